From an optimization exercise on the open Yosys and OpenROAD flow, aimed at small area; shortcuts taken in it are not production practice.
Where RTL was checked, it was by simulation tests only, not by an equivalence proof against the original.
The runs stand in the order in which they began. Some may have run side by side, so a run need not build on the results above it, and the first need not be the original design.
Some runs may be left out. An edit can pass the tests and still lose a function that they never use.
For runs 3 to 6, only the layout was checked, not whether the RTL still works.

$ cat design/flow/design.v
module ssd_decoder (
    input             clk,
    input             rst,
    input      [63:0] cfg_min1,
    input      [63:0] cfg_max1,
    input      [63:0] cfg_min0,
    input      [63:0] cfg_max0,
    input      [63:0] cfg_mingap,
    input      [63:0] cfg_maxgap,
    input      [63:0] cfg_maxbit,
    input       [4:0] cfg_preamble_bits,
    input             cfg_cksum_formula,
    input       [2:0] cfg_program_bytes,
    input       [2:0] cfg_unknown_bytes,
    input      [63:0] cfg_start,
    input             edge_valid,
    input             edge_end,
    input      [63:0] edge_pos,
    output            edge_ready,
    output reg        frame_valid,
    output reg [63:0] frame_start,
    output reg [63:0] frame_end,
    output reg  [3:0] frame_type,
    output reg  [3:0] frame_flags,
    output reg [31:0] frame_data1,
    output reg [31:0] frame_data2,
    output            halted,
    output reg  [1:0] hcause
);
    localparam [3:0] S_HUNT      = 4'h0,
                     S_PREAMBLE  = 4'h1,
                     S_PSTART    = 4'h2,
                     S_CMD       = 4'h3,
                     S_DSTART    = 4'h4,
                     S_DATA      = 4'h5,
                     S_DSTART_CK = 4'h6,
                     S_CKSUM     = 4'h7,
                     S_PEND      = 4'h8,
                     S_GAPSKIP   = 4'h9,
                     S_HALTED    = 4'hF;
    localparam [1:0] SYM_ZERO = 2'd0, SYM_ONE = 2'd1, SYM_GAP = 2'd2, SYM_ERR = 2'd3;
    localparam [1:0] BIT_ZERO = 2'd0, BIT_ONE = 2'd1, BIT_BERR = 2'd2, BIT_FERR = 2'd3;
    localparam [3:0] F_PREAMBLE = 4'd0, F_PSBIT = 4'd1, F_COMMAND = 4'd2, F_DSBIT = 4'd3,
                     F_CAR_DATA = 4'd4, F_CHECKSUM = 4'd5, F_PEBIT = 4'd6, F_ERROR = 4'd7;
    localparam [3:0] FL_BIT = 4'b0001, FL_FRAMING = 4'b0010, FL_PACKET = 4'b0100,
                     FL_CHECKSUM = 4'b1000;
    localparam [31:0] K_HALF_BIT = 32'd1, K_UNEXP_GAP = 32'd2, K_UNEXP_ZERO = 32'd3,
                      K_BIT_ERROR = 32'd4, K_FRAMING = 32'd5, K_UNEXP_ONE = 32'd6;
    localparam [1:0] H_NONE = 2'd0, H_EXHAUSTED = 2'd2, H_EDGE_FAULT = 2'd3;
    localparam [1:0] M_UNKNOWN = 2'd0, M_PROGRAM = 2'd1, M_RACE = 2'd2;
    reg  [3:0] st;
    reg [63:0] cur;        
    reg [31:0] pcnt;       
    reg [63:0] pstart;     
    reg [63:0] ustart;     
    reg  [7:0] shreg;      
    reg  [2:0] bidx;       
    reg  [1:0] mode;
    reg  [2:0] car_index;
    reg  [7:0] cks;
    reg        half;       
    reg  [1:0] sym1;       
    reg        fault1;     
    reg [63:0] bit_a;      
    wire cfg_ok = (cfg_min1 >= 64'd1) && (cfg_min1 <= cfg_max1) &&
                  (cfg_max1 < cfg_min0) && (cfg_min0 <= cfg_max0) &&
                  (cfg_preamble_bits >= 5'd8) && (cfg_preamble_bits <= 5'd22) &&
                  ((cfg_program_bytes == 3'd4) || (cfg_program_bytes == 3'd6)) &&
                  (cfg_unknown_bytes >= 3'd1) && (cfg_unknown_bytes <= 3'd6);
    wire running = (st != S_HALTED) && cfg_ok;
    wire [64:0] diff  = {1'b0, edge_pos} - {1'b0, cur};
    wire [63:0] len   = diff[63:0];
    wire        fault = diff[64] || (len == 64'd0);    
    wire in_one  = (len >= cfg_min1)   && (len <= cfg_max1);
    wire in_zero = (len >= cfg_min0)   && (len <= cfg_max0);
    wire in_gap  = (len >= cfg_mingap) && (len <= cfg_maxgap);
    wire [1:0] csym = in_one ? SYM_ONE : in_zero ? SYM_ZERO : SYM_ERR;
    wire [1:0] psym = in_one ? SYM_ONE : in_zero ? SYM_ZERO : in_gap ? SYM_GAP : SYM_ERR;
    wire [63:0] span = edge_pos - bit_a;
    reg  [1:0]  lbit;
    always @* begin
        if (sym1 == SYM_ERR || csym == SYM_ERR || span > cfg_maxbit)
            lbit = BIT_BERR;
        else if (sym1 != csym)
            lbit = BIT_FERR;
        else
            lbit = sym1;    
    end
    wire [7:0] shifted = {shreg[6:0], lbit[0]};
    wire is_bit_state = (st == S_PSTART) || (st == S_CMD) || (st == S_DSTART) ||
                        (st == S_DATA) || (st == S_DSTART_CK) || (st == S_CKSUM);
    wire [32:0] pcnt_inc  = {1'b0, pcnt} + 33'd1;
    wire [31:0] pcnt_next = pcnt_inc[32] ? 32'hFFFF_FFFF : pcnt_inc[31:0];
    wire [31:0] pre_threshold = {26'd0, cfg_preamble_bits, 1'b0};
    reg [2:0] expected;
    always @* begin
        case (mode)
            M_RACE:    expected = 3'd6;
            M_PROGRAM: expected = cfg_program_bytes;
            default:   expected = cfg_unknown_bytes;
        endcase
    end
    function [1:0] mode_of(input [7:0] v);
        mode_of = (v == 8'h02) ? M_RACE : (v == 8'h01) ? M_PROGRAM : M_UNKNOWN;
    endfunction
    reg        take;         
    reg        emit;
    reg [63:0] e_start, e_end;
    reg  [3:0] e_type, e_flags;
    reg [31:0] e_d1, e_d2;
    reg        to_hunt;
    reg [31:0] hunt_pcnt;
    reg  [3:0] st_n;
    reg [31:0] pcnt_n;
    reg [63:0] pstart_n, ustart_n;
    reg  [7:0] shreg_n, cks_n;
    reg  [2:0] bidx_n, car_index_n;
    reg  [1:0] mode_n, hcause_n;
    reg        half_n, fault1_n;
    reg  [1:0] sym1_n;
    reg [63:0] bit_a_n;
    task automatic raise(input [31:0] kind, input [3:0] flag, input [63:0] s, input [63:0] e);
        begin
            emit    = 1'b1;
            e_type  = F_ERROR;
            e_flags = flag;
            e_start = s;
            e_end   = e;
            e_d1    = kind;
            e_d2    = {28'd0, st};
            to_hunt = 1'b1;
            hunt_pcnt = 32'd0;
        end
    endtask
    task automatic bit_fail(input [1:0] b);
        begin
            case (b)
                BIT_BERR: raise(K_BIT_ERROR, FL_BIT,     ustart_n, edge_pos);
                BIT_FERR: raise(K_FRAMING,   FL_FRAMING, ustart_n, edge_pos);
                default:  raise(K_UNEXP_ONE, FL_PACKET,  ustart_n, edge_pos);
            endcase
        end
    endtask
    always @* begin
        take      = 1'b0;
        emit      = 1'b0;
        e_start   = 64'd0;
        e_end     = 64'd0;
        e_type    = 4'd0;
        e_flags   = 4'd0;
        e_d1      = 32'd0;
        e_d2      = 32'd0;
        to_hunt   = 1'b0;
        hunt_pcnt = 32'd0;
        st_n        = st;
        pcnt_n      = pcnt;
        pstart_n    = pstart;
        ustart_n    = ustart;
        shreg_n     = shreg;
        cks_n       = cks;
        bidx_n      = bidx;
        car_index_n = car_index;
        mode_n      = mode;
        hcause_n    = hcause;
        half_n      = half;
        fault1_n    = fault1;
        sym1_n      = sym1;
        bit_a_n     = bit_a;
        if (running && edge_valid) begin
            if (edge_end) begin
                st_n     = S_HALTED;
                hcause_n = H_EXHAUSTED;
            end else if (is_bit_state && !half) begin
                if (st == S_PSTART || st == S_DSTART || st == S_DSTART_CK || bidx == 3'd0)
                    ustart_n = cur;
                take     = 1'b1;
                half_n   = 1'b1;
                sym1_n   = csym;
                fault1_n = fault;
                bit_a_n  = cur;
            end else if (fault || (is_bit_state && fault1)) begin
                st_n     = S_HALTED;
                hcause_n = H_EDGE_FAULT;
            end else begin
                case (st)
                    S_HUNT: begin
                        take = 1'b1;
                        if (csym == SYM_ONE) begin
                            if (pcnt == 32'd0)
                                pstart_n = cur;
                            pcnt_n = pcnt_next;
                            if (pcnt_next >= pre_threshold)
                                st_n = S_PREAMBLE;
                        end else begin
                            pcnt_n = 32'd0;
                        end
                    end
                    S_PREAMBLE: begin
                        case (psym)
                            SYM_ONE: begin
                                take   = 1'b1;
                                pcnt_n = pcnt_next;
                            end
                            SYM_ZERO: begin
                                emit    = 1'b1;
                                e_type  = F_PREAMBLE;
                                e_start = pstart;
                                e_end   = cur;
                                e_d1    = pcnt >> 1;
                                e_d2    = pcnt;
                                st_n    = S_PSTART;
                            end
                            SYM_GAP: raise(K_UNEXP_GAP, FL_PACKET, pstart, edge_pos);
                            default: raise(K_HALF_BIT,  FL_BIT,    pstart, edge_pos);
                        endcase
                    end
                    S_PSTART, S_DSTART, S_DSTART_CK: begin
                        take   = 1'b1;
                        half_n = 1'b0;
                        if (lbit == BIT_ZERO) begin
                            emit    = 1'b1;
                            e_type  = (st == S_PSTART) ? F_PSBIT : F_DSBIT;
                            e_start = ustart;
                            e_end   = edge_pos;
                            shreg_n = 8'd0;
                            bidx_n  = 3'd0;
                            case (st)
                                S_PSTART: begin
                                    cks_n = cfg_cksum_formula ? 8'hFF : 8'h00;
                                    st_n  = S_CMD;
                                end
                                S_DSTART: st_n = S_DATA;
                                default:  st_n = S_CKSUM;
                            endcase
                        end else begin
                            bit_fail(lbit);
                        end
                    end
                    S_CMD, S_DATA, S_CKSUM: begin
                        take   = 1'b1;
                        half_n = 1'b0;
                        if (lbit == BIT_ZERO || lbit == BIT_ONE) begin
                            if (bidx == 3'd7) begin
                                shreg_n = 8'd0;
                                bidx_n  = 3'd0;
                                emit    = 1'b1;
                                e_start = ustart;
                                e_end   = edge_pos;
                                case (st)
                                    S_CMD: begin
                                        mode_n      = mode_of(shifted);
                                        car_index_n = 3'd0;
                                        if (cfg_cksum_formula)
                                            cks_n = cks ^ shifted;
                                        e_type = F_COMMAND;
                                        e_d1   = {24'd0, shifted};
                                        e_d2   = {30'd0, mode_of(shifted)};
                                        st_n   = S_DSTART;
                                    end
                                    S_DATA: begin
                                        cks_n       = cks ^ shifted;
                                        e_type      = F_CAR_DATA;
                                        e_d1        = {24'd0, shifted};
                                        e_d2        = {29'd0, car_index} + 32'd1;
                                        car_index_n = car_index + 3'd1;
                                        if (car_index + 3'd1 == expected)
                                            st_n = S_DSTART_CK;
                                        else
                                            st_n = S_DSTART;
                                    end
                                    default: begin
                                        e_type  = F_CHECKSUM;
                                        e_flags = (shifted == cks) ? 4'd0 : FL_CHECKSUM;
                                        e_d1    = {24'd0, shifted};
                                        e_d2    = {24'd0, cks};
                                        st_n    = S_PEND;
                                    end
                                endcase
                            end else begin
                                shreg_n = shifted;
                                bidx_n  = bidx + 3'd1;
                            end
                        end else begin
                            bit_fail(lbit);
                        end
                    end
                    S_PEND: begin
                        case (psym)
                            SYM_GAP: begin
                                emit    = 1'b1;
                                e_type  = F_PEBIT;
                                e_start = cur;
                                e_end   = edge_pos;
                                pcnt_n  = 32'd0;
                                st_n    = S_GAPSKIP;
                            end
                            SYM_ONE: begin
                                emit      = 1'b1;
                                e_type    = F_PEBIT;
                                e_start   = cur;
                                e_end     = edge_pos;
                                take      = 1'b1;
                                to_hunt   = 1'b1;
                                hunt_pcnt = 32'd1;
                                pstart_n  = cur;
                            end
                            SYM_ZERO: raise(K_UNEXP_ZERO, FL_PACKET, cur, edge_pos);
                            default:  raise(K_HALF_BIT,   FL_BIT,    cur, edge_pos);
                        endcase
                    end
                    S_GAPSKIP: begin
                        if (psym == SYM_GAP)
                            take = 1'b1;
                        else
                            to_hunt = 1'b1;
                    end
                    default: ;
                endcase
                if (to_hunt) begin
                    st_n        = S_HUNT;
                    pcnt_n      = hunt_pcnt;
                    mode_n      = M_UNKNOWN;
                    car_index_n = 3'd0;
                    cks_n       = 8'd0;
                    shreg_n     = 8'd0;
                    bidx_n      = 3'd0;
                    half_n      = 1'b0;
                end
            end
        end
    end
    assign edge_ready = take;
    assign halted     = (st == S_HALTED);
    always @(posedge clk) begin
        if (rst) begin
            st          <= S_HUNT;
            cur         <= cfg_start;
            pcnt        <= 32'd0;
            pstart      <= 64'd0;
            ustart      <= 64'd0;
            shreg       <= 8'd0;
            bidx        <= 3'd0;
            mode        <= M_UNKNOWN;
            car_index   <= 3'd0;
            cks         <= 8'd0;
            hcause      <= H_NONE;
            half        <= 1'b0;
            sym1        <= SYM_ZERO;
            fault1      <= 1'b0;
            bit_a       <= 64'd0;
            frame_valid <= 1'b0;
        end else begin
            st          <= st_n;
            if (take)
                cur     <= edge_pos;
            pcnt        <= pcnt_n;
            pstart      <= pstart_n;
            ustart      <= ustart_n;
            shreg       <= shreg_n;
            bidx        <= bidx_n;
            mode        <= mode_n;
            car_index   <= car_index_n;
            cks         <= cks_n;
            hcause      <= hcause_n;
            half        <= half_n;
            sym1        <= sym1_n;
            fault1      <= fault1_n;
            bit_a       <= bit_a_n;
            frame_valid <= emit;
        end
    end
    always @(posedge clk) begin
        if (emit) begin
            frame_start <= e_start;
            frame_end   <= e_end;
            frame_type  <= e_type;
            frame_flags <= e_flags;
            frame_data1 <= e_d1;
            frame_data2 <= e_d2;
        end
    end
endmodule
$ cat design/flow/run.sh
#!/bin/bash
# synth_recipe.tcl (not shown) runs the flow's synth.tcl, then flattens the netlist and writes it again
# the make line also repeats each setting of config.mk as NAME=value (left out here)
make -C /OpenROAD-flow-scripts/flow DESIGN_CONFIG=/design/flow/config.mk WORK_HOME=/design/flow/orfs CLKGATE_MAP_FILE= SYNTH_SCRIPT=/design/flow/synth_recipe.tcl finish
$ cat design/flow/config.mk
export PLATFORM = sky130hd
export DESIGN_NAME = ssd_decoder
export DESIGN_NICKNAME = ssd_decoder
export VERILOG_FILES = /design/flow/design.v
export SDC_FILE = /design/flow/constraint.sdc
export NUM_CORES = 4
export LEC_CHECK = 0
export CAP_MARGIN = 20
export CORE_MARGIN = 2
export CORE_UTILIZATION = 40
export SLEW_MARGIN = 20
$ cat design/flow/constraint.sdc
create_clock -name core_clock -period 20.0 [get_ports {clk}]
set_input_delay 4.0000 -clock core_clock [delete_from_list [all_inputs] [get_ports {clk}]]
set_output_delay 4.0000 -clock core_clock [all_outputs]
set_load 0.01 [all_outputs]
==> results.ini, run 1 <==
[run_status]
status=timing/DRC/antenna clean

[worst_setup_path]
cp-start-kind=primary input
path_class=primary input to output pin
reg2reg_to=frame_end[30]
r2r_slack_ns=9.39
critPathBufInv=2
cp_max_fo=8
rr_worst_depth=31
cp.required_ns=16.00
worstSetupEndpointType=output pin
cp_top_family=simple AND/OR/NAND/NOR gates
crit_slowest_cell=xor2_1
rr_startpoint=bit_a[0]
max_stage_delay_ns=0.80
crit_chain=clkdlybuf4s50_1 > ha_1 > nand4_1 > nor3_1 > or3b_1 > a211oi_1 > o21ai_0 > a31oi_1 > a21o_1 > xor2_1 > ha_1 > nand4_1 > nor3_1 > nand2_1 > or4_1 > a211oi_1 > o211ai_1 > or3_1 > nand2_1 > o31ai_1 > nand2_1 > a41o_1 > clkdlybuf4s50_1
cp_common_cell=nand2_1
cp.arrival_ns=11.84

[global_route]
antenna_found_initial=15
grt_first_pass_wirelength_um=293400
grt_pass1_vias=45810
grtUsageTotal_pct=31.96
grt_max_degree=151
grt_remaining_overflow=0

[synthesis]
synth_compound_area_share_pct=22.85
synth_comb_area_leader=compound AO/OA/AOI/OAI gates
synth-simple-area-share_pct=17.50
yosysMostFrequentCell=ha_1
postSynthAreaPerCell_um2=8.337
muxShareOfSynthArea_pct=1.941
synth_edf_count=262
seq_area_frac_synth_pct=27.62
yosys-top-cells-area=ha_1 (21%), edfxtp_1 (17%), dfxtp_1 (11%)
yosys_warnings=1
yosys.area.top_type_share_pct=20.65
synth_area_um2=47190
synthAdderAreaFrac_pct=20.74
netlist_instances=5660
ys_types=94
yosysTopAreaCell=ha_1
synth_common_cells=ha_1 (779), inv_1 (646), nand2_1 (542)
synthArstFlopShare_pct=0
synth_seq_cells=520
synthXorXnorAreaFrac_pct=2.227
synth_flop_cell=edfxtp_1

[clock_tree]
cts_tree=built
cts_hold_repair.buffers=0
cts_buffers=59
ctsResizeCount=0
root_buffer=clkbuf_16
clkSinkCount=520
insertion_delay_ns=0.69
htree_levels=2
clkTransAtPathRegs_ns=0.06
clk_path_buf_depth=3
post_cts_buffers=0

[placed_design]
placed_cells=7814
gp_congestion=0.9949
dp_hpwl_um=161700
port_buffers=794

[die]
fp.dieW_um=347.5
rows=126
fp.dieH_um=347.5
ios=797
initial_core_util_pct=40.12
die_area_um2=120700
core_um2=117600

[routing]
drtIter0Drc=4152
drc=0
vias_per_cell=5.876
drt-total-wl_um=199900
wire_per_inst_um=25.20
vias=46600
ant_nets=0
firstDrtPassIters=7

[sta]
clock-skew-final_ns=0.06967
relSlewSlack_pct=21.26
tightest_slew_ns=1.181
holdWs_ns=0.4501
finalHoldViolCount=0
slew_viol_final=0
setup_tns_ns=0
setup_viol=0
period_share_pct=79.21
max_freq_mhz=63.12
rsz0062_at_grt=false
post-route-min-period_ns=15.84

[finish]
fin_cells=7930
finalNetCount=7713
drive_above_1_share_pct=5.759
area_delta_synth_final_pct=24.77
fill_cells=11320

[flow_run]
max_cap_viol_count=0

[min_path]
hp-start=ustart[58]
min_to=ustart[58]
min_path_cells=2
min_path_type=flip-flop to flip-flop

-- worst max path at each step --
stage,slack (ns),end,startpoint,depth (start not counted)
after global placement,4.34,edge_ready,edge_pos[1],23
final,4.16,edge_ready,edge_pos[12],23
after detailed placement,4.32,edge_ready,edge_pos[12],24
after floorplan,1.98,frame_data1[0],edge_pos[34],23
after CTS,4.31,edge_ready,edge_pos[12],24
after global routing,3.65,edge_ready,edge_pos[35],23
-- worst min-delay path, cell delays in order, from the launching register on --
cell and delay (ns):
dfxtp_1 0.31, nand2_1 0.05, a21oi_1 0.05
-- cells in the final DEF (no fill, tap or decap), drive strengths merged, types with 20 or more instances in the layout --
master         instances
clkdlybuf4s50        793
ha                   779
inv                  648
nand2                543
a21oi                479
nor2                 362
edfxtp               262
dfxtp                258
a21o                 235
o21ai                202
nand4                163
nand3                114
clkbuf                86
a211oi                84
nor3                  83
xnor2                 79
a22oi                 75
and2                  75
nor3b                 73
mux2                  68
a31o                  66
a31oi                 65
a222oi                64
buf                   58
nor4                  54
o21a                  50
xor2                  41
nor2b                 40
o211ai                37
and3                  35
o21bai                35
or3                   29
and4                  26
o31ai                 23
or2                   23
clkinv                22
nand2b                21
a211o                 20
-- cells by family after synthesis --
logic type                 count (synthesis)
other                                      1
DFF                                      520
AOI/OAI and AO/OA                       1593
muxes                                     83
adders and majority gates                781
buffers and inverters                    881
and+or+nand+nor                         1681
xor gates and xnor gates                 120
-- metal layers --
metal  track usage [%]  part of all wire, %  routed length [um]  vias up
met4             13.97                  4.9                9886       18
met3             6.316                  7.6               15170      420
met2             54.68                   47               94860     1897
met1             38.85                   40               79870    22130
li1                  -                    -                   -    22130
met5                 0                0.048                  96        -
-- flip-flops by register name, summed over array words and instances (netlist names), 4 cells and up --
| register | flops |
|---|---|
| bit_a | 64 |
| cks | 8 |
| cur | 64 |
| frame_data1 | 31 |
| frame_data2 | 32 |
| frame_end | 64 |
| frame_flags | 4 |
| frame_start | 64 |
| pcnt | 32 |
| pstart | 64 |
| shreg | 7 |
| st | 4 |
| ustart | 64 |
-- through the flow --
| step | cell area (um^2) | setup slack, ns | util (%) |
|---|---|---|---|
| finish | 58880 | 4.158 | 50.06 |
| floorplan | 47190 | 1.982 | - |
| global placement | 56870 | 4.339 | 48.36 |
| CTS | 58830 | 4.314 | 50.03 |
| global route | 58870 | 3.646 | 50.06 |
| detailed placement | 56870 | 4.319 | 48.36 |
-- final cells by class --
class / instances / area, um^2 / share of cell area, %
well taps: 1536 / 1922 / 3.264
multi-input cells: 4260 / 31090 / 52.81
clock inverters: 25 / 247.7 / 0.4208
clock buffers: 86 / 1714 / 2.911
flip-flops and latches: 520 / 13030 / 22.14
inverters: 648 / 2434 / 4.133
diodes: 4 / 10.01 / 0.01700
repair buffers: 851 / 8426 / 14.31
Power of run 1 is not shown: the default activity estimate is doubtful for this run.
==> run 2, diff against run 1 <==
==> design/flow/design.v (replaced) <==
module ssd_decoder (
    input             clk,
    input             rst,
    input      [63:0] cfg_min1,
    input      [63:0] cfg_max1,
    input      [63:0] cfg_min0,
    input      [63:0] cfg_max0,
    input      [63:0] cfg_mingap,
    input      [63:0] cfg_maxgap,
    input      [63:0] cfg_maxbit,
    input       [4:0] cfg_preamble_bits,
    input             cfg_cksum_formula,
    input       [2:0] cfg_program_bytes,
    input       [2:0] cfg_unknown_bytes,
    input      [63:0] cfg_start,
    input             edge_valid,
    input             edge_end,
    input      [63:0] edge_pos,
    output            edge_ready,
    output reg        frame_valid,
    output     [63:0] frame_start,
    output     [63:0] frame_end,
    output      [3:0] frame_type,
    output      [3:0] frame_flags,
    output     [31:0] frame_data1,
    output     [31:0] frame_data2,
    output            halted,
    output      [1:0] hcause
);
    localparam [3:0] S_HUNT      = 4'h0,
                     S_PREAMBLE  = 4'h1,
                     S_PSTART    = 4'h2,
                     S_CMD       = 4'h3,
                     S_DSTART    = 4'h4,
                     S_DATA      = 4'h5,
                     S_DSTART_CK = 4'h6,
                     S_CKSUM     = 4'h7,
                     S_PEND      = 4'h8,
                     S_GAPSKIP   = 4'h9,
                     S_CFG       = 4'hC,    
                     S_BAD       = 4'hD,    
                     S_EXH       = 4'hE,    
                     S_FLT       = 4'hF;    
    localparam [2:0] F_PREAMBLE = 3'd0, F_PSBIT = 3'd1, F_COMMAND = 3'd2, F_DSBIT = 3'd3,
                     F_CAR_DATA = 3'd4, F_CHECKSUM = 3'd5, F_PEBIT = 3'd6, F_ERROR = 3'd7;
    localparam [1:0] M_UNKNOWN = 2'd0, M_PROGRAM = 2'd1, M_RACE = 2'd2;
    reg  [3:0] st;
    reg        step;       
    reg  [2:0] k;          
    reg        half;       
    reg [63:0] cur;        
    reg [63:0] a;          
    reg [63:0] u;          
    reg [31:0] pcnt;
    reg  [7:0] shreg;
    reg  [2:0] bidx;
    reg  [1:0] mode;
    reg  [2:0] ci;         
    reg  [7:0] cks;        
    reg        sone1, szero1, fault1;    
    reg  [2:0] ftype;
    reg b_len, z_len, b_span;
    reg b_min1, b_max1, b_min0, b_max0, b_ming, b_maxg, b_maxb;
    wire is_bit   = (st >= S_PSTART) && (st <= S_CKSUM);
    wire running  = !st[3] || (st == S_PEND) || (st == S_GAPSKIP);
    wire in_cfg   = (st == S_CFG);
    wire [7:0] d_edge  = edge_pos[8*k +: 8];
    wire [7:0] d_cur   = cur[8*k +: 8];
    wire [7:0] d_a     = a[8*k +: 8];
    wire [7:0] d_min1  = cfg_min1[8*k +: 8];
    wire [7:0] d_max1  = cfg_max1[8*k +: 8];
    wire [7:0] d_min0  = cfg_min0[8*k +: 8];
    wire [7:0] d_max0  = cfg_max0[8*k +: 8];
    wire [7:0] d_ming  = cfg_mingap[8*k +: 8];
    wire [7:0] d_maxg  = cfg_maxgap[8*k +: 8];
    wire [7:0] d_maxb  = cfg_maxbit[8*k +: 8];
    wire first = (k == 3'd0);
    wire [7:0] d_x = in_cfg ? (half ? d_min1 : d_min0) : d_edge;
    wire [7:0] d_y = in_cfg ? 8'd0 : (half ? d_a : d_cur);
    wire [8:0] len_s  = {1'b0, d_x} - {1'b0, d_y} - {8'd0, b_len & !first};
    wire [7:0] d_len  = len_s[7:0];
    wire [8:0] span_s = {1'b0, d_edge} - {1'b0, d_cur} - {8'd0, b_span & !first};
    wire [7:0] d_span = span_s[7:0];
    wire [8:0] c_min1 = {1'b0, d_len}  - {1'b0, d_min1} - {8'd0, b_min1 & !first};
    wire [8:0] c_max1 = {1'b0, d_max1} - {1'b0, d_len}  - {8'd0, b_max1 & !first};
    wire [8:0] c_min0 = {1'b0, d_len}  - {1'b0, d_min0} - {8'd0, b_min0 & !first};
    wire [8:0] c_max0 = {1'b0, d_max0} - {1'b0, d_len}  - {8'd0, b_max0 & !first};
    wire [8:0] c_ming = {1'b0, d_len}  - {1'b0, d_ming} - {8'd0, b_ming & !first};
    wire [8:0] c_maxg = {1'b0, d_maxg} - {1'b0, d_len}  - {8'd0, b_maxg & !first};
    wire [8:0] c_maxb = {1'b0, d_maxb} - {1'b0, d_span} - {8'd0, b_maxb & !first};
    wire       z_next = (first | z_len) & (d_len == 8'd0);
    wire fault   = b_len | z_len;             
    wire in_one  = !b_min1 && !b_max1;
    wire in_zero = !b_min0 && !b_max0;
    wire in_gap  = !b_ming && !b_maxg;
    wire span_ok = !b_maxb;
    wire c_err   = !in_one && !in_zero;       
    wire bit_berr = (!sone1 && !szero1) || c_err || !span_ok;
    wire bit_ferr = !bit_berr && (sone1 != in_one);
    wire bit_val  = sone1;
    wire [7:0] shifted = {shreg[6:0], bit_val};
    reg [2:0] expected;
    always @* begin
        case (mode)
            M_RACE:    expected = 3'd6;
            M_PROGRAM: expected = cfg_program_bytes;
            default:   expected = cfg_unknown_bytes;
        endcase
    end
    wire [1:0] new_mode = (shifted == 8'h02) ? M_RACE : (shifted == 8'h01) ? M_PROGRAM : M_UNKNOWN;
    wire cfg_small_ok = (cfg_preamble_bits >= 5'd8) && (cfg_preamble_bits <= 5'd22) &&
                        ((cfg_program_bytes == 3'd4) || (cfg_program_bytes == 3'd6)) &&
                        (cfg_unknown_bytes >= 3'd1) && (cfg_unknown_bytes <= 3'd6);
    wire pcnt_max = &pcnt;
    wire do_step = running && step && edge_valid && !edge_end;
    wire do_pass = (running && !step && edge_valid && !edge_end) || in_cfg;
    reg        take;       
    reg        ld_cur, ld_a, ld_u, ld_flags;
    reg        emit;
    reg  [2:0] e_type;
    reg        err;
    reg  [2:0] e_kind;
    reg  [3:0] st_n;
    reg        half_n;
    reg [31:0] pcnt_n;
    reg  [7:0] shreg_n, cks_n;
    reg  [2:0] bidx_n, ci_n;
    reg  [1:0] mode_n;
    always @* begin
        take    = 1'b0;
        ld_cur  = 1'b0;
        ld_a    = 1'b0;
        ld_u    = 1'b0;
        emit    = 1'b0;
        e_type  = F_ERROR;
        err     = 1'b0;
        e_kind  = 3'd0;
        st_n    = st;
        half_n  = half;
        pcnt_n  = pcnt;
        shreg_n = shreg;
        cks_n   = cks;
        bidx_n  = bidx;
        ci_n    = ci;
        mode_n  = mode;
        if (frame_valid && ftype == F_PEBIT && st == S_HUNT)
            pcnt_n = 32'd1;
        if (running && edge_valid && edge_end) begin
            st_n = S_EXH;
        end else if (do_step) begin
            if (is_bit && !half) begin
                take   = 1'b1;
                ld_a   = 1'b1;
                ld_u   = (st == S_PSTART) || (st == S_DSTART) || (st == S_DSTART_CK) || (bidx == 3'd0);
                half_n = 1'b1;
                pcnt_n = 32'd0;
            end else if (fault || (is_bit && fault1)) begin
                st_n = S_FLT;
            end else begin
                case (st)
                    S_HUNT: begin
                        take   = 1'b1;
                        ld_cur = 1'b1;
                        ld_a   = 1'b1;
                        if (in_one) begin
                            ld_u   = (pcnt[5:0] == 6'd0);
                            pcnt_n = pcnt + 32'd1;
                            if (pcnt[5:0] == {cfg_preamble_bits - 5'd1, 1'b1})
                                st_n = S_PREAMBLE;
                        end else begin
                            pcnt_n = 32'd0;
                        end
                    end
                    S_PREAMBLE: begin
                        if (in_one) begin
                            take   = 1'b1;
                            ld_cur = 1'b1;
                            ld_a   = 1'b1;
                            if (!pcnt_max)
                                pcnt_n = pcnt + 32'd1;
                        end else if (in_zero) begin
                            emit   = 1'b1;
                            e_type = F_PREAMBLE;
                            st_n   = S_PSTART;
                        end else begin
                            ld_a   = 1'b1;
                            err    = 1'b1;
                            e_kind = in_gap ? 3'd2 : 3'd1;
                        end
                    end
                    S_PSTART, S_DSTART, S_DSTART_CK: begin
                        take   = 1'b1;
                        ld_cur = 1'b1;
                        ld_a   = 1'b1;
                        half_n = 1'b0;
                        if (bit_berr) begin
                            err = 1'b1; e_kind = 3'd4;
                        end else if (bit_ferr) begin
                            err = 1'b1; e_kind = 3'd5;
                        end else if (bit_val) begin
                            err = 1'b1; e_kind = 3'd6;
                        end else begin
                            emit   = 1'b1;
                            e_type = (st == S_PSTART) ? F_PSBIT : F_DSBIT;
                            bidx_n = 3'd0;
                            case (st)
                                S_PSTART: begin
                                    cks_n = {8{cfg_cksum_formula}};
                                    st_n  = S_CMD;
                                end
                                S_DSTART: st_n = S_DATA;
                                default:  st_n = S_CKSUM;
                            endcase
                        end
                    end
                    S_CMD, S_DATA, S_CKSUM: begin
                        take   = 1'b1;
                        ld_cur = 1'b1;
                        ld_a   = 1'b1;
                        half_n = 1'b0;
                        if (bit_berr) begin
                            err = 1'b1; e_kind = 3'd4;
                        end else if (bit_ferr) begin
                            err = 1'b1; e_kind = 3'd5;
                        end else begin
                            shreg_n = shifted;
                            bidx_n  = bidx + 3'd1;
                            if (bidx == 3'd7) begin
                                emit = 1'b1;
                                case (st)
                                    S_CMD: begin
                                        mode_n = new_mode;
                                        ci_n   = 3'd0;
                                        if (cfg_cksum_formula)
                                            cks_n = cks ^ shifted;
                                        e_type = F_COMMAND;
                                        st_n   = S_DSTART;
                                    end
                                    S_DATA: begin
                                        cks_n  = cks ^ shifted;
                                        ci_n   = ci + 3'd1;
                                        e_type = F_CAR_DATA;
                                        st_n   = (ci + 3'd1 == expected) ? S_DSTART_CK : S_DSTART;
                                    end
                                    default: begin
                                        e_type = F_CHECKSUM;
                                        st_n   = S_PEND;
                                    end
                                endcase
                            end
                        end
                    end
                    S_PEND: begin
                        ld_a = 1'b1;
                        ld_u = 1'b1;
                        if (in_one) begin
                            emit   = 1'b1;
                            e_type = F_PEBIT;
                            take   = 1'b1;
                            ld_cur = 1'b1;
                            pcnt_n = 32'd0;    
                            st_n   = S_HUNT;
                        end else if (in_zero) begin
                            err = 1'b1; e_kind = 3'd3;
                        end else if (in_gap) begin
                            emit   = 1'b1;
                            e_type = F_PEBIT;
                            pcnt_n = 32'd0;
                            st_n   = S_GAPSKIP;
                        end else begin
                            err = 1'b1; e_kind = 3'd1;
                        end
                    end
                    default: begin    
                        if (in_gap && !in_one && !in_zero) begin
                            take   = 1'b1;
                            ld_cur = 1'b1;
                            ld_a   = 1'b1;
                        end else begin
                            pcnt_n = 32'd0;
                            st_n   = S_HUNT;
                        end
                    end
                endcase
                if (err) begin
                    emit   = 1'b1;
                    e_type = F_ERROR;
                    ci_n   = e_kind;
                    cks_n  = {4'd0, st};
                    pcnt_n = 32'd0;
                    half_n = 1'b0;
                    st_n   = S_HUNT;
                end
            end
        end else if (in_cfg && k == 3'd7) begin
            if (!half) begin
                if (c_max1[8] && !c_max0[8]) half_n = 1'b1;
                else                         st_n   = S_BAD;
            end else begin
                half_n = 1'b0;
                if (!c_max1[8] && !z_next && cfg_small_ok) st_n = S_HUNT;
                else                                         st_n = S_BAD;
            end
        end
    end
    assign edge_ready = take;
    always @(posedge clk) begin
        if (rst) begin
            st          <= S_CFG;
            step        <= 1'b0;
            k           <= 3'd0;
            half        <= 1'b0;
            cur         <= cfg_start;
            pcnt        <= 32'd0;
            frame_valid <= 1'b0;
        end else begin
            st          <= st_n;
            half        <= half_n;
            pcnt        <= pcnt_n;
            frame_valid <= emit;
            if (do_pass) begin
                k    <= k + 3'd1;
                step <= (k == 3'd7) && !in_cfg;
            end else if (take) begin
                step <= 1'b0;
            end
            if (ld_cur)
                cur <= edge_pos;
        end
    end
    always @(posedge clk) begin
        shreg <= shreg_n;
        cks   <= cks_n;
        bidx  <= bidx_n;
        ci    <= ci_n;
        mode  <= mode_n;
        if (emit)
            ftype <= e_type;
        if (ld_a)
            a <= edge_pos;
        if (ld_u)
            u <= cur;
        if (do_step && is_bit && !half) begin
            sone1  <= in_one;
            szero1 <= in_zero && !in_one;
            fault1 <= fault;
        end
        if (do_pass) begin
            b_len  <= len_s[8];
            z_len  <= z_next;
            b_span <= span_s[8];
            b_min1 <= c_min1[8];
            b_max1 <= c_max1[8];
            b_min0 <= c_min0[8];
            b_max0 <= c_max0[8];
            b_ming <= c_ming[8];
            b_maxg <= c_maxg[8];
            b_maxb <= c_maxb[8];
        end
    end
    wire t_pre  = (ftype == F_PREAMBLE);
    wire t_cmd  = (ftype == F_COMMAND);
    wire t_car  = (ftype == F_CAR_DATA);
    wire t_ck   = (ftype == F_CHECKSUM);
    wire t_err  = (ftype == F_ERROR);
    wire t_byte = t_cmd || t_car || t_ck;
    assign frame_start = u;
    assign frame_end   = a;
    assign frame_type  = {1'b0, ftype};
    assign frame_data1 = {1'b0, pcnt[31:1]} |
                         (t_byte ? {24'd0, shreg} : 32'd0) |
                         (t_err  ? {29'd0, ci}    : 32'd0);
    assign frame_data2 = pcnt |
                         (t_cmd  ? {30'd0, mode}  : 32'd0) |
                         (t_car  ? {29'd0, ci}    : 32'd0) |
                         ((t_ck || t_err) ? {24'd0, cks} : 32'd0);
    assign frame_flags = t_ck  ? ((shreg != cks) ? 4'b1000 : 4'b0000) :
                         t_err ? ((ci == 3'd1 || ci == 3'd4) ? 4'b0001 :
                                  (ci == 3'd5)               ? 4'b0010 : 4'b0100) :
                         4'b0000;
    assign halted = (st == S_EXH) || (st == S_FLT);
    assign hcause = {1'b1, st[0]};
endmodule
==> run 2 against run 1 <==
  * Sequential share of layout area is 4.4 points higher
  * Routed wire length is 53% lower
  * Design area is 50% lower
  * Critical endpoint unchanged
  * Highest routed layer unchanged
  * Non-clock buffer count is 35 lower
  * Utilization is 8.8 points higher
  * Cell count is 61% lower
  * First-iteration DRC count is 50% lower
  * Hold slack worse by 0.014 ns
==> results.ini, run 2 <==
[sta]
clock-skew-final_ns=0.02259  ; was 0.06967 ns
rsz0062_at_grt=false  ; unchanged
setup_viol=0  ; unchanged
relSlewSlack_pct=24.68  ; was 21.26%
tightest_slew_ns=1.130  ; was 1.181 ns
period_share_pct=52.71  ; was 79.21%
setup_tns_ns=0  ; unchanged
slew_viol_final=0  ; unchanged
post-route-min-period_ns=10.54  ; was 15.84 ns
finalHoldViolCount=0  ; unchanged
max_freq_mhz=94.85  ; was 63.12 MHz

[synthesis]
netlist_instances=1693  ; was 5660
yosys-top-cells-area=edfxtp_1 (34%), mux4_2 (17%), ha_1 (7.2%)  ; was ha_1 (21%), edfxtp_1 (17%), dfxtp_1 (11%)
synth_flop_cell=edfxtp_1  ; unchanged
synth_edf_count=232  ; was 262
synth_seq_cells=274  ; was 520
seq_area_frac_synth_pct=38.65  ; was 27.62%
yosys.area.top_type_share_pct=34.49  ; was 20.65%
postSynthAreaPerCell_um2=11.93  ; was 8.337 um^2
ys_types=83  ; was 94
synthArstFlopShare_pct=0  ; unchanged
synth_common_cells=edfxtp_1 (232), mux4_2 (152), ha_1 (117), inv_1 (117), nand2_1 (110)  ; was ha_1 (779), inv_1 (646), nand2_1 (542)
yosysMostFrequentCell=edfxtp_1  ; was ha_1
synth_area_um2=20200  ; was 47190 um^2
yosys_warnings=1  ; unchanged
yosysTopAreaCell=edfxtp_1  ; was ha_1

[clock_tree]
ctsResizeCount=0  ; unchanged
cts_buffers=31  ; was 59
post_cts_buffers=0  ; unchanged
htree_levels=1  ; was 2
cts_tree=built  ; unchanged
root_buffer=clkbuf_16  ; unchanged
clkTransAtPathRegs_ns=0.06  ; about the same
clk_path_buf_depth=3  ; unchanged
clkSinkCount=274  ; was 520
cts_hold_repair.buffers=0  ; unchanged
insertion_delay_ns=0.60  ; was 0.69 ns

[worst_setup_path]
cp_max_fo=7  ; was 8
cp.arrival_ns=6.54  ; was 11.84 ns
path_class=primary input to output pin  ; unchanged
crit_slowest_cell=clkdlybuf4s50_1  ; was xor2_1
crit_chain=clkdlybuf4s50_1 > and4b_1 > nand2_1 > o21ai_0 > clkdlybuf4s50_1  ; was clkdlybuf4s50_1 > ha_1 > nand4_1 > nor3_1 > or3b_1 > a211oi_1 > o21ai_0 > a31oi_1 > a21o_1 > xor2_1 > ha_1 > nand4_1 > nor3_1 > nand2_1 > or4_1 > a211oi_1 > o211ai_1 > or3_1 > nand2_1 > o31ai_1 > nand2_1 > a41o_1 > clkdlybuf4s50_1
cp.required_ns=16.00  ; about the same
max_stage_delay_ns=0.67  ; was 0.80 ns
cp-start-kind=primary input  ; unchanged
worstSetupEndpointType=output pin  ; unchanged
cp_common_cell=clkdlybuf4s50_1  ; was nand2_1

[finish]
fin_cells=3101  ; was 7930
finalNetCount=3112  ; was 7713
drive_above_1_share_pct=14.46  ; was 5.759%
layout_commonest_cell=clkdlybuf4s50_1  ; unchanged
mostFrequentLayoutCells=clkdlybuf4s50_1 (792), edfxtp_1 (232), mux4_2 (152)  ; was clkdlybuf4s50_1 (793), ha_1 (779), inv_1 (645)
top_regs=a x64, cur x64, u x64
area_delta_synth_final_pct=45.67  ; was 24.77%

[flow_run]
max_cap_viol_count=0  ; unchanged

[die]
fp.dieH_um=228.7  ; was 347.5 um
initial_core_util_pct=40.43  ; was 40.12%
rows=82  ; was 126
ios=797  ; unchanged
core_um2=49970  ; was 117600 um^2
fp.dieW_um=228.7  ; was 347.5 um
die_area_um2=52310  ; was 120700 um^2

[routing]
drt-total-wl_um=93850  ; was 199900 um
ant_nets=0  ; unchanged
drc=0  ; unchanged
wire_per_inst_um=30.27  ; was 25.20 um
firstDrtPassIters=6  ; was 7
drtIter0Drc=2082  ; was 4152
vias=18100  ; was 46600
vias_per_cell=5.836  ; was 5.876

[global_route]
grt_first_pass_wirelength_um=131400  ; was 293400 um
grt_pass1_vias=17760  ; was 45810
grt_remaining_overflow=0  ; unchanged
antenna_found_initial=22  ; was 15
grtUsageTotal_pct=35.06  ; was 31.96%
grt_max_degree=65  ; was 151

[placed_design]
gp_congestion=1.039  ; was 0.9949
dp_hpwl_um=78850  ; was 161700 um
placed_cells=3034  ; was 7814
port_buffers=793  ; was 794

[min_path]
min_path_type=flip-flop to flip-flop  ; unchanged

[run_status]
status=timing/DRC/antenna clean  ; unchanged

[run 2: cell count changes in the layout (fill, tap and decap cells not counted), moves of 84 or more]
cell and change:
nor2_1 -285, dfxtp_1 -219, inv_1 -528, nand2_1 -431, mux4_2 +152, a21oi_1 -408, ha_1 -662, o21ai_0 -115
nand4_1 -148, nand3_1 -84, a21o_1 -202
[run 2: cells by family after synthesis]
kind of cell,share of synthesized area (%)
flip-flops,38.65
adder cells (fa/ha/maj),8.090
AO/OA/AOI/OAI,9.979
multiplexers,25.77
buffers and inverters,6.138
AND/OR/NAND/NOR,8.914
other,0.03718
XOR/XNOR,2.422
[run 2: per-layer routing]
layer | global-route usage [%] | share of wire, % | up-vias
met1 | 48.65 | 41 | 9043
met4 | 8.824 | 2.4 | 8
met5 | 0 | 0.051 | -
met2 | 53.95 | 45 | 1033
li1 | - | - | 7900
met3 | 10.10 | 11 | 114
[run 2: final cells by class]
cell class / count / area [um^2]
Fill cell: 4126 / 20540
Multi-Input combinational cell: 1152 / 11220
Timing Repair Buffer: 816 / 8108
Sequential cell: 274 / 7819
Tap cell: 672 / 840.8
Clock buffer: 38 / 802.0
Inverter: 120 / 450.4
Clock inverter: 20 / 165.2
Antenna cell: 9 / 22.52
[run 2: per-stage QoR]
stage / hold slack [ns] / setup WS [ns] / utilization (%) / area [um^2]
2_1_floorplan: 0.4207 / 10.37 / - / 20200
4_1_cts: 0.4387 / 9.523 / 58.83 / 29400
6_report: 0.4358 / 9.457 / 58.89 / 29420
5_1_grt: 0.4507 / 9.405 / 58.88 / 29420
3_5_place_dp: 0.4285 / 9.536 / 56.90 / 28430
3_3_place_gp: 0.4287 / 9.517 / 56.90 / 28430
[run 2: worst paths after layout]
check             cells past startpoint          to  slack (ns)  startpoint
setup / recovery                      5  edge_ready        9.46    edge_end
setup reg to reg                     23       st[3]       11.98        k[0]
hold reg to reg                       0       u[36]        0.44     cur[36]
hold / removal                        0       u[36]        0.44     cur[36]
[run 2: critical path: cells and delay by family]
family	cells	cell delay, ns
compound gates	1	0.60
simple gates	2	0.76
buf+inv	2	1.19
Power of run 2 is not shown: the default activity estimate is doubtful for this run.
==> run 3, diff against run 2 <==
--- a/design/flow/design.v
+++ b/design/flow/design.v
@@ -65,28 +65,59 @@
     wire running  = !st[3] || (st == S_PEND) || (st == S_GAPSKIP);
     wire in_cfg   = (st == S_CFG);
-    wire [7:0] d_edge  = edge_pos[8*k +: 8];
-    wire [7:0] d_cur   = cur[8*k +: 8];
-    wire [7:0] d_a     = a[8*k +: 8];
-    wire [7:0] d_min1  = cfg_min1[8*k +: 8];
-    wire [7:0] d_max1  = cfg_max1[8*k +: 8];
-    wire [7:0] d_min0  = cfg_min0[8*k +: 8];
-    wire [7:0] d_max0  = cfg_max0[8*k +: 8];
-    wire [7:0] d_ming  = cfg_mingap[8*k +: 8];
-    wire [7:0] d_maxg  = cfg_maxgap[8*k +: 8];
-    wire [7:0] d_maxb  = cfg_maxbit[8*k +: 8];
+    wire [7:0] ksel = 8'd1 << k;    
+    function [7:0] dig(input [63:0] v, input [7:0] sel);
+        integer i;
+        begin
+            dig = 8'd0;
+            for (i = 0; i < 8; i = i + 1)
+                dig = dig | (v[8*i +: 8] & {8{sel[i]}});
+        end
+    endfunction
+    wire [7:0] d_edge  = dig(edge_pos, ksel);
+    wire [7:0] d_cur   = dig(cur, ksel);
+    wire [7:0] d_a     = dig(a, ksel);
+    wire [7:0] d_min1  = dig(cfg_min1, ksel);
+    wire [7:0] d_max1  = dig(cfg_max1, ksel);
+    wire [7:0] d_min0  = dig(cfg_min0, ksel);
+    wire [7:0] d_max0  = dig(cfg_max0, ksel);
+    wire [7:0] d_ming  = dig(cfg_mingap, ksel);
+    wire [7:0] d_maxg  = dig(cfg_maxgap, ksel);
+    wire [7:0] d_maxb  = dig(cfg_maxbit, ksel);
     wire first = (k == 3'd0);
     wire [7:0] d_x = in_cfg ? (half ? d_min1 : d_min0) : d_edge;
     wire [7:0] d_y = in_cfg ? 8'd0 : (half ? d_a : d_cur);
-    wire [8:0] len_s  = {1'b0, d_x} - {1'b0, d_y} - {8'd0, b_len & !first};
+    function bout(input [7:0] x, input [7:0] y, input bin);
+        integer i;
+        reg b;
+        begin
+            b = bin;
+            for (i = 0; i < 8; i = i + 1)
+                b = (~x[i] & y[i]) | (~(x[i] ^ y[i]) & b);
+            bout = b;
+        end
+    endfunction
+    function [8:0] dsub(input [7:0] x, input [7:0] y, input bin);
+        integer i;
+        reg b;
+        begin
+            b = bin;
+            for (i = 0; i < 8; i = i + 1) begin
+                dsub[i] = x[i] ^ y[i] ^ b;
+                b = (~x[i] & y[i]) | (~(x[i] ^ y[i]) & b);
+            end
+            dsub[8] = b;
+        end
+    endfunction
+    wire [8:0] len_s  = dsub(d_x, d_y, b_len & !first);
     wire [7:0] d_len  = len_s[7:0];
-    wire [8:0] span_s = {1'b0, d_edge} - {1'b0, d_cur} - {8'd0, b_span & !first};
+    wire [8:0] span_s = dsub(d_edge, d_cur, b_span & !first);
     wire [7:0] d_span = span_s[7:0];
-    wire [8:0] c_min1 = {1'b0, d_len}  - {1'b0, d_min1} - {8'd0, b_min1 & !first};
-    wire [8:0] c_max1 = {1'b0, d_max1} - {1'b0, d_len}  - {8'd0, b_max1 & !first};
-    wire [8:0] c_min0 = {1'b0, d_len}  - {1'b0, d_min0} - {8'd0, b_min0 & !first};
-    wire [8:0] c_max0 = {1'b0, d_max0} - {1'b0, d_len}  - {8'd0, b_max0 & !first};
-    wire [8:0] c_ming = {1'b0, d_len}  - {1'b0, d_ming} - {8'd0, b_ming & !first};
-    wire [8:0] c_maxg = {1'b0, d_maxg} - {1'b0, d_len}  - {8'd0, b_maxg & !first};
-    wire [8:0] c_maxb = {1'b0, d_maxb} - {1'b0, d_span} - {8'd0, b_maxb & !first};
+    wire c_min1 = bout(d_len,  d_min1, b_min1 & !first);
+    wire c_max1 = bout(d_max1, d_len,  b_max1 & !first);
+    wire c_min0 = bout(d_len,  d_min0, b_min0 & !first);
+    wire c_max0 = bout(d_max0, d_len,  b_max0 & !first);
+    wire c_ming = bout(d_len,  d_ming, b_ming & !first);
+    wire c_maxg = bout(d_maxg, d_len,  b_maxg & !first);
+    wire c_maxb = bout(d_maxb, d_span, b_maxb & !first);
     wire       z_next = (first | z_len) & (d_len == 8'd0);
     wire fault   = b_len | z_len;             
@@ -113,4 +144,5 @@
                         (cfg_unknown_bytes >= 3'd1) && (cfg_unknown_bytes <= 3'd6);
     wire pcnt_max = &pcnt;
+    wire [31:0] pcnt_inc = pcnt + {31'd0, !pcnt_max};    
     wire do_step = running && step && edge_valid && !edge_end;
     wire do_pass = (running && !step && edge_valid && !edge_end) || in_cfg;
@@ -165,5 +197,5 @@
                         if (in_one) begin
                             ld_u   = (pcnt[5:0] == 6'd0);
-                            pcnt_n = pcnt + 32'd1;
+                            pcnt_n = pcnt_inc;
                             if (pcnt[5:0] == {cfg_preamble_bits - 5'd1, 1'b1})
                                 st_n = S_PREAMBLE;
@@ -177,6 +209,5 @@
                             ld_cur = 1'b1;
                             ld_a   = 1'b1;
-                            if (!pcnt_max)
-                                pcnt_n = pcnt + 32'd1;
+                            pcnt_n = pcnt_inc;
                         end else if (in_zero) begin
                             emit   = 1'b1;
@@ -295,9 +326,9 @@
         end else if (in_cfg && k == 3'd7) begin
             if (!half) begin
-                if (c_max1[8] && !c_max0[8]) half_n = 1'b1;
+                if (c_max1 && !c_max0) half_n = 1'b1;
                 else                         st_n   = S_BAD;
             end else begin
                 half_n = 1'b0;
-                if (!c_max1[8] && !z_next && cfg_small_ok) st_n = S_HUNT;
+                if (!c_max1 && !z_next && cfg_small_ok) st_n = S_HUNT;
                 else                                         st_n = S_BAD;
             end
@@ -350,11 +381,11 @@
             z_len  <= z_next;
             b_span <= span_s[8];
-            b_min1 <= c_min1[8];
-            b_max1 <= c_max1[8];
-            b_min0 <= c_min0[8];
-            b_max0 <= c_max0[8];
-            b_ming <= c_ming[8];
-            b_maxg <= c_maxg[8];
-            b_maxb <= c_maxb[8];
+            b_min1 <= c_min1;
+            b_max1 <= c_max1;
+            b_min0 <= c_min0;
+            b_max0 <= c_max0;
+            b_ming <= c_ming;
+            b_maxg <= c_maxg;
+            b_maxb <= c_maxb;
         end
     end
==> design/flow/flow/run.sh (new file) <==
#!/bin/bash
set -e
export BUFFER_PORTS_ARGS="-buffer_cell sky130_fd_sc_hd__buf_1"
bash standard.sh > standard.log 2>&1
==> design/flow/standard.sh (new file) <==
#!/bin/bash
# synth_recipe.tcl (not shown) runs the flow's synth.tcl, then flattens the netlist and writes it again
# the make line also repeats each setting of config.mk as NAME=value (left out here)
make -C /OpenROAD-flow-scripts/flow DESIGN_CONFIG=/design/flow/config.mk WORK_HOME=/design/flow/orfs CLKGATE_MAP_FILE= SYNTH_SCRIPT=/design/flow/synth_recipe.tcl "${@:-finish}"
removed: design/flow/run.sh
==> run 3 against run 2 <==
  * The run now fails in I/O pin placement (3_2_place_iop)
  * Synthesized cell count fell by 2.8%
  * Synthesized area decreased by 12%
==> results.ini, run 3 <==
[die]
fp.dieH_um=215.0  ; was 228.7 um
fp.dieW_um=215.0  ; was 228.7 um
rows=77  ; was 82
initial_core_util_pct=40.43  ; about the same

[synthesis]
yosys-top-cells-area=edfxtp_1 (39%), a222oi_1 (10%), ha_1 (5.1%)  ; was edfxtp_1 (34%), mux4_2 (17%), ha_1 (7.2%)
postSynthAreaPerCell_um2=10.82  ; was 11.93 um^2
synth_common_cells=edfxtp_1 (232), a222oi_1 (185), nand2_1 (142)  ; was edfxtp_1 (232), mux4_2 (152), ha_1 (117), inv_1 (117), nand2_1 (110)
synthArstFlopShare_pct=0  ; unchanged
netlist_instances=1645  ; was 1693
synth_seq_cells=274  ; unchanged
yosys_warnings=1  ; unchanged
seq_area_frac_synth_pct=43.86  ; was 38.65%
yosysMostFrequentCell=edfxtp_1  ; unchanged
synth_edf_count=232  ; unchanged
yosysTopAreaCell=edfxtp_1  ; unchanged
synth_flop_cell=edfxtp_1  ; unchanged
synth_area_um2=17800  ; was 20200 um^2
ys_types=93  ; was 83
yosys.area.top_type_share_pct=39.13  ; was 34.49%

[run_status]
stop_stage=I/O pin placement (3_2_place_iop)
firstError=[ERROR PPL-0024] Number of IO pins (797) exceeds maximum number of available positions (772). Increase the die perimeter from 859.84um to 1083.92um.
status=stopped before the end  ; was timing/DRC/antenna clean

==> run 3: changes by cell type after synthesis, sizes merged, moves of 23 or more <==
| cell | before | now |
|---|---|---|
| inv | 119 | 43 |
| a222oi | 0 | 185 |
| ha | 117 | 73 |
| mux2 | 95 | 72 |
| mux4 | 158 | 0 |
| nand2 | 110 | 145 |
| a221o | 5 | 35 |
| clkbuf | 56 | 90 |
==> run 3: kinds of logic after synthesis <==
| kind of cell | share of synthesized area, % |
|---|---|
| compound gates | 23.92 |
| simple gates | 10.71 |
| flops | 43.86 |
| buf+inv | 6.255 |
| mux | 6.803 |
| fa+ha+maj | 6.930 |
| xor+xnor | 1.476 |
| other cells | 0.04219 |
==> run 4, diff against run 3 <==
--- a/design/flow/config.mk
+++ b/design/flow/config.mk
@@ -7,5 +7,5 @@
 export LEC_CHECK = 0
 export CAP_MARGIN = 20
-export CORE_MARGIN = 2
-export CORE_UTILIZATION = 40
+export CORE_AREA = 2.5 2.5 227.5 227.5
+export DIE_AREA = 0 0 230 230
 export SLEW_MARGIN = 20
==> run 4 against run 3 <==
  * The run now finishes clean
  * Synthesized cell count unchanged
  * Synthesized area unchanged
==> results.ini, run 4 <==
[run_status]
status=timing/DRC/antenna clean  ; was stopped before the end

[worst_setup_path]
cp_top_family=adder cells
rr_worst_depth=26
critPathBufInv=3
cp_max_fo=4
crit_slowest_cell=fa_1
cp_common_cell=fa_1
rr_startpoint=k[2]
cp_num_cells=24
crit_chain=buf_1 > a222oi_1 > mux2i_1 > a221o_1 > mux2i_1 > a21oi_1 > fa_1 > fa_1 > fa_1 > fa_1 > fa_1 > fa_1 > fa_1 > inv_1 > fa_1 > inv_1 > ha_1 > o21ai_0 > nor2_1 > a211o_1 > nand3b_1 > a21oi_1 > a211oi_2 > mux2_2
worstSetupEndpointType=flip-flop
cp.required_ns=20.47
cp.arrival_ns=10.91
reg2reg_to=st[2]
max_stage_delay_ns=0.47
r2r_slack_ns=11.39
cp-start-kind=primary input
path_class=primary input to flip-flop

[synthesis]
synth_area_um2=17800  ; unchanged
yosysTopAreaCell=edfxtp_1  ; unchanged
synth_flop_cell=edfxtp_1  ; unchanged
ys_types=93  ; unchanged
yosys.area.top_type_share_pct=39.13  ; unchanged
netlist_instances=1645  ; unchanged
muxShareOfSynthArea_pct=6.803  ; unchanged
synth_common_cells=edfxtp_1 (232), a222oi_1 (185), nand2_1 (142)  ; unchanged
synthAdderAreaFrac_pct=6.930  ; unchanged
synth_compound_area_share_pct=23.92  ; unchanged
yosys-top-cells-area=edfxtp_1 (39%), a222oi_1 (10%), ha_1 (5.1%)  ; unchanged
postSynthAreaPerCell_um2=10.82  ; unchanged
synth_edf_count=232  ; unchanged
synth-simple-area-share_pct=10.71  ; unchanged
seq_area_frac_synth_pct=43.86  ; unchanged
synth_seq_cells=274  ; unchanged
synth_comb_area_leader=compound AO/OA/AOI/OAI gates  ; unchanged
yosysMostFrequentCell=edfxtp_1  ; unchanged
yosys_warnings=1  ; unchanged
synthArstFlopShare_pct=0  ; unchanged
synthXorXnorAreaFrac_pct=1.476  ; unchanged

[routing]
drc=0
wire_per_inst_um=29.85
vias_per_cell=6.089
drt-total-wl_um=89830
vias=18320
ant_nets=0
firstDrtPassIters=15
drtIter0Drc=2801

[sta]
holdWs_ns=0.4497
rsz0062_at_grt=false
setup_tns_ns=0
post-route-min-period_ns=10.44
slew_viol_final=0
setup_viol=0
tightest_slew_ns=1.053
clock-skew-final_ns=0.03507
finalHoldViolCount=0
max_freq_mhz=95.76
relSlewSlack_pct=29.78
period_share_pct=52.22

[clock_tree]
ctsResizeCount=0
clkTransAtPathRegs_ns=0.06
htree_levels=1
cts_buffers=30
insertion_delay_ns=0.61
cts_hold_repair.buffers=0
cts_tree=built
clkSinkCount=274
clk_path_buf_depth=3
post_cts_buffers=0
root_buffer=clkbuf_16

[die]
fp.dieW_um=230  ; was 215.0 um
die_area_um2=52900
core_um2=50070
fp.dieH_um=230  ; was 215.0 um
initial_core_util_pct=35.56  ; was 40.43%
ios=797
rows=82  ; was 77

[finish]
layout_commonest_cell=buf_1
fill_cells=4922
mostFrequentLayoutCells=buf_1 (792), edfxtp_1 (232), a222oi_1 (185)
finalNetCount=2986
top_regs=a x64, cur x64, u x64
area_delta_synth_final_pct=23.29
multi_input_area_um2=9000
final-seq-area_um2=7810
drive_above_1_share_pct=8.201

[min_path]
hp-start=cur[2]
min_path_type=flip-flop to flip-flop
min_to=u[2]
min_path_cells=0

[global_route]
grtUsageTotal_pct=32.26
grt_remaining_overflow=0
grt_max_degree=80
grt_first_pass_wirelength_um=125300
grt_pass1_vias=17410
antenna_found_initial=12

[flow_run]
max_cap_viol_count=0

[placed_design]
dp_hpwl_um=70910
gp_congestion=0.9571
port_buffers=793

## run 4: kinds of logic (layout without fill, tap and decap cells)
family	Yosys count	after routing
AO/OA/AOI/OAI	528	528
XOR/XNOR	30	30
adder cells (fa/ha/maj)	89	89
buffers and inverters	232	915
flip-flops	274	274
multiplexers	112	112
other	2	11
AND/OR/NAND/NOR	378	378
## run 4: worst max path at each step
| stage | from | to |
|---|---|---|
| after detailed placement | cfg_min0[0] | st[3] |
| after global routing | cfg_min0[0] | st[3] |
| after floorplan | cfg_min1[0] | st[2] |
| final | cfg_min0[0] | st[2] |
| after CTS | cfg_min0[0] | st[3] |
| after global placement | cfg_min0[0] | st[2] |
## run 4: through the flow
stage                     cell area (um^2)  utilization [%]  cells  setup slack, ns
final                                21950            43.84   3009            9.557
after global routing                 21930            43.80   3002            9.276
after CTS                            21930            43.80   3001            9.597
after detailed placement             20970            41.88   2945            9.012
after global placement               20970            41.88   2945            9.107
after floorplan                      17810                -   1646            9.731
## run 4: routing by layer
| metal | vias up | GRT usage (%) | share of wire [%] |
|---|---|---|---|
| li1 | 7999 | - | - |
| met1 | 9089 | 45.83 | 43 |
| met2 | 1112 | 49.76 | 44 |
| met3 | 113 | 7.205 | 9.8 |
| met4 | 8 | 8.161 | 2.8 |
| met5 | - | 0 | 0.055 |
## run 4: area by class of cell
type / count / share of cell area (%)
Clock inverter: 14 / 0.4218
Inverter: 43 / 0.7468
Tap cell: 672 / 3.831
Sequential cell: 274 / 35.58
Multi-Input combinational cell: 1140 / 41.00
Antenna cell: 8 / 0.09121
Clock buffer: 42 / 3.956
Timing Repair Buffer: 816 / 14.37
Power of run 4 is not shown: the default activity estimate is doubtful for this run.
==> run 5, diff against run 4 <==
--- a/design/flow/design.v
+++ b/design/flow/design.v
@@ -42,4 +42,7 @@
                      S_EXH       = 4'hE,    
                      S_FLT       = 4'hF;    
+    localparam integer W  = 8;
+    localparam integer ND = (64 + W - 1) / W;
+    localparam integer PW = W * ND;
     localparam [2:0] F_PREAMBLE = 3'd0, F_PSBIT = 3'd1, F_COMMAND = 3'd2, F_DSBIT = 3'd3,
                      F_CAR_DATA = 3'd4, F_CHECKSUM = 3'd5, F_PEBIT = 3'd6, F_ERROR = 3'd7;
@@ -47,9 +50,8 @@
     reg  [3:0] st;
     reg        step;       
-    reg  [2:0] k;          
+    reg  [3:0] k;          
     reg        half;       
-    reg [63:0] cur;        
-    reg [63:0] a;          
-    reg [63:0] u;          
+    reg [63:0] a, u;
+    reg [PW-1:0] b;
     reg [31:0] pcnt;
     reg  [7:0] shreg;
@@ -65,52 +67,66 @@
     wire running  = !st[3] || (st == S_PEND) || (st == S_GAPSKIP);
     wire in_cfg   = (st == S_CFG);
-    wire [7:0] ksel = 8'd1 << k;    
-    function [7:0] dig(input [63:0] v, input [7:0] sel);
+    wire [ND-1:0] ksel = {{(ND-1){1'b0}}, 1'b1} << k;    
+    wire first = (k == 4'd0);
+    wire last  = (k == ND - 1);
+    function [W-1:0] dig(input [63:0] v, input [ND-1:0] sel);
         integer i;
+        reg [PW-1:0] pv;
         begin
-            dig = 8'd0;
-            for (i = 0; i < 8; i = i + 1)
-                dig = dig | (v[8*i +: 8] & {8{sel[i]}});
+            pv  = {{(PW-64){1'b0}}, v};
+            dig = {W{1'b0}};
+            for (i = 0; i < ND; i = i + 1)
+                dig = dig | (pv[W*i +: W] & {W{sel[i]}});
         end
     endfunction
-    wire [7:0] d_edge  = dig(edge_pos, ksel);
-    wire [7:0] d_cur   = dig(cur, ksel);
-    wire [7:0] d_a     = dig(a, ksel);
-    wire [7:0] d_min1  = dig(cfg_min1, ksel);
-    wire [7:0] d_max1  = dig(cfg_max1, ksel);
-    wire [7:0] d_min0  = dig(cfg_min0, ksel);
-    wire [7:0] d_max0  = dig(cfg_max0, ksel);
-    wire [7:0] d_ming  = dig(cfg_mingap, ksel);
-    wire [7:0] d_maxg  = dig(cfg_maxgap, ksel);
-    wire [7:0] d_maxb  = dig(cfg_maxbit, ksel);
-    wire first = (k == 3'd0);
-    wire [7:0] d_x = in_cfg ? (half ? d_min1 : d_min0) : d_edge;
-    wire [7:0] d_y = in_cfg ? 8'd0 : (half ? d_a : d_cur);
-    function bout(input [7:0] x, input [7:0] y, input bin);
+    wire [W-1:0] d_edge  = dig(edge_pos, ksel);
+    wire [W-1:0] d_a     = dig(a, ksel);
+    wire [W-1:0] d_min1  = dig(cfg_min1, ksel);
+    wire [W-1:0] d_max1  = dig(cfg_max1, ksel);
+    wire [W-1:0] d_min0  = dig(cfg_min0, ksel);
+    wire [W-1:0] d_max0  = dig(cfg_max0, ksel);
+    wire [W-1:0] d_ming  = dig(cfg_mingap, ksel);
+    wire [W-1:0] d_maxg  = dig(cfg_maxgap, ksel);
+    wire [W-1:0] d_maxb  = dig(cfg_maxbit, ksel);
+    function bout(input [W-1:0] x, input [W-1:0] y, input bin);
         integer i;
-        reg b;
+        reg bb;
         begin
-            b = bin;
-            for (i = 0; i < 8; i = i + 1)
-                b = (~x[i] & y[i]) | (~(x[i] ^ y[i]) & b);
-            bout = b;
+            bb = bin;
+            for (i = 0; i < W; i = i + 1)
+                bb = (~x[i] & y[i]) | (~(x[i] ^ y[i]) & bb);
+            bout = bb;
         end
     endfunction
-    function [8:0] dsub(input [7:0] x, input [7:0] y, input bin);
+    function [W:0] dadd(input [W-1:0] x, input [W-1:0] y, input cin);
         integer i;
-        reg b;
+        reg cc;
         begin
-            b = bin;
-            for (i = 0; i < 8; i = i + 1) begin
-                dsub[i] = x[i] ^ y[i] ^ b;
-                b = (~x[i] & y[i]) | (~(x[i] ^ y[i]) & b);
+            cc = cin;
+            for (i = 0; i < W; i = i + 1) begin
+                dadd[i] = x[i] ^ y[i] ^ cc;
+                cc = (x[i] & y[i]) | ((x[i] ^ y[i]) & cc);
             end
-            dsub[8] = b;
+            dadd[W] = cc;
         end
     endfunction
-    wire [8:0] len_s  = dsub(d_x, d_y, b_len & !first);
-    wire [7:0] d_len  = len_s[7:0];
-    wire [8:0] span_s = dsub(d_edge, d_cur, b_span & !first);
-    wire [7:0] d_span = span_s[7:0];
+    function [W:0] dsub(input [W-1:0] x, input [W-1:0] y, input bin);
+        integer i;
+        reg bb;
+        begin
+            bb = bin;
+            for (i = 0; i < W; i = i + 1) begin
+                dsub[i] = x[i] ^ y[i] ^ bb;
+                bb = (~x[i] & y[i]) | (~(x[i] ^ y[i]) & bb);
+            end
+            dsub[W] = bb;
+        end
+    endfunction
+    wire [W-1:0] d_x = in_cfg ? (half ? d_min1 : d_min0) : d_edge;
+    wire [W-1:0] d_y = in_cfg ? {W{1'b0}} : d_a;
+    wire [W:0]   len_s  = dsub(d_x, d_y, b_len & !first);
+    wire [W-1:0] d_len  = len_s[W-1:0];
+    wire [W:0]   span_s = dadd(d_len, b[W-1:0], b_span & !first);
+    wire [W-1:0] d_span = span_s[W-1:0];
     wire c_min1 = bout(d_len,  d_min1, b_min1 & !first);
     wire c_max1 = bout(d_max1, d_len,  b_max1 & !first);
@@ -120,5 +136,5 @@
     wire c_maxg = bout(d_maxg, d_len,  b_maxg & !first);
     wire c_maxb = bout(d_maxb, d_span, b_maxb & !first);
-    wire       z_next = (first | z_len) & (d_len == 8'd0);
+    wire z_next = (first | z_len) & (d_len == {W{1'b0}});
     wire fault   = b_len | z_len;             
     wire in_one  = !b_min1 && !b_max1;
@@ -143,17 +159,15 @@
                         ((cfg_program_bytes == 3'd4) || (cfg_program_bytes == 3'd6)) &&
                         (cfg_unknown_bytes >= 3'd1) && (cfg_unknown_bytes <= 3'd6);
-    wire pcnt_max = &pcnt;
-    wire [31:0] pcnt_inc = pcnt + {31'd0, !pcnt_max};    
     wire do_step = running && step && edge_valid && !edge_end;
     wire do_pass = (running && !step && edge_valid && !edge_end) || in_cfg;
     reg        take;       
-    reg        ld_cur, ld_a, ld_u, ld_flags;
+    reg        ld_a, ld_u;
     reg        emit;
     reg  [2:0] e_type;
     reg        err;
     reg  [2:0] e_kind;
+    reg        p_inc, p_clr;
     reg  [3:0] st_n;
     reg        half_n;
-    reg [31:0] pcnt_n;
     reg  [7:0] shreg_n, cks_n;
     reg  [2:0] bidx_n, ci_n;
@@ -161,5 +175,4 @@
     always @* begin
         take    = 1'b0;
-        ld_cur  = 1'b0;
         ld_a    = 1'b0;
         ld_u    = 1'b0;
@@ -168,7 +181,8 @@
         err     = 1'b0;
         e_kind  = 3'd0;
+        p_inc   = 1'b0;
+        p_clr   = 1'b0;
         st_n    = st;
         half_n  = half;
-        pcnt_n  = pcnt;
         shreg_n = shreg;
         cks_n   = cks;
@@ -176,6 +190,4 @@
         ci_n    = ci;
         mode_n  = mode;
-        if (frame_valid && ftype == F_PEBIT && st == S_HUNT)
-            pcnt_n = 32'd1;
         if (running && edge_valid && edge_end) begin
             st_n = S_EXH;
@@ -186,5 +198,5 @@
                 ld_u   = (st == S_PSTART) || (st == S_DSTART) || (st == S_DSTART_CK) || (bidx == 3'd0);
                 half_n = 1'b1;
-                pcnt_n = 32'd0;
+                p_clr  = 1'b1;
             end else if (fault || (is_bit && fault1)) begin
                 st_n = S_FLT;
@@ -192,22 +204,20 @@
                 case (st)
                     S_HUNT: begin
-                        take   = 1'b1;
-                        ld_cur = 1'b1;
-                        ld_a   = 1'b1;
+                        take = 1'b1;
+                        ld_a = 1'b1;
                         if (in_one) begin
-                            ld_u   = (pcnt[5:0] == 6'd0);
-                            pcnt_n = pcnt_inc;
+                            ld_u  = (pcnt[5:0] == 6'd0);
+                            p_inc = 1'b1;
                             if (pcnt[5:0] == {cfg_preamble_bits - 5'd1, 1'b1})
                                 st_n = S_PREAMBLE;
                         end else begin
-                            pcnt_n = 32'd0;
+                            p_clr = 1'b1;
                         end
                     end
                     S_PREAMBLE: begin
                         if (in_one) begin
-                            take   = 1'b1;
-                            ld_cur = 1'b1;
-                            ld_a   = 1'b1;
-                            pcnt_n = pcnt_inc;
+                            take  = 1'b1;
+                            ld_a  = 1'b1;
+                            p_inc = 1'b1;
                         end else if (in_zero) begin
                             emit   = 1'b1;
@@ -222,5 +232,4 @@
                     S_PSTART, S_DSTART, S_DSTART_CK: begin
                         take   = 1'b1;
-                        ld_cur = 1'b1;
                         ld_a   = 1'b1;
                         half_n = 1'b0;
@@ -247,5 +256,4 @@
                     S_CMD, S_DATA, S_CKSUM: begin
                         take   = 1'b1;
-                        ld_cur = 1'b1;
                         ld_a   = 1'b1;
                         half_n = 1'b0;
@@ -283,13 +291,12 @@
                     end
                     S_PEND: begin
-                        ld_a = 1'b1;
-                        ld_u = 1'b1;
+                        ld_a  = 1'b1;
+                        ld_u  = 1'b1;
+                        p_clr = 1'b1;
                         if (in_one) begin
                             emit   = 1'b1;
                             e_type = F_PEBIT;
                             take   = 1'b1;
-                            ld_cur = 1'b1;
-                            pcnt_n = 32'd0;    
-                            st_n   = S_HUNT;
+                            st_n   = S_HUNT;    
                         end else if (in_zero) begin
                             err = 1'b1; e_kind = 3'd3;
@@ -297,5 +304,4 @@
                             emit   = 1'b1;
                             e_type = F_PEBIT;
-                            pcnt_n = 32'd0;
                             st_n   = S_GAPSKIP;
                         end else begin
@@ -305,10 +311,9 @@
                     default: begin    
                         if (in_gap && !in_one && !in_zero) begin
-                            take   = 1'b1;
-                            ld_cur = 1'b1;
-                            ld_a   = 1'b1;
+                            take = 1'b1;
+                            ld_a = 1'b1;
                         end else begin
-                            pcnt_n = 32'd0;
-                            st_n   = S_HUNT;
+                            p_clr = 1'b1;
+                            st_n  = S_HUNT;
                         end
                     end
@@ -319,43 +324,49 @@
                     ci_n   = e_kind;
                     cks_n  = {4'd0, st};
-                    pcnt_n = 32'd0;
+                    p_clr  = 1'b1;
                     half_n = 1'b0;
                     st_n   = S_HUNT;
                 end
             end
-        end else if (in_cfg && k == 3'd7) begin
+        end else if (in_cfg && last) begin
             if (!half) begin
                 if (c_max1 && !c_max0) half_n = 1'b1;
-                else                         st_n   = S_BAD;
+                else                   st_n   = S_BAD;
             end else begin
                 half_n = 1'b0;
                 if (!c_max1 && !z_next && cfg_small_ok) st_n = S_HUNT;
-                else                                         st_n = S_BAD;
+                else                                     st_n = S_BAD;
             end
         end
     end
     assign edge_ready = take;
+    wire p_set1 = frame_valid && ftype == F_PEBIT && st == S_HUNT;
+    wire p_inc_en = p_inc && !(&pcnt);
+    always @(posedge clk) begin
+        if (rst || p_clr || p_set1)
+            pcnt <= {31'd0, p_set1 && !rst};
+        else
+            pcnt <= pcnt + {31'd0, p_inc_en};
+    end
     always @(posedge clk) begin
         if (rst) begin
             st          <= S_CFG;
             step        <= 1'b0;
-            k           <= 3'd0;
+            k           <= 4'd0;
             half        <= 1'b0;
-            cur         <= cfg_start;
-            pcnt        <= 32'd0;
+            a           <= cfg_start;
             frame_valid <= 1'b0;
         end else begin
             st          <= st_n;
             half        <= half_n;
-            pcnt        <= pcnt_n;
             frame_valid <= emit;
             if (do_pass) begin
-                k    <= k + 3'd1;
-                step <= (k == 3'd7) && !in_cfg;
+                k    <= last ? 4'd0 : k + 4'd1;
+                step <= last && !in_cfg;
             end else if (take) begin
                 step <= 1'b0;
             end
-            if (ld_cur)
-                cur <= edge_pos;
+            if (ld_a)
+                a <= edge_pos;
         end
     end
@@ -368,8 +379,8 @@
         if (emit)
             ftype <= e_type;
-        if (ld_a)
-            a <= edge_pos;
+        if (do_pass)
+            b <= {d_len, b[PW-1:W]};
         if (ld_u)
-            u <= cur;
+            u <= a;
         if (do_step && is_bit && !half) begin
             sone1  <= in_one;
@@ -378,7 +389,7 @@
         end
         if (do_pass) begin
-            b_len  <= len_s[8];
+            b_len  <= len_s[W];
             z_len  <= z_next;
-            b_span <= span_s[8];
+            b_span <= span_s[W];
             b_min1 <= c_min1;
             b_max1 <= c_max1;
==> design/flow/flow/run.sh (replaced) <==
#!/bin/bash
set -e
export BUFFER_PORTS_ARGS="-buffer_cell sky130_fd_sc_hd__buf_1"
bash standard.sh "CTS_ARGS=-sink_clustering_enable -repair_clock_nets -buf_list sky130_fd_sc_hd__clkbuf_16 -dont_use_dummy_load -sink_clustering_size 30 -sink_clustering_max_diameter 100" finish > standard.log 2>&1
--- a/design/flow/config.mk
+++ b/design/flow/config.mk
@@ -7,5 +7,5 @@
 export LEC_CHECK = 0
 export CAP_MARGIN = 20
-export CORE_AREA = 2.5 2.5 227.5 227.5
-export DIE_AREA = 0 0 230 230
+export CORE_AREA = 2.5 2.5 267.5 267.5
+export DIE_AREA = 0 0 270 270
 export SLEW_MARGIN = 20
==> run 5 against run 4 <==
  * Still clean
  * Sequential share of layout area increased by 2.5 points
  * Utilization decreased by 14 points
  * Hold slack worse by 0.066 ns
  * Highest routed layer unchanged
==> results.ini, run 5 <==
[routing]
ant_nets=0  ; unchanged
drtIter0Drc=2758  ; was 2801
vias=16810  ; was 18320
drc=0  ; unchanged
wire_per_inst_um=30.33  ; was 29.85 um
vias_per_cell=5.462  ; was 6.089
firstDrtPassIters=10  ; was 15
drt-total-wl_um=93330  ; was 89830 um

[sta]
max_freq_mhz=96.36  ; was 95.76 MHz
setup_viol=0  ; unchanged
setup_tns_ns=0  ; unchanged
relSlewSlack_pct=32.02  ; was 29.78%
rsz0062_at_grt=false  ; unchanged
period_share_pct=51.89  ; was 52.22%
clock-skew-final_ns=0.09789  ; was 0.03507 ns
finalHoldViolCount=0  ; unchanged
tightest_slew_ns=1.020  ; was 1.053 ns
post-route-min-period_ns=10.38  ; was 10.44 ns
slew_viol_final=0  ; unchanged

[worst_setup_path]
cp.arrival_ns=10.76  ; was 10.91 ns
cp-start-kind=primary input  ; unchanged
worstSetupEndpointType=flip-flop  ; unchanged
cp.required_ns=20.38  ; was 20.47 ns
crit_slowest_cell=fa_1  ; unchanged
max_stage_delay_ns=0.61  ; was 0.47 ns
cp_max_fo=5  ; was 4
path_class=primary input to flip-flop  ; unchanged
crit_chain=buf_1 > a22oi_1 > nand3_1 > mux2i_1 > a21oi_1 > fa_1 > inv_1 > fa_1 > fa_1 > fa_1 > fa_1 > fa_1 > fa_1 > fa_1 > inv_1 > ha_1 > nand3_1 > and3_1 > a32oi_2 > nor4_2 > or2_0 > or3_4 > mux2_4  ; was buf_1 > a222oi_1 > mux2i_1 > a221o_1 > mux2i_1 > a21oi_1 > fa_1 > fa_1 > fa_1 > fa_1 > fa_1 > fa_1 > fa_1 > inv_1 > fa_1 > inv_1 > ha_1 > o21ai_0 > nor2_1 > a211o_1 > nand3b_1 > a21oi_1 > a211oi_2 > mux2_2
cp_common_cell=fa_1  ; unchanged

[flow_run]
max_cap_viol_count=0  ; unchanged

[global_route]
grt_pass1_vias=15440  ; was 17410
grtUsageTotal_pct=24.17  ; was 32.26%
antenna_found_initial=45  ; was 12
grt_first_pass_wirelength_um=124400  ; was 125300 um
grt_remaining_overflow=0  ; unchanged
grt_max_degree=73  ; was 80

[die]
die_area_um2=72900  ; was 52900 um^2
initial_core_util_pct=23.67  ; was 35.56%
fp.dieH_um=270  ; was 230 um
fp.dieW_um=270  ; was 230 um
rows=97  ; was 82
core_um2=69790  ; was 50070 um^2
ios=797  ; unchanged

[synthesis]
yosysMostFrequentCell=edfxtp_1  ; unchanged
yosys-top-cells-area=edfxtp_1 (42%), a222oi_1 (8.4%), ha_1 (5.5%)  ; was edfxtp_1 (39%), a222oi_1 (10%), ha_1 (5.1%)
yosys_warnings=1  ; unchanged
netlist_instances=1443  ; was 1645
synth_area_um2=16520  ; was 17800 um^2
postSynthAreaPerCell_um2=11.45  ; was 10.82 um^2
synth_seq_cells=275  ; was 274
yosysTopAreaCell=edfxtp_1  ; unchanged
synth_flop_cell=edfxtp_1  ; unchanged
yosys.area.top_type_share_pct=42.17  ; was 39.13%
seq_area_frac_synth_pct=47.38  ; was 43.86%
ys_types=88  ; was 93
synth_edf_count=232  ; unchanged
synthArstFlopShare_pct=0  ; unchanged
synth_common_cells=edfxtp_1 (232), a222oi_1 (138), nor2_1 (94)  ; was edfxtp_1 (232), a222oi_1 (185), nand2_1 (142)

[placed_design]
dp_hpwl_um=75630  ; was 70910 um
gp_congestion=1.056  ; was 0.9571
port_buffers=793  ; unchanged

[clock_tree]
insertion_delay_ns=0.58  ; was 0.61 ns
clkTransAtPathRegs_ns=0.09  ; was 0.06 ns
cts_tree=built  ; unchanged
ctsResizeCount=0  ; unchanged
cts_buffers=17  ; was 30
root_buffer=clkbuf_16  ; unchanged
htree_levels=1  ; unchanged
clkSinkCount=275  ; was 274
clk_path_buf_depth=3  ; unchanged
cts_hold_repair.buffers=0  ; unchanged
post_cts_buffers=0  ; unchanged

[finish]
fill_cells=7423  ; was 4922
top_regs=a x64, b x64, u x64  ; was a x64, cur x64, u x64
finalNetCount=2806  ; was 2986
utilization_pct=29.46  ; was 43.84%
layout_commonest_cell=buf_1  ; unchanged
mostFrequentLayoutCells=buf_1 (792), edfxtp_1 (232), a222oi_1 (138)  ; was buf_1 (792), edfxtp_1 (232), a222oi_1 (185)
drive_above_1_share_pct=7.018  ; was 8.201%
area_delta_synth_final_pct=24.45  ; was 23.29%

[min_path]
min_path_type=flip-flop to flip-flop  ; unchanged

[run_status]
status=timing/DRC/antenna clean  ; unchanged

[run 5: cell count changes in the layout (fill, tap and decap cells not counted), sizes merged, moves of 12 or more]
| cell | before | now |
|---|---|---|
| o21ai | 54 | 36 |
| and3 | 13 | 43 |
| a22oi | 18 | 72 |
| a21oi | 86 | 39 |
| clkbuf | 43 | 18 |
| a221o | 35 | 5 |
| nand3 | 32 | 52 |
| a222oi | 185 | 138 |
| mux2i | 40 | 6 |
| nand2 | 145 | 45 |
| clkinv | 12 | 0 |
| xor2 | 11 | 29 |
| nor2 | 79 | 96 |
[run 5: critical path, delay by kind of cell]
kind,cells,cell delay [ns]
mux,2,0.48
compound gates,3,0.71
simple gates,6,1.29
fa+ha+maj,9,3.92
buf+inv,3,0.36
[run 5: layout make-up]
class	count	area (um^2)	area share, %
multi-input cells	968	7767	37.78
diodes	14	35.03	0.1704
clock buffers	17	425.4	2.069
inverters	48	182.7	0.8885
well taps	940	1176	5.721
flip-flops and latches	275	7828	38.07
repair buffers	815	3146	15.30
[run 5: logic make-up after synthesis]
logic type                 count (synthesis)  synth area share, %
DFF                                      275                47.38
adders and majority gates                 90                7.528
and+or+nand+nor                          341                11.02
buffers and inverters                    201                6.082
muxes                                     79                5.385
xor gates and xnor gates                  58                3.075
AOI/OAI and AO/OA                        397                19.49
other                                      2              0.04546
[run 5: per-stage QoR]
| stage | area (um^2) | worst slack [ns] | hold slack (ns) | instances |
|---|---|---|---|---|
| 6_report | 20560 | 9.623 | 0.3839 | 3077 |
| 3_3_place_gp | 20090 | 9.339 | 0.4008 | 3046 |
| 4_1_cts | 20520 | 9.740 | 0.3825 | 3063 |
| 2_1_floorplan | 16520 | 10.12 | 0.4003 | 1444 |
| 5_1_grt | 20550 | 9.413 | 0.3884 | 3073 |
| 3_5_place_dp | 20090 | 9.196 | 0.4045 | 3046 |
[run 5: routing by layer]
metal | global-route usage, % | routed length [um] | vias to the layer above
li1 | - | - | 7119
met5 | 0 | 85 | -
met3 | 5.557 | 9524 | 176
met2 | 41.31 | 45480 | 1278
met1 | 30.14 | 35080 | 8221
met4 | 7.649 | 3159 | 14
[run 5: path summary, 6_finish.rpt]
kind | depth (start not counted) | startpoint | endpoint | slack [ns]
hold / removal | 0 | b[59] | b[51] | 0.38
setup / recovery | 23 | cfg_min1[40] | st[3] | 9.62
setup reg to reg | 25 | k[2] | st[3] | 11.16
hold reg to reg | 0 | b[59] | b[51] | 0.38
Power of run 5 is not shown: the default activity estimate is doubtful for this run.
==> run 6, diff against run 5 <==
--- a/design/flow/design.v
+++ b/design/flow/design.v
@@ -95,5 +95,5 @@
             bb = bin;
             for (i = 0; i < W; i = i + 1)
-                bb = (~x[i] & y[i]) | (~(x[i] ^ y[i]) & bb);
+                bb = (~x[i] & y[i]) | (~x[i] & bb) | (y[i] & bb);
             bout = bb;
         end
==> design/flow/flow/run.sh (replaced) <==
#!/bin/bash
set -e
rm -rf scripts_mod
cp -r "$FLOW_HOME/scripts" scripts_mod
cp flow/abc_speed.script scripts_mod/abc_speed.script
export BUFFER_PORTS_ARGS="-buffer_cell sky130_fd_sc_hd__buf_1"
bash standard.sh "SCRIPTS_DIR=$PWD/scripts_mod" \
  "CTS_ARGS=-sink_clustering_enable -repair_clock_nets -buf_list sky130_fd_sc_hd__clkbuf_16 -dont_use_dummy_load -sink_clustering_size 30 -sink_clustering_max_diameter 100" \
  finish > standard.log 2>&1
==> design/flow/flow/abc_speed.script (new file) <==
&get -n
&st
&dch -f
&nf -R 1000
&st
&syn2
&dch -f
&nf -R 1000
&st
&syn2
&dch -f
&nf -R 1000
&st
&dch -f
&nf -R 1000
&put
buffer -c
topo
stime -c
upsize -c
dnsize -c
==> run 6 against run 5 <==
  * Design area is 4.4% lower
  * Still clean on timing, DRC and antenna
  * Via count is 4.5% lower
  * Critical endpoint is now st[1]
  * Clock skew decreased by 0.019 ns
  * Register-to-register slack improved by 0.53 ns
  * Synthesized area shrank 5.5%
  * Worst setup slack better by 0.043 ns
  * Critical path type unchanged
  * Critical path depth unchanged
  * Sequential cell count is the same
==> results.ini, run 6 <==
[clock_tree]
clkSinkCount=275  ; unchanged
cts_hold_repair.buffers=0  ; unchanged
cts_tree=built  ; unchanged
clk_path_buf_depth=3  ; unchanged
root_buffer=clkbuf_16  ; unchanged
cts_buffers=17  ; unchanged
insertion_delay_ns=0.55  ; was 0.58 ns
post_cts_buffers=0  ; unchanged
ctsResizeCount=0  ; unchanged
clkTransAtPathRegs_ns=0.11  ; was 0.09 ns
htree_levels=1  ; unchanged

[synthesis]
synth_flop_cell=edfxtp_1  ; unchanged
yosys-top-cells-area=edfxtp_1 (45%), a222oi_1 (8.7%), dfxtp_1 (5.5%)  ; was edfxtp_1 (42%), a222oi_1 (8.4%), ha_1 (5.5%)
synth_common_cells=edfxtp_1 (232), a222oi_1 (136), nand2_1 (97)  ; was edfxtp_1 (232), a222oi_1 (138), nor2_1 (94)
yosys.area.top_type_share_pct=44.63  ; was 42.17%
ys_types=76  ; was 88
synth_seq_cells=275  ; unchanged
synthArstFlopShare_pct=0  ; unchanged
synth_edf_count=232  ; unchanged
yosysTopAreaCell=edfxtp_1  ; unchanged
seq_area_frac_synth_pct=50.15  ; was 47.38%
yosysMostFrequentCell=edfxtp_1  ; unchanged
postSynthAreaPerCell_um2=11.22  ; was 11.45 um^2
synth_area_um2=15610  ; was 16520 um^2
yosys_warnings=1  ; unchanged
netlist_instances=1391  ; was 1443

[worst_setup_path]
cp_num_cells=23  ; unchanged
rr_worst_depth=27  ; was 25
cp_common_cell=fa_1  ; unchanged
cp.arrival_ns=10.75  ; was 10.76 ns
cp-start-kind=primary input  ; unchanged
cp_top_family=adder cells  ; unchanged
cp_max_fo=13  ; was 5
critPathBufInv=3  ; unchanged
worstSetupEndpointType=flip-flop  ; unchanged
path_class=primary input to flip-flop  ; unchanged
crit_slowest_cell=fa_1  ; unchanged
max_stage_delay_ns=0.92  ; was 0.61 ns
crit_chain=buf_1 > a222oi_1 > nand2_1 > a221oi_1 > nor2_1 > a21oi_1 > o21ai_0 > fa_1 > inv_1 > fa_1 > inv_1 > fa_1 > fa_1 > fa_1 > fa_1 > fa_1 > fa_1 > o22ai_1 > a2bb2oi_2 > nor4_2 > or3_1 > nor3_1 > a211oi_1  ; was buf_1 > a22oi_1 > nand3_1 > mux2i_1 > a21oi_1 > fa_1 > inv_1 > fa_1 > fa_1 > fa_1 > fa_1 > fa_1 > fa_1 > fa_1 > inv_1 > ha_1 > nand3_1 > and3_1 > a32oi_2 > nor4_2 > or2_0 > or3_4 > mux2_4
cp.required_ns=20.41  ; was 20.38 ns

[finish]
drive_above_1_share_pct=7.078  ; was 7.018%
utilization_pct=28.16  ; was 29.46%
mostFrequentLayoutCells=buf_1 (792), edfxtp_1 (232), a222oi_1 (136)  ; was buf_1 (792), edfxtp_1 (232), a222oi_1 (138)
postLayoutCellArea_um2=19650  ; was 20560 um^2
fill_cells=7499  ; was 7423
layout_commonest_cell=buf_1  ; unchanged
finalNetCount=2704  ; was 2806
top_regs=a x64, b x64, u x64  ; unchanged
area_delta_synth_final_pct=25.91  ; was 24.45%

[routing]
ant_nets=0  ; unchanged
drtIter0Drc=2470  ; was 2758
drc=0  ; unchanged
firstDrtPassIters=8  ; was 10
wire_per_inst_um=26.68  ; was 30.33 um
vias_per_cell=5.307  ; was 5.462
drt-total-wl_um=80670  ; was 93330 um
vias=16050  ; was 16810

[placed_design]
pre_cts_ws_ns=9.233  ; was 9.196 ns
port_buffers=793  ; unchanged
dp_hpwl_um=64830  ; was 75630 um
gp_congestion=0.9432  ; was 1.056
placed_cell_area_um2=19200  ; was 20090 um^2

[die]
fp.dieH_um=270  ; unchanged
fp.dieW_um=270  ; unchanged
ios=797  ; unchanged
core_um2=69790  ; unchanged
initial_core_util_pct=22.37  ; was 23.67%
die_area_um2=72900  ; unchanged
rows=97  ; unchanged

[sta]
clock-skew-final_ns=0.07926  ; was 0.09789 ns
rsz0062_at_grt=false  ; unchanged
slew_viol_final=0  ; unchanged
max_freq_mhz=96.76  ; was 96.36 MHz
finalHoldViolCount=0  ; unchanged
relSlewSlack_pct=22.24  ; was 32.02%
period_share_pct=51.67  ; was 51.89%
tightest_slew_ns=1.166  ; was 1.020 ns
fin_ws_ns=9.665  ; was 9.623 ns
setup_viol=0  ; unchanged
post-route-min-period_ns=10.33  ; was 10.38 ns
setup_tns_ns=0  ; unchanged

[global_route]
grt_first_pass_wirelength_um=111600  ; was 124400 um
grt_max_degree=82  ; was 73
grt_remaining_overflow=0  ; unchanged
antenna_found_initial=9  ; was 45
grtUsageTotal_pct=20.96  ; was 24.17%
grt_pass1_vias=15430  ; was 15440

[flow_run]
max_cap_viol_count=0  ; unchanged

[run_status]
status=timing/DRC/antenna clean  ; unchanged

[min_path]
min_path_type=flip-flop to flip-flop  ; unchanged
min_path_cells=0  ; unchanged

==> run 6: cell count changes in the layout (fill, tap and decap cells not counted), moves of 10 or more <==
cell	change
and3_1	-16
o21ai_1	+10
nand3_1	-17
a22o_1	-10
ha_1	-56
o22ai_1	+12
a22oi_1	-14
a21oi_1	+17
nand2_1	+54
a221oi_1	+34
xnor2_1	-13
==> run 6: kinds of logic after synthesis <==
logic type               count (synthesis)  synth area share (%)
other                                    2               0.04811
buffers and inverters                  196                 6.381
AND/OR/NAND/NOR                        343                 10.50
adder cells (fa/ha/maj)                 43                 4.104
multiplexers                            70                 5.002
AO/OA/AOI/OAI                          423                 21.63
flip-flops                             275                 50.15
XOR/XNOR                                39                 2.188
==> run 6: area by class of cell <==
type / instances / area (um^2) / area share [%]
Inverter: 41 / 153.9 / 0.7831
Tap cell: 940 / 1176 / 5.985
Multi-Input combinational cell: 921 / 6847 / 34.84
Sequential cell: 275 / 7828 / 39.83
Antenna cell: 7 / 17.52 / 0.08913
Timing Repair Buffer: 823 / 3206 / 16.31
Clock buffer: 17 / 425.4 / 2.165
==> run 6: worst paths after layout <==
| path | from | end | slack [ns] |
|---|---|---|---|
| max reg2reg | k[0] | st[1] | 11.69 |
| min | b[38] | b[30] | 0.34 |
| min reg2reg | b[38] | b[30] | 0.34 |
| max | cfg_min0[8] | st[1] | 9.67 |
==> run 6: routing by layer <==
metal / global-route usage (%) / wire, um / part of all wire, %
met5: 0 / 13 / 0.016
met4: 6.189 / 2579 / 3.2
met3: 3.956 / 7293 / 9.0
met2: 34.46 / 37660 / 47
met1: 27.96 / 33120 / 41
==> run 6: per-stage QoR <==
| step | hold slack [ns] | std cells |
|---|---|---|
| 2_1_floorplan | 0.4003 | 1392 |
| 3_3_place_gp | 0.4003 | 3000 |
| 3_5_place_dp | 0.4045 | 3000 |
| 4_1_cts | 0.3436 | 3017 |
| 5_1_grt | 0.3422 | 3022 |
| 6_report | 0.3433 | 3024 |
Power of run 6 is not shown: the default activity estimate is doubtful for this run.
==> run 7, diff against run 6 <==
--- a/design/flow/design.v
+++ b/design/flow/design.v
@@ -61,4 +61,5 @@
     reg  [7:0] cks;        
     reg        sone1, szero1, fault1;    
+    reg        at_start;   
     reg  [2:0] ftype;
     reg b_len, z_len, b_span;
@@ -82,4 +83,5 @@
     wire [W-1:0] d_edge  = dig(edge_pos, ksel);
     wire [W-1:0] d_a     = dig(a, ksel);
+    wire [W-1:0] d_cst   = dig(cfg_start, ksel);
     wire [W-1:0] d_min1  = dig(cfg_min1, ksel);
     wire [W-1:0] d_max1  = dig(cfg_max1, ksel);
@@ -124,8 +126,8 @@
     endfunction
     wire [W-1:0] d_x = in_cfg ? (half ? d_min1 : d_min0) : d_edge;
-    wire [W-1:0] d_y = in_cfg ? {W{1'b0}} : d_a;
+    wire [W-1:0] d_y = in_cfg ? {W{1'b0}} : at_start ? d_cst : d_a;
     wire [W:0]   len_s  = dsub(d_x, d_y, b_len & !first);
     wire [W-1:0] d_len  = len_s[W-1:0];
-    wire [W:0]   span_s = dadd(d_len, b[W-1:0], b_span & !first);
+    wire [W:0]   span_s = dsub(d_edge, b[W-1:0], b_span & !first);
     wire [W-1:0] d_span = span_s[W-1:0];
     wire c_min1 = bout(d_len,  d_min1, b_min1 & !first);
@@ -355,5 +357,5 @@
             k           <= 4'd0;
             half        <= 1'b0;
-            a           <= cfg_start;
+            at_start    <= 1'b1;
             frame_valid <= 1'b0;
         end else begin
@@ -368,5 +370,5 @@
             end
             if (ld_a)
-                a <= edge_pos;
+                at_start <= 1'b0;
         end
     end
@@ -380,7 +382,9 @@
             ftype <= e_type;
         if (do_pass)
-            b <= {d_len, b[PW-1:W]};
+            b <= {d_y, b[PW-1:W]};
+        if (ld_a)
+            a <= edge_pos;
         if (ld_u)
-            u <= a;
+            u <= b[63:0];
         if (do_step && is_bit && !half) begin
             sone1  <= in_one;
==> design/flow/flow/run.sh (replaced) <==
#!/bin/bash
set -e
rm -rf scripts_mod
cp -r "$FLOW_HOME/scripts" scripts_mod
cp flow/abc_speed.script scripts_mod/abc_speed.script
export BUFFER_PORTS_ARGS="-buffer_cell sky130_fd_sc_hd__buf_1"
bash standard.sh "SCRIPTS_DIR=$PWD/scripts_mod" \
  "CTS_ARGS=-sink_clustering_enable -repair_clock_nets -buf_list sky130_fd_sc_hd__clkbuf_16 -dont_use_dummy_load -sink_clustering_size 25 -sink_clustering_max_diameter 80" \
  finish > standard.log 2>&1
==> run 7 against run 6 <==
  * Routed wire length is 5.2% higher
  * Fmax is 7.7% higher
  * Critical path type is now primary input to output pin
  * Utilization hardly changed
  * Design area hardly changed
  * First-iteration DRC count is 11% lower
  * Hold slack better by 0.063 ns
==> results.ini, run 7 <==
[run_status]
status=timing/DRC/antenna clean  ; unchanged

[clock_tree]
cts_tree=built  ; unchanged
clkTransAtPathRegs_ns=0.09  ; was 0.11 ns
cts_hold_repair.buffers=0  ; unchanged
clkSinkCount=276  ; was 275
root_buffer=clkbuf_16  ; unchanged
htree_levels=1  ; unchanged
cts_buffers=24  ; was 17
insertion_delay_ns=0.58  ; was 0.55 ns
ctsResizeCount=0  ; unchanged
clk_path_buf_depth=3  ; unchanged
post_cts_buffers=0  ; unchanged

[die]
initial_core_util_pct=22.07  ; was 22.37%
fp.dieH_um=270  ; unchanged
rows=97  ; unchanged
core_um2=69790  ; unchanged
ios=797  ; unchanged
die_area_um2=72900  ; unchanged
fp.dieW_um=270  ; unchanged

[placed_design]
dp_hpwl_um=69740  ; was 64830 um
gp_congestion=0.9451  ; was 0.9432
placed_cell_area_um2=19030  ; was 19200 um^2
port_buffers=793  ; unchanged

[routing]
drc=0  ; unchanged
vias=16150  ; was 16050
firstDrtPassIters=8  ; unchanged
wire_per_inst_um=27.79  ; was 26.68 um
ant_nets=0  ; unchanged
vias_per_cell=5.288  ; was 5.307
drt-total-wl_um=84860  ; was 80670 um
drtIter0Drc=2188  ; was 2470

[synthesis]
synthArstFlopShare_pct=0  ; unchanged
synth_seq_cells=276  ; was 275
synth_flop_cell=edfxtp_1  ; unchanged
yosysMostFrequentCell=edfxtp_1  ; unchanged
netlist_instances=1418  ; was 1391
yosysTopAreaCell=edfxtp_1  ; unchanged
yosys.area.top_type_share_pct=45.24  ; was 44.63%
synth_common_cells=edfxtp_1 (232), a222oi_1 (126), nor2_1 (106)  ; was edfxtp_1 (232), a222oi_1 (136), nand2_1 (97)
yosys-top-cells-area=edfxtp_1 (45%), a222oi_1 (8.2%), dfxtp_1 (5.7%)  ; was edfxtp_1 (45%), a222oi_1 (8.7%), dfxtp_1 (5.5%)
yosys_warnings=1  ; unchanged
synth_edf_count=232  ; unchanged
synth_area_um2=15400  ; was 15610 um^2
postSynthAreaPerCell_um2=10.86  ; was 11.22 um^2
ys_types=72  ; was 76
seq_area_frac_synth_pct=50.96  ; was 50.15%

[finish]
drive_above_1_share_pct=4.230  ; was 7.078%
area_delta_synth_final_pct=27.65  ; was 25.91%
top_regs=a x64, b x64, u x64  ; unchanged
layout_commonest_cell=buf_1  ; unchanged
finalNetCount=2731  ; was 2704
mostFrequentLayoutCells=buf_1 (793), edfxtp_1 (232), a222oi_1 (126)  ; was buf_1 (792), edfxtp_1 (232), a222oi_1 (136)
postLayoutCellArea_um2=19660  ; was 19650 um^2
fill_cells=7500  ; was 7499

[global_route]
grtUsageTotal_pct=22.03  ; was 20.96%
antenna_found_initial=16  ; was 9
grt_remaining_overflow=0  ; unchanged
grt_first_pass_wirelength_um=116400  ; was 111600 um
grt_max_degree=67  ; was 82
grt_pass1_vias=15040  ; was 15430

[sta]
slew_viol_final=0  ; unchanged
post-route-min-period_ns=9.598  ; was 10.33 ns
rsz0062_at_grt=false  ; unchanged
max_freq_mhz=104.2  ; was 96.76 MHz
setup_tns_ns=0  ; unchanged
finalHoldViolCount=0  ; unchanged
tightest_slew_ns=1.046  ; was 1.166 ns
clock-skew-final_ns=0.1015  ; was 0.07926 ns
period_share_pct=47.99  ; was 51.67%
relSlewSlack_pct=29.82  ; was 22.24%
setup_viol=0  ; unchanged

[worst_setup_path]
cp.required_ns=16.00  ; was 20.41 ns
cp_max_fo=6  ; was 13
cp-start-kind=primary input  ; unchanged
path_class=primary input to output pin  ; was primary input to flip-flop
worstSetupEndpointType=output pin  ; was flip-flop
cp.arrival_ns=5.60  ; was 10.75 ns

[min_path]
min_path_type=flip-flop to flip-flop  ; unchanged

[flow_run]
max_cap_viol_count=0  ; unchanged

## run 7: cell count changes in the layout (fill, tap and decap cells not counted), sizes merged, moves of 5 or more
cell	change
mux2	-59
a22oi	+37
nor2	+19
o21ai	+16
nand3	+14
a21oi	-12
a222oi	-10
a221oi	+6
clkbuf	+6
maj3	-6
a22o	+5
nand4	+5
## run 7: through the flow
step	std cells	utilization (%)	worst slack [ns]	hold slack, ns
finish	3054	28.17	10.40	0.4058
global route	3052	28.16	10.19	0.4158
CTS	3044	28.13	10.39	0.4059
detailed placement	3020	27.27	10.19	0.4327
global placement	3020	27.27	10.23	0.4264
floorplan	1419	-	9.549	0.4215
## run 7: worst paths after layout
path | endpoint | cells after the start | slack [ns] | startpoint
setup / recovery | edge_ready | 8 | 10.40 | edge_valid
hold / removal | b[18] | 0 | 0.41 | b[26]
setup reg to reg | st[2] | 27 | 12.01 | k[0]
hold reg to reg | b[18] | 0 | 0.41 | b[26]
## run 7: final cells by class
| type | count | area, um^2 | share of cell area (%) |
|---|---|---|---|
| clock buffer | 24 | 600.6 | 3.055 |
| tap | 940 | 1176 | 5.983 |
| timing repair buffer | 823 | 3214 | 16.35 |
| multi-input combinational | 943 | 6650 | 33.83 |
| antenna | 10 | 25.02 | 0.1273 |
| inverter | 38 | 143.9 | 0.7320 |
| sequential | 276 | 7848 | 39.92 |
## run 7: logic make-up (layout without fill, tap and decap cells)
| logic type | count (synthesis) | after routing | share of synthesized area [%] |
|---|---|---|---|
| other | 2 | 13 | 0.04877 |
| xor gates and xnor gates | 42 | 42 | 2.389 |
| buffers and inverters | 200 | 885 | 6.321 |
| and+or+nand+nor | 373 | 373 | 11.50 |
| AOI/OAI and AO/OA | 480 | 480 | 24.50 |
| adders and majority gates | 37 | 37 | 3.721 |
| muxes | 8 | 8 | 0.5606 |
| DFF | 276 | 276 | 50.96 |
## run 7: worst max-delay path, stage by stage
cell and delay (ns):
buf_1 0.06, a21boi_0 0.33, nand2_1 0.14, or2_2 0.32, nor2_1 0.30, nand2_1 0.14
nand2_1 0.09, buf_1 0.21
## run 7: metal layers
metal,global-route usage [%],up-vias,part of all wire (%)
met5,0,-,0.027
met4,6.348,4,3.2
met3,5.148,151,9.4
met2,35.46,1071,46
met1,29.45,7861,41
li1,-,7064,-
Power of run 7 is not shown: the default activity estimate is doubtful for this run.
==> run 8, diff against run 7 <==
--- a/design/flow/design.v
+++ b/design/flow/design.v
@@ -45,4 +45,5 @@
     localparam integer ND = (64 + W - 1) / W;
     localparam integer PW = W * ND;
+    localparam integer KW = (ND > 8) ? 4 : (ND > 4) ? 3 : (ND > 2) ? 2 : 1;
     localparam [2:0] F_PREAMBLE = 3'd0, F_PSBIT = 3'd1, F_COMMAND = 3'd2, F_DSBIT = 3'd3,
                      F_CAR_DATA = 3'd4, F_CHECKSUM = 3'd5, F_PEBIT = 3'd6, F_ERROR = 3'd7;
@@ -50,5 +51,5 @@
     reg  [3:0] st;
     reg        step;       
-    reg  [3:0] k;          
+    reg  [KW-1:0] k;       
     reg        half;       
     reg [63:0] a, u;
@@ -62,4 +63,5 @@
     reg        sone1, szero1, fault1;    
     reg        at_start;   
+    reg        swp;        
     reg  [2:0] ftype;
     reg b_len, z_len, b_span;
@@ -69,5 +71,5 @@
     wire in_cfg   = (st == S_CFG);
     wire [ND-1:0] ksel = {{(ND-1){1'b0}}, 1'b1} << k;    
-    wire first = (k == 4'd0);
+    wire first = (k == 0);
     wire last  = (k == ND - 1);
     function [W-1:0] dig(input [63:0] v, input [ND-1:0] sel);
@@ -82,5 +84,4 @@
     endfunction
     wire [W-1:0] d_edge  = dig(edge_pos, ksel);
-    wire [W-1:0] d_a     = dig(a, ksel);
     wire [W-1:0] d_cst   = dig(cfg_start, ksel);
     wire [W-1:0] d_min1  = dig(cfg_min1, ksel);
@@ -126,5 +127,6 @@
     endfunction
     wire [W-1:0] d_x = in_cfg ? (half ? d_min1 : d_min0) : d_edge;
-    wire [W-1:0] d_y = in_cfg ? {W{1'b0}} : at_start ? d_cst : d_a;
+    wire [W-1:0] d_y = in_cfg ? {W{1'b0}} : at_start ? d_cst : a[W-1:0];
+    wire [W-1:0] a_in = swp ? b[W-1:0] : d_edge;
     wire [W:0]   len_s  = dsub(d_x, d_y, b_len & !first);
     wire [W-1:0] d_len  = len_s[W-1:0];
@@ -162,7 +164,7 @@
                         (cfg_unknown_bytes >= 3'd1) && (cfg_unknown_bytes <= 3'd6);
     wire do_step = running && step && edge_valid && !edge_end;
-    wire do_pass = (running && !step && edge_valid && !edge_end) || in_cfg;
+    wire do_pass = (running && !step && edge_valid && !edge_end) || in_cfg || swp;
     reg        take;       
-    reg        ld_a, ld_u;
+    reg        ld_u, restart, swp_n;
     reg        emit;
     reg  [2:0] e_type;
@@ -177,5 +179,6 @@
     always @* begin
         take    = 1'b0;
-        ld_a    = 1'b0;
+        restart = 1'b0;
+        swp_n   = swp;
         ld_u    = 1'b0;
         emit    = 1'b0;
@@ -192,10 +195,15 @@
         ci_n    = ci;
         mode_n  = mode;
-        if (running && edge_valid && edge_end) begin
+        if (swp) begin
+            if (last) begin
+                swp_n  = 1'b0;
+                emit   = 1'b1;
+                e_type = F_PREAMBLE;
+            end
+        end else if (running && edge_valid && edge_end) begin
             st_n = S_EXH;
         end else if (do_step) begin
             if (is_bit && !half) begin
                 take   = 1'b1;
-                ld_a   = 1'b1;
                 ld_u   = (st == S_PSTART) || (st == S_DSTART) || (st == S_DSTART_CK) || (bidx == 3'd0);
                 half_n = 1'b1;
@@ -207,5 +215,4 @@
                     S_HUNT: begin
                         take = 1'b1;
-                        ld_a = 1'b1;
                         if (in_one) begin
                             ld_u  = (pcnt[5:0] == 6'd0);
@@ -220,12 +227,10 @@
                         if (in_one) begin
                             take  = 1'b1;
-                            ld_a  = 1'b1;
                             p_inc = 1'b1;
                         end else if (in_zero) begin
-                            emit   = 1'b1;
-                            e_type = F_PREAMBLE;
-                            st_n   = S_PSTART;
+                            swp_n   = 1'b1;
+                            restart = 1'b1;
+                            st_n    = S_PSTART;
                         end else begin
-                            ld_a   = 1'b1;
                             err    = 1'b1;
                             e_kind = in_gap ? 3'd2 : 3'd1;
@@ -234,5 +239,4 @@
                     S_PSTART, S_DSTART, S_DSTART_CK: begin
                         take   = 1'b1;
-                        ld_a   = 1'b1;
                         half_n = 1'b0;
                         if (bit_berr) begin
@@ -258,5 +262,4 @@
                     S_CMD, S_DATA, S_CKSUM: begin
                         take   = 1'b1;
-                        ld_a   = 1'b1;
                         half_n = 1'b0;
                         if (bit_berr) begin
@@ -293,5 +296,4 @@
                     end
                     S_PEND: begin
-                        ld_a  = 1'b1;
                         ld_u  = 1'b1;
                         p_clr = 1'b1;
@@ -314,5 +316,4 @@
                         if (in_gap && !in_one && !in_zero) begin
                             take = 1'b1;
-                            ld_a = 1'b1;
                         end else begin
                             p_clr = 1'b1;
@@ -355,7 +356,8 @@
             st          <= S_CFG;
             step        <= 1'b0;
-            k           <= 4'd0;
+            k           <= 0;
             half        <= 1'b0;
             at_start    <= 1'b1;
+            swp         <= 1'b0;
             frame_valid <= 1'b0;
         end else begin
@@ -364,10 +366,11 @@
             frame_valid <= emit;
             if (do_pass) begin
-                k    <= last ? 4'd0 : k + 4'd1;
-                step <= last && !in_cfg;
-            end else if (take) begin
+                k    <= last ? 0 : k + 1'b1;
+                step <= last && !in_cfg && !swp;
+            end else if (take || restart) begin
                 step <= 1'b0;
             end
-            if (ld_a)
+            swp         <= swp_n;
+            if (take)
                 at_start <= 1'b0;
         end
@@ -381,8 +384,8 @@
         if (emit)
             ftype <= e_type;
-        if (do_pass)
+        if (do_pass) begin
+            a <= {a_in, a[63:W]};
             b <= {d_y, b[PW-1:W]};
-        if (ld_a)
-            a <= edge_pos;
+        end
         if (ld_u)
             u <= b[63:0];
==> run 8 against run 7 <==
  * Fmax fell by 1.5%
  * Global-route usage is 1.5 points lower
  * Cell count down 2.2%
  * Sequential share of layout area grew 1.3 points
  * Synthesized area is 2.6% lower
  * Synthesized cell count is 4.9% lower
  * Via count decreased by 4.0%
  * Utilization down 0.88 points
  * Routed wire length decreased by 6.4%
  * Critical path type unchanged
  * Largest cell class unchanged
  * Highest routed layer unchanged
==> results.ini, run 8 <==
[clock_tree]
ctsResizeCount=0  ; unchanged
cts_hold_repair.buffers=0  ; unchanged
post_cts_buffers=0  ; unchanged
htree_levels=1  ; unchanged
insertion_delay_ns=0.53  ; was 0.58 ns
clkTransAtPathRegs_ns=0.10  ; was 0.09 ns
root_buffer=clkbuf_16  ; unchanged
cts_buffers=17  ; was 24
clk_path_buf_depth=3  ; unchanged
cts_tree=built  ; unchanged
clkSinkCount=276  ; unchanged

[synthesis]
yosysMostFrequentCell=edfxtp_1  ; unchanged
synth_area_um2=15000  ; was 15400 um^2
synth_seq_cells=276  ; unchanged
yosys.area.top_type_share_pct=46.43  ; was 45.24%
postSynthAreaPerCell_um2=11.12  ; was 10.86 um^2
yosys-top-cells-area=edfxtp_1 (46%), a222oi_1 (9.5%), dfxtp_1 (5.9%)  ; was edfxtp_1 (45%), a222oi_1 (8.2%), dfxtp_1 (5.7%)
synthArstFlopShare_pct=0  ; unchanged
seq_area_frac_synth_pct=52.30  ; was 50.96%
netlist_instances=1349  ; was 1418
yosysTopAreaCell=edfxtp_1  ; unchanged
ys_types=70  ; was 72
synth_flop_cell=edfxtp_1  ; unchanged
yosys_warnings=1  ; unchanged
synth_common_cells=edfxtp_1 (232), a222oi_1 (143), nor2_1 (83)  ; was edfxtp_1 (232), a222oi_1 (126), nor2_1 (106)
synth_edf_count=232  ; unchanged

[worst_setup_path]
cp-start-kind=primary input  ; unchanged
path_class=primary input to output pin  ; unchanged
worstSetupEndpointType=output pin  ; unchanged
cp.required_ns=16.00  ; about the same
cp_max_fo=6  ; unchanged
cp.arrival_ns=5.75  ; was 5.60 ns
r2r_slack_ns=12.17  ; was 12.01 ns

[finish]
finalNetCount=2663  ; was 2731
fin_cells=2988  ; was 3054
final-seq-area_um2=7848  ; unchanged
drive_above_1_share_pct=3.733  ; was 4.230%
fill_cells=7511  ; was 7500
layout_commonest_cell=buf_1  ; unchanged
mostFrequentLayoutCells=buf_1 (793), edfxtp_1 (232), a222oi_1 (143)  ; was buf_1 (793), edfxtp_1 (232), a222oi_1 (126)
area_delta_synth_final_pct=26.91  ; was 27.65%
multi_input_area_um2=6205  ; was 6650 um^2
top_regs=a x64, b x64, u x64  ; unchanged

[sta]
relSlewSlack_pct=29.47  ; was 29.82%
period_share_pct=48.74  ; was 47.99%
setup_viol=0  ; unchanged
holdWs_ns=0.4353  ; was 0.4058 ns
tightest_slew_ns=1.058  ; was 1.046 ns
post-route-min-period_ns=9.748  ; was 9.598 ns
rsz0062_at_grt=false  ; unchanged
max_freq_mhz=102.6  ; was 104.2 MHz
setup_tns_ns=0  ; unchanged
finalHoldViolCount=0  ; unchanged
slew_viol_final=0  ; unchanged
clock-skew-final_ns=0.04215  ; was 0.1015 ns

[routing]
firstDrtPassIters=10  ; was 8
ant_nets=0  ; unchanged
drtIter0Drc=2321  ; was 2188
wire_per_inst_um=26.59  ; was 27.79 um
drt-total-wl_um=79440  ; was 84860 um
vias_per_cell=5.189  ; was 5.288
vias=15510  ; was 16150
drc=0  ; unchanged

[die]
core_um2=69790  ; unchanged
rows=97  ; unchanged
die_area_um2=72900  ; unchanged
fp.dieW_um=270  ; unchanged
ios=797  ; unchanged
fp.dieH_um=270  ; unchanged
initial_core_util_pct=21.50  ; was 22.07%

[global_route]
grt_pass1_vias=14770  ; was 15040
antenna_found_initial=22  ; was 16
grt_remaining_overflow=0  ; unchanged
grt_max_degree=77  ; was 67
grtUsageTotal_pct=20.48  ; was 22.03%
grt_first_pass_wirelength_um=108500  ; was 116400 um

[placed_design]
dp_hpwl_um=64780  ; was 69740 um
placed_cells=2958  ; was 3020
gp_congestion=0.9612  ; was 0.9451
port_buffers=793  ; unchanged

[run_status]
status=timing/DRC/antenna clean  ; unchanged

[flow_run]
max_cap_viol_count=0  ; unchanged

[min_path]
min_path_type=flip-flop to flip-flop  ; unchanged

run 8: area by class of cell:
| class | instances | area share (%) |
|---|---|---|
| Clock buffer | 17 | 2.234 |
| Multi-Input combinational cell | 877 | 32.58 |
| Antenna cell | 12 | 0.1577 |
| Timing Repair Buffer | 821 | 16.72 |
| Sequential cell | 276 | 41.21 |
| Inverter | 45 | 0.9133 |
| Tap cell | 940 | 6.177 |
run 8: per-layer routing:
layer | routed length (um) | global-route usage [%] | vias up
li1 | - | - | 6797
met1 | 31690 | 25.05 | 7560
met2 | 37930 | 35.01 | 1002
met3 | 7373 | 6.081 | 135
met4 | 2377 | 5.509 | 12
met5 | 69 | 0 | -
run 8: worst paths after layout:
kind,from,end,cells past startpoint
hold / removal,b[38],b[30],0
setup reg to reg,k[0],st[0],27
setup / recovery,edge_valid,edge_ready,9
hold reg to reg,b[38],b[30],0
run 8: worst max-delay path, stage by stage:
cell	delay, ns
buf_1	0.09
a21boi_2	0.22
nand2_1	0.09
nor2_2	0.18
nand2_1	0.17
a21o_1	0.23
or3_1	0.51
inv_1	0.10
buf_1	0.16
run 8: through the flow:
step                      setup WS (ns)  area (um^2)  utilization [%]
after global routing              10.15        19030            27.26
after floorplan                   10.82        15010                -
final                             10.25        19040            27.29
after global placement            10.14        18580            26.62
after CTS                         10.30        19010            27.23
after detailed placement          10.06        18580            26.62
run 8: cell families (layout without fill, tap and decap cells):
family | after synthesis | in the layout | share of synthesized area [%]
simple gates | 351 | 351 | 11.52
flops | 276 | 276 | 52.30
compound gates | 443 | 443 | 22.95
xor+xnor | 36 | 36 | 2.101
other cells | 2 | 15 | 0.05005
mux | 5 | 5 | 0.3419
fa+ha+maj | 39 | 39 | 3.978
buf+inv | 197 | 883 | 6.754
Power of run 8 is not shown: the default activity estimate is doubtful for this run.
==> run 9, diff against run 8 <==
--- a/design/flow/design.v
+++ b/design/flow/design.v
@@ -64,5 +64,4 @@
     reg        at_start;   
     reg        swp;        
-    reg  [2:0] ftype;
     reg b_len, z_len, b_span;
     reg b_min1, b_max1, b_min0, b_max0, b_ming, b_maxg, b_maxb;
@@ -168,5 +167,4 @@
     reg        ld_u, restart, swp_n;
     reg        emit;
-    reg  [2:0] e_type;
     reg        err;
     reg  [2:0] e_kind;
@@ -183,5 +181,4 @@
         ld_u    = 1'b0;
         emit    = 1'b0;
-        e_type  = F_ERROR;
         err     = 1'b0;
         e_kind  = 3'd0;
@@ -199,5 +196,4 @@
                 swp_n  = 1'b0;
                 emit   = 1'b1;
-                e_type = F_PREAMBLE;
             end
         end else if (running && edge_valid && edge_end) begin
@@ -248,5 +244,4 @@
                         end else begin
                             emit   = 1'b1;
-                            e_type = (st == S_PSTART) ? F_PSBIT : F_DSBIT;
                             bidx_n = 3'd0;
                             case (st)
@@ -278,5 +273,4 @@
                                         if (cfg_cksum_formula)
                                             cks_n = cks ^ shifted;
-                                        e_type = F_COMMAND;
                                         st_n   = S_DSTART;
                                     end
@@ -284,9 +278,7 @@
                                         cks_n  = cks ^ shifted;
                                         ci_n   = ci + 3'd1;
-                                        e_type = F_CAR_DATA;
                                         st_n   = (ci + 3'd1 == expected) ? S_DSTART_CK : S_DSTART;
                                     end
                                     default: begin
-                                        e_type = F_CHECKSUM;
                                         st_n   = S_PEND;
                                     end
@@ -300,6 +292,6 @@
                         if (in_one) begin
                             emit   = 1'b1;
-                            e_type = F_PEBIT;
                             take   = 1'b1;
+                            ci_n   = 3'd0;      
                             st_n   = S_HUNT;    
                         end else if (in_zero) begin
@@ -307,5 +299,4 @@
                         end else if (in_gap) begin
                             emit   = 1'b1;
-                            e_type = F_PEBIT;
                             st_n   = S_GAPSKIP;
                         end else begin
@@ -324,5 +315,4 @@
                 if (err) begin
                     emit   = 1'b1;
-                    e_type = F_ERROR;
                     ci_n   = e_kind;
                     cks_n  = {4'd0, st};
@@ -344,5 +334,6 @@
     end
     assign edge_ready = take;
-    wire p_set1 = frame_valid && ftype == F_PEBIT && st == S_HUNT;
+    wire ci0    = (ci == 3'd0);
+    wire p_set1 = frame_valid && st == S_HUNT && ci0;
     wire p_inc_en = p_inc && !(&pcnt);
     always @(posedge clk) begin
@@ -382,6 +373,4 @@
         ci    <= ci_n;
         mode  <= mode_n;
-        if (emit)
-            ftype <= e_type;
         if (do_pass) begin
             a <= {a_in, a[63:W]};
@@ -408,13 +397,18 @@
         end
     end
-    wire t_pre  = (ftype == F_PREAMBLE);
-    wire t_cmd  = (ftype == F_COMMAND);
-    wire t_car  = (ftype == F_CAR_DATA);
-    wire t_ck   = (ftype == F_CHECKSUM);
-    wire t_err  = (ftype == F_ERROR);
+    wire t_pre  = (st == S_PSTART);
+    wire t_psb  = (st == S_CMD);
+    wire t_cmd  = (st == S_DSTART) && ci0;
+    wire t_dsb  = (st == S_DATA) || (st == S_CKSUM);
+    wire t_car  = ((st == S_DSTART) && !ci0) || (st == S_DSTART_CK);
+    wire t_ck   = (st == S_PEND);
+    wire t_peb  = (st == S_GAPSKIP) || ((st == S_HUNT) && ci0);
+    wire t_err  = (st == S_HUNT) && !ci0;
     wire t_byte = t_cmd || t_car || t_ck;
     assign frame_start = u;
     assign frame_end   = a;
-    assign frame_type  = {1'b0, ftype};
+    assign frame_type  = {1'b0, t_car || t_ck || t_peb || t_err,
+                                t_cmd || t_dsb || t_peb || t_err,
+                                t_psb || t_dsb || t_ck || t_err};
     assign frame_data1 = {1'b0, pcnt[31:1]} |
                          (t_byte ? {24'd0, shreg} : 32'd0) |
==> run 9 against run 8 <==
  * Register-to-register slack improved by 0.12 ns
  * Critical path depth decreased by 2
  * Count of clock-buffer cells in the layout increased by 1
  * Largest cell class unchanged
==> results.ini, run 9 <==
[die]
fp.dieH_um=270  ; unchanged
core_um2=69790  ; unchanged
rows=97  ; unchanged
ios=797  ; unchanged
die_area_um2=72900  ; unchanged
initial_core_util_pct=21.23  ; was 21.50%
fp.dieW_um=270  ; unchanged

[worst_setup_path]
cp_max_fo=5  ; was 6
cp.arrival_ns=5.56  ; was 5.75 ns
path_class=primary input to output pin  ; unchanged
worstSetupEndpointType=output pin  ; unchanged
cp.required_ns=16.00  ; about the same
reg2reg_to=st[2]  ; was st[0]
r2r_slack_ns=12.29  ; was 12.17 ns
cp-start-kind=primary input  ; unchanged
rr_worst_depth=27  ; unchanged
rr_startpoint=k[0]  ; unchanged

[synthesis]
netlist_instances=1345  ; was 1349
yosysTopAreaCell=edfxtp_1  ; unchanged
synth_area_um2=14810  ; was 15000 um^2
seq_area_frac_synth_pct=52.37  ; was 52.30%
synth_flop_cell=edfxtp_1  ; unchanged
yosys.area.top_type_share_pct=46.42  ; was 46.43%
synthArstFlopShare_pct=0  ; unchanged
yosys-top-cells-area=edfxtp_1 (46%), a222oi_1 (9.3%), dfxtp_1 (5.9%)  ; was edfxtp_1 (46%), a222oi_1 (9.5%), dfxtp_1 (5.9%)
synth_seq_cells=273  ; was 276
yosys_warnings=1  ; unchanged
synth_edf_count=229  ; was 232
ys_types=65  ; was 70
synth_common_cells=edfxtp_1 (229), a222oi_1 (137), nor2_1 (89)  ; was edfxtp_1 (232), a222oi_1 (143), nor2_1 (83)
postSynthAreaPerCell_um2=11.01  ; was 11.12 um^2
yosysMostFrequentCell=edfxtp_1  ; unchanged

[flow_run]
max_cap_viol_count=0  ; unchanged

[clock_tree]
clkSinkCount=273  ; was 276
clkTransAtPathRegs_ns=0.10  ; about the same
cts_hold_repair.buffers=0  ; unchanged
ctsResizeCount=0  ; unchanged
clk_path_buf_depth=3  ; unchanged
insertion_delay_ns=0.56  ; was 0.53 ns
post_cts_buffers=0  ; unchanged
cts_buffers=18  ; was 17
cts_tree=built  ; unchanged
root_buffer=clkbuf_16  ; unchanged
htree_levels=1  ; unchanged

[placed_design]
port_buffers=793  ; unchanged
dp_hpwl_um=66250  ; was 64780 um
gp_congestion=0.9526  ; was 0.9612

[finish]
multi_input_area_um2=6206  ; was 6205 um^2
final-seq-area_um2=7757  ; was 7848 um^2
layout_commonest_cell=buf_1  ; unchanged
drive_above_1_share_pct=3.778  ; was 3.733%
area_delta_synth_final_pct=28.28  ; was 26.91%
mostFrequentLayoutCells=buf_1 (793), edfxtp_1 (229), a222oi_1 (137)  ; was buf_1 (793), edfxtp_1 (232), a222oi_1 (143)
finalNetCount=2665  ; was 2663
fill_cells=7503  ; was 7511
top_regs=a x64, b x64, u x64  ; unchanged

[routing]
drtIter0Drc=2533  ; was 2321
vias_per_cell=5.173  ; was 5.189
drt-total-wl_um=81110  ; was 79440 um
ant_nets=0  ; unchanged
vias=15470  ; was 15510
wire_per_inst_um=27.12  ; was 26.59 um
drc=0  ; unchanged
firstDrtPassIters=14  ; was 10

[global_route]
grt_first_pass_wirelength_um=111200  ; was 108500 um
grtUsageTotal_pct=21.12  ; was 20.48%
grt_remaining_overflow=0  ; unchanged
antenna_found_initial=20  ; was 22
grt_max_degree=77  ; unchanged
grt_pass1_vias=14870  ; was 14770

[min_path]
hp-start=b[24]  ; was b[38]
min_to=b[16]  ; was b[30]
min_path_type=flip-flop to flip-flop  ; unchanged
min_path_cells=0  ; unchanged

[sta]
holdWs_ns=0.4098  ; was 0.4353 ns
clock-skew-final_ns=0.1050  ; was 0.04215 ns
setup_tns_ns=0  ; unchanged
setup_viol=0  ; unchanged
rsz0062_at_grt=false  ; unchanged
finalHoldViolCount=0  ; unchanged
post-route-min-period_ns=9.564  ; was 9.748 ns
max_freq_mhz=104.6  ; was 102.6 MHz
tightest_slew_ns=1.099  ; was 1.058 ns
relSlewSlack_pct=26.74  ; was 29.47%
period_share_pct=47.82  ; was 48.74%
slew_viol_final=0  ; unchanged

[run_status]
status=timing/DRC/antenna clean  ; unchanged

[run 9: cell types whose count changed in the layout (fill, tap and decap cells not counted), moves of 7 or more]
| cell | previous run | this run |
|---|---|---|
| xor2_1 | 10 | 23 |
| xnor2_1 | 26 | 15 |
| nand3_1 | 49 | 58 |
| nor3_1 | 36 | 28 |
| maj3_2 | 3 | 10 |
| o21ai_1 | 8 | 1 |
[run 9: per-layer routing]
metal	part of all wire [%]	vias up	routed length, um	GRT usage (%)
met4	2.9	8	2332	5.726
li1	-	6786	-	-
met5	0.064	-	52	0
met3	9.1	124	7362	4.748
met1	41	7571	33440	27.66
met2	47	983	37930	35.00
[run 9: layout make-up]
class,count,area share [%]
Clock buffer,18,2.370
Antenna cell,13,0.1712
Timing Repair Buffer,823,16.92
Sequential cell,273,40.82
Inverter,44,0.8692
Tap cell,940,6.190
Multi-Input combinational cell,880,32.66
[run 9: worst max-delay path by stage]
stage / startpoint / to / slack, ns / cells after the start
after global routing: cfg_min1[56] / st[3] / 10.07 / 25
final: edge_valid / edge_ready / 10.44 / 7
after global placement: cfg_min1[56] / st[2] / 10.05 / 24
after detailed placement: cfg_min1[56] / st[2] / 9.97 / 24
after CTS: cfg_min1[56] / st[2] / 10.45 / 24
after floorplan: edge_valid / u[0] / 9.99 / 5
[run 9: cell families after synthesis]
| kind of cell | synth area share (%) |
|---|---|
| fa+ha+maj | 4.629 |
| compound gates | 23.12 |
| other cells | 0.05070 |
| flops | 52.37 |
| xor+xnor | 2.247 |
| simple gates | 10.96 |
| mux | 0.3632 |
| buf+inv | 6.259 |
[run 9: critical path: stages]
cell and delay, ns:
buf_1 0.16, nand3_1 0.13, or2_2 0.34, nor2_1 0.23, o21ai_0 0.31, inv_1 0.22
buf_1 0.18
[run 9: stage by stage]
step / utilization [%] / setup slack [ns] / cell area, um^2 / instances
floorplan: - / 9.993 / 14820 / 1346
global placement: 26.54 / 10.05 / 18520 / 2960
detailed placement: 26.54 / 9.968 / 18520 / 2960
CTS: 27.18 / 10.45 / 18970 / 2978
global route: 27.19 / 10.07 / 18980 / 2981
finish: 27.23 / 10.44 / 19000 / 2991
Power of run 9 is not shown: the default activity estimate is doubtful for this run.

-- re-timing with driven ports --
In the flow no input, the clock included, has a driving cell. The finished layouts below were timed again as built, in two steps.
Step 1, drivers: a clkbuf_16 drives clk and a buf_2 each remaining input, both assumed.
Step 2 adds t to the input delays and takes it off the output delays; t is the mean of the earliest and latest rising clock arrival at the registers after step 1. Input paths then give back, and output paths get back, about the clock's delay inside the block.
Slacks: no drivers / after step 1 / after step 2; pairs: no drivers / after step 1.
run | t (ns) | setup WS [ns] | hold WS [ns] | clock arrival spread, ns | pins driven straight from the clock port
run 1 | 0.732 | 4.158 / 4.132 / 4.132 | 0.450 / 0.450 / 0.450 | 0.070 / 0.070 | 1
run 2 | 0.649 | 9.457 / 9.413 / 9.413 | 0.436 / 0.436 / 0.436 | 0.023 / 0.022 | 1
run 4 | 0.658 | 9.557 / 9.600 / 8.942 | 0.450 / 0.450 / 0.450 | 0.037 / 0.036 | 1
run 5 | 0.591 | 9.623 / 9.588 / 8.997 | 0.384 / 0.384 / 0.384 | 0.098 / 0.098 | 1
run 6 | 0.569 | 9.665 / 9.699 / 9.130 | 0.343 / 0.343 / 0.343 | 0.080 / 0.080 | 1
run 7 | 0.582 | 10.402 / 10.341 / 10.186 | 0.406 / 0.406 / 0.406 | 0.106 / 0.106 | 1
run 8 | 0.553 | 10.252 / 10.160 / 9.773 | 0.435 / 0.435 / 0.435 | 0.042 / 0.042 | 1
run 9 | 0.576 | 10.436 / 10.337 / 9.944 | 0.410 / 0.410 / 0.410 | 0.106 / 0.107 | 1
After both steps setup and hold are still met in every run listed. For run 5, which loses most, drivers alone change the setup slack by -0.035 ns; drivers and shift together by -0.626 ns.
